Background: an optimization exercise with open tools, aiming at small area. Do not read the settings as production practice.
In this exercise RTL edits were held to simulation tests only and were not proved equivalent to the original.
The runs stand in the order in which they began. Some may have run side by side, so a run need not build on the results above it, and the first need not be the original design.
The series may have gaps, and a smaller design here may also do less where the tests do not look.
Power figures rest on the tool's default switching activity, not on a simulated workload.

## design.v

```verilog
module mpl115a2_comp (
    input  wire [15:0] a0_raw,
    input  wire [15:0] b1_raw,
    input  wire [15:0] b2_raw,
    input  wire [13:0] c12_raw,
    input  wire [9:0]  padc,
    input  wire [9:0]  tadc,
    output wire [31:0] p100,
    output wire [31:0] t10
);
    wire signed [15:0] a0  = a0_raw;
    wire signed [15:0] b1  = b1_raw;
    wire signed [15:0] b2  = b2_raw;
    wire signed [13:0] c12 = c12_raw;
    wire signed [10:0] tadc_s = {1'b0, tadc};
    wire signed [10:0] padc_s = {1'b0, padc};
    wire signed [36:0] a0_q22 = {{2{a0[15]}}, a0, 19'd0};
    wire signed [25:0] b1_q22 = {{1{b1[15]}}, b1, 9'd0};
    wire signed [23:0] b2_q22 = {b2, 8'd0};
    wire signed [24:0] c12_t  = c12 * tadc_s;
    wire signed [25:0] s      = b1_q22 + {c12_t[24], c12_t};
    wire signed [36:0] s_p    = s * padc_s;
    wire signed [34:0] b2_t   = b2_q22 * tadc_s;
    wire signed [36:0] p22    = a0_q22 + s_p + {{2{b2_t[34]}}, b2_t};
    wire signed [49:0] num     = p22 * 50'sd6500;
    wire               num_neg = num[49];
    wire [49:0]        num_mag = num_neg ? -num : num;
    wire [27:0]        num_hi  = num_mag[49:22];
    wire [21:0]        num_lo  = num_mag[21:0];
    wire [27:0]        pq      = num_hi / 28'd1023;
    wire [27:0]        pr_hi   = num_hi % 28'd1023;
    wire [32:0]        p_rem2  = {pr_hi[9:0], num_lo, 1'b0};
    wire [32:0]        p_den   = {1'b0, 10'd1023, 22'd0};
    wire               p_up    = (p_rem2 > p_den) || ((p_rem2 == p_den) && pq[0]);
    wire [27:0]        p_mag   = pq + {27'd0, p_up};
    wire signed [31:0] p_rnd   = num_neg ? -$signed({4'd0, p_mag}) : $signed({4'd0, p_mag});
    assign p100 = p_rnd + 32'sd5000;
    wire signed [18:0] tx      = 19'sd200 * (19'sd498 - $signed({9'd0, tadc}));
    wire               tx_neg  = tx[18];
    wire [18:0]        tx_mag  = tx_neg ? -tx : tx;
    wire [18:0]        tq      = tx_mag / 19'd107;
    wire [18:0]        tr      = tx_mag % 19'd107;
    wire               t_up    = (tr > 19'd53);
    wire [18:0]        t_mag   = tq + {18'd0, t_up};
    wire signed [31:0] t_rnd   = tx_neg ? -$signed({13'd0, t_mag}) : $signed({13'd0, t_mag});
    assign t10 = t_rnd + 32'sd250;
endmodule
module mpl115a2_seq #(
    parameter [6:0]   P_DEVADDR          = 7'h60,
    parameter integer P_CONV_WAIT_CYCLES = 1000
) (
    input  wire        clk,
    input  wire        rst,
    input  wire        h_valid,
    input  wire        h_write,
    input  wire [7:0]  h_addr,
    input  wire [31:0] h_wdata,
    input  wire [3:0]  h_be,
    output wire [31:0] h_rdata,
    output wire        h_err,
    output wire        req_valid,
    input  wire        req_ready,
    output wire        req_kind,
    output wire [6:0]  req_dev,
    output wire [1:0]  req_wlen,
    output wire [15:0] req_wdata,
    output wire [3:0]  req_rlen,
    input  wire        rsp_valid,
    input  wire        rsp_ok,
    input  wire [63:0] rsp_rdata
);
    localparam integer WCNT_W = (P_CONV_WAIT_CYCLES < 1) ? 1 : $clog2(P_CONV_WAIT_CYCLES + 1);
    localparam [2:0] ST_IDLE  = 3'd0,
                     ST_COEF  = 3'd1,
                     ST_CONV  = 3'd2,
                     ST_DELAY = 3'd3,
                     ST_ADC   = 3'd4,
                     ST_COMP  = 3'd5,
                     ST_SETWR = 3'd6;
    localparam [3:0] EC_NONE = 4'd0, EC_IO_READ = 4'd1, EC_IO_WRITE = 4'd2,
                     EC_INVALID_ARG = 4'd3, EC_ILLEGAL = 4'd4;
    localparam [3:0] ES_NONE = 4'd0, ES_DECODE = 4'd1, ES_COEF_READ = 4'd2,
                     ES_CONV_WRITE = 4'd3, ES_ADC_READ = 4'd4, ES_SETREG_WRITE = 4'd5;
    localparam [7:0] OFF_CMD = 8'h00, OFF_STATUS = 8'h04, OFF_PRESS = 8'h08,
                     OFF_TEMP = 8'h0C, OFF_CFG = 8'h10, OFF_ADC_RAW = 8'h14,
                     OFF_COEF0 = 8'h18, OFF_COEF1 = 8'h1C;
    reg [2:0]        st;
    reg              req_pend;      
    reg [15:0]       a0_raw, b1_raw, b2_raw;
    reg [13:0]       c12_raw;
    reg [9:0]        padc, tadc;
    reg [7:0]        l_addr, l_data;
    reg [WCNT_W-1:0] wcnt;
    reg              done, err, valid, overrun;
    reg [3:0]        errcode, errstage;
    reg [31:0]       press, temp;
    wire busy = (st != ST_IDLE);
    wire h_legal   = (h_addr[1:0] == 2'b00) && (h_be == 4'b1111);
    wire cmd_write = h_valid && h_write && h_legal && (h_addr == OFF_CMD);
    wire [31:0] status_word = {16'd0, errstage, errcode, 3'd0,
                               overrun, valid, err, done, busy};
    reg [31:0] rd_mux;
    always @(*) begin
        case (h_addr)
            OFF_STATUS:  rd_mux = status_word;
            OFF_PRESS:   rd_mux = press;
            OFF_TEMP:    rd_mux = temp;
            OFF_CFG:     rd_mux = {25'd0, P_DEVADDR};
            OFF_ADC_RAW: rd_mux = {6'd0, tadc, 6'd0, padc};
            OFF_COEF0:   rd_mux = {b1_raw, a0_raw};
            OFF_COEF1:   rd_mux = {2'd0, c12_raw, b2_raw};
            default:     rd_mux = 32'd0;     
        endcase
    end
    assign h_rdata = h_legal ? rd_mux : 32'd0;
    assign h_err   = h_valid && !h_legal;
    wire is_measure = (h_wdata == 32'h0000_0001);
    wire is_setreg  = (h_wdata[7:0] == 8'h02) && (h_wdata[31:24] == 8'h00);
    wire [7:0] cmd_addr = h_wdata[15:8];
    wire [7:0] cmd_data = h_wdata[23:16];
    wire txn_state = (st == ST_COEF) || (st == ST_CONV) ||
                     (st == ST_ADC)  || (st == ST_SETWR);
    assign req_valid = req_pend && !rst;
    assign req_dev   = P_DEVADDR;
    assign req_kind  = (st == ST_COEF) || (st == ST_ADC);
    assign req_wlen  = req_kind ? 2'd1 : 2'd2;
    assign req_rlen  = (st == ST_COEF) ? 4'd8 : (st == ST_ADC) ? 4'd4 : 4'd0;
    assign req_wdata = (st == ST_COEF)  ? 16'h0004 :
                       (st == ST_ADC)   ? 16'h0000 :
                       (st == ST_CONV)  ? 16'h0012 :    
                                          {l_data, l_addr};
    wire rsp_take = rsp_valid && txn_state && !req_pend;
    wire [31:0] p100, t10;
    mpl115a2_comp u_comp (
        .a0_raw (a0_raw),
        .b1_raw (b1_raw),
        .b2_raw (b2_raw),
        .c12_raw(c12_raw),
        .padc   (padc),
        .tadc   (tadc),
        .p100   (p100),
        .t10    (t10)
    );
    always @(posedge clk) begin
        if (rst) begin
            st       <= ST_IDLE;
            req_pend <= 1'b0;
            a0_raw   <= 16'd0;
            b1_raw   <= 16'd0;
            b2_raw   <= 16'd0;
            c12_raw  <= 14'd0;
            padc     <= 10'd0;
            tadc     <= 10'd0;
            l_addr   <= 8'd0;
            l_data   <= 8'd0;
            wcnt     <= {WCNT_W{1'b0}};
            done     <= 1'b0;
            err      <= 1'b0;
            valid    <= 1'b0;
            overrun  <= 1'b0;
            errcode  <= EC_NONE;
            errstage <= ES_NONE;
            press    <= 32'd0;
            temp     <= 32'd0;
        end else begin
            if (req_valid && req_ready)
                req_pend <= 1'b0;
            if (cmd_write) begin
                if (busy) begin
                    overrun <= 1'b1;
                end else begin
                    done     <= 1'b0;
                    err      <= 1'b0;
                    errcode  <= EC_NONE;
                    errstage <= ES_NONE;
                    overrun  <= 1'b0;
                    if (is_measure) begin
                        valid    <= 1'b0;
                        st       <= ST_COEF;
                        req_pend <= 1'b1;
                    end else if (is_setreg) begin
                        l_addr <= cmd_addr;
                        l_data <= cmd_data;
                        if (cmd_addr > 8'h02) begin
                            done     <= 1'b1;
                            err      <= 1'b1;
                            errcode  <= EC_INVALID_ARG;
                            errstage <= ES_DECODE;
                        end else begin
                            st       <= ST_SETWR;
                            req_pend <= 1'b1;
                        end
                    end else begin
                        done     <= 1'b1;
                        err      <= 1'b1;
                        errcode  <= EC_ILLEGAL;
                        errstage <= ES_DECODE;
                    end
                end
            end
            case (st)
                ST_COEF: if (rsp_take) begin
                    if (rsp_ok) begin
                        a0_raw   <= {rsp_rdata[7:0],   rsp_rdata[15:8]};
                        b1_raw   <= {rsp_rdata[23:16], rsp_rdata[31:24]};
                        b2_raw   <= {rsp_rdata[39:32], rsp_rdata[47:40]};
                        c12_raw  <= {rsp_rdata[55:48], rsp_rdata[63:58]};
                        st       <= ST_CONV;
                        req_pend <= 1'b1;
                    end else begin
                        st       <= ST_IDLE;
                        done     <= 1'b1;
                        err      <= 1'b1;
                        errcode  <= EC_IO_READ;
                        errstage <= ES_COEF_READ;
                    end
                end
                ST_CONV: if (rsp_take) begin
                    if (rsp_ok) begin
                        wcnt <= P_CONV_WAIT_CYCLES[WCNT_W-1:0];
                        st   <= ST_DELAY;
                    end else begin
                        st       <= ST_IDLE;
                        done     <= 1'b1;
                        err      <= 1'b1;
                        errcode  <= EC_IO_WRITE;
                        errstage <= ES_CONV_WRITE;
                    end
                end
                ST_DELAY: begin
                    if (wcnt != {WCNT_W{1'b0}}) begin
                        wcnt <= wcnt - 1'b1;
                    end else begin
                        st       <= ST_ADC;
                        req_pend <= 1'b1;
                    end
                end
                ST_ADC: if (rsp_take) begin
                    if (rsp_ok) begin
                        padc <= {rsp_rdata[7:0],   rsp_rdata[15:14]};
                        tadc <= {rsp_rdata[23:16], rsp_rdata[31:30]};
                        st   <= ST_COMP;
                    end else begin
                        st       <= ST_IDLE;
                        done     <= 1'b1;
                        err      <= 1'b1;
                        errcode  <= EC_IO_READ;
                        errstage <= ES_ADC_READ;
                    end
                end
                ST_COMP: begin
                    press <= p100;
                    temp  <= t10;
                    valid <= 1'b1;
                    done  <= 1'b1;
                    st    <= ST_IDLE;
                end
                ST_SETWR: if (rsp_take) begin
                    st <= ST_IDLE;
                    if (rsp_ok) begin
                        done <= 1'b1;
                    end else begin
                        done     <= 1'b1;
                        err      <= 1'b1;
                        errcode  <= EC_IO_WRITE;
                        errstage <= ES_SETREG_WRITE;
                    end
                end
                default: ;
            endcase
        end
    end
endmodule
```

## run.sh

```bash
#!/bin/bash
# synth_recipe.tcl (not shown) runs the flow's synth.tcl, then flattens the netlist and writes it again
# the make line also repeats each setting of config.mk as NAME=value (left out here)
make -C /OpenROAD-flow-scripts/flow DESIGN_CONFIG=/design/flow/config.mk WORK_HOME=/design/flow/orfs CLKGATE_MAP_FILE= SYNTH_SCRIPT=/design/flow/synth_recipe.tcl finish
```

## config.mk

```make
export PLATFORM = sky130hd
export DESIGN_NAME = mpl115a2_seq
export DESIGN_NICKNAME = mpl115a2_seq
export VERILOG_FILES = /design/flow/design.v
export SDC_FILE = /design/flow/constraint.sdc
export NUM_CORES = 4
export LEC_CHECK = 0
export CAP_MARGIN = 20
export CORE_MARGIN = 2
export CORE_UTILIZATION = 40
export SLEW_MARGIN = 20
```

## constraint.sdc

```tcl
create_clock -name core_clock -period 50.0 [get_ports {clk}]
set_input_delay 10.0000 -clock core_clock [delete_from_list [all_inputs] [get_ports {clk}]]
set_output_delay 10.0000 -clock core_clock [all_outputs]
set_load 0.01 [all_outputs]
```

==> run notes, run 1 <==
GR peak layer met2; worst reg2reg path startpoint tadc[3]; RSZ-0062 raised after global routing no; final setup violation count 0; post-synthesis mux area share 0.995%; dpl hpwl 126 mm; Root Buffer clkbuf_16; standard-cell row count 133; CP Class flip-flop to flip-flop; Via density 5.54; DR WL/cell 18.3 um; DRC viols 0; Worst Setup EP press[20]; Initial Util 40.3%; compound-gate portion of the synthesized area 18.4%; fraction of layout instances using a drive strength above 1 4.47%; Post-CTS Resized 0; distinct cell type count after synthesis 146; post-CTS setup buffer count 0; CTS tree built; largest net degree at the start of global routing 68; GR Util All Layers 22.5%; Startpoint Class flip-flop; Post-Place Cells 8345; Primary FF master, synth dfxtp_1; # port buffers 167; critical path's top delay family compound AO/OA/AOI/OAI gates; worst setup path startpoint tadc[3]; reg2reg setup slack 7.70 ns; worst reg2reg path depth 138; CTS buffer count 17; Stages on worst setup path 138; area leader, netlist fa_1; initial antenna violation count 2; WP data required 50.34 ns; first-pass GRT wire length 248 mm; Synth area leaders fa_1, ha_1, inv_1, dfxtp_1, nand2_1; sequential share of the synthesized area 7.11%; GRT Residual Overflow 0; R2R Path End press[20]; Net count, final 7864; Worst-Skew Late Latency 0.51 ns; clk_skew 0.0205 ns; Synth-to-Final Area Change 7.25%; grt met1 use 32.7%; Tcrit/Tclk final 84.6%; die area 135000 sq um; GPL Wtd Cong 0.930; first drt pass iteration count 6; htree depth 4; Post-Route WL 153 mm; Post-Syn Area 52900 sq um; critical path's largest stage delay 0.85 ns; Maximum Capacitance Violations 0; WP data arrival 42.64 ns; Final min period 42.30 ns; cell count after synthesis 6636; Avg Cell Area, Syn 7.97 sq um; Max Fanout on Critical Path 35; EDFF count, synth 0; Die W 368 um; Post-synth ARST share 0%; Worst Hold Class flip-flop to flip-flop; commonest non-fill, non-tap cell in the layout inv_1; status complete, no violations; fin cells 8380; Vias 46500; Routed Antenna Nets 0; relative slew slack 19.8%; crit path buf inv count 18; Slew Limit Fails 0; top-area cell type share of the netlist area 26.5%; Clock Sink Count 188; commonest cells after routing, fill and taps aside inv_1, nand2_1, fa_1, ha_1, a21oi_1; GR Util met3 2.50%; initial DRC count 3466; slowest CP cell nor3_2; io pins 179; XOR/XNOR Fraction of Synth Area 6.65%; crit end category flip-flop; Slew @ Worst Pin 1.19 ns; Synth Register Bits 188; core region area 131000 sq um; Adder-Cell Fraction of Synth Area 37.1%; simple-gate share of the synthesized area 19.7%; Longest Clk Path Bufs 2; final hold viol count 0; hold buffer count at cts 0; GRT met2 Usage 36.4%; total number of yosys warnings 1; die height 368 um; largest family of logic cells by synthesized area adder cells; fmax 23.6 MHz; Reg clk slew, reported paths 0.09 ns; final setup TNS 0 ns; vias in the first global route 45000
==> layer usage <==
metal | wire length [um] | part of all wire [%]
met1 | 72000 | 47
met2 | 70000 | 46
met3 | 8610 | 5.6
met4 | 2580 | 1.7
met5 | 13 | 0.0085
==> kinds of logic (layout without fill, tap and decap cells) <==
| family | after synthesis | count (layout) |
|---|---|---|
| other | 2 | 11 |
| and+or+nand+nor | 2121 | 2121 |
| xor gates and xnor gates | 390 | 390 |
| DFF | 188 | 188 |
| muxes | 48 | 48 |
| adders and majority gates | 1151 | 1151 |
| AOI/OAI and AO/OA | 1391 | 1391 |
| buffers and inverters | 1345 | 1325 |
==> synthesized netlist by cell type, types with 15 or more instances <==
| library cell | n |
|---|---|
| a21boi_0 | 21 |
| a222oi_1 | 20 |
| a211oi_1 | 37 |
| and2_1 | 338 |
| dfxtp_1 | 188 |
| buf_2 | 15 |
| ha_1 | 437 |
| nor2_1 | 325 |
| and3_1 | 53 |
| nor2b_1 | 28 |
| a21o_1 | 64 |
| a31oi_1 | 58 |
| o221ai_1 | 21 |
| fa_1 | 701 |
| a21oi_1 | 434 |
| nor3_1 | 126 |
| a211o_1 | 15 |
| xor2_1 | 120 |
| nand4_1 | 48 |
| nor4_1 | 36 |
| or3_1 | 52 |
| or2_2 | 31 |
| a22oi_1 | 62 |
| nand2_1 | 823 |
| o21ai_1 | 24 |
| xnor2_1 | 261 |
| a221oi_1 | 16 |
| clkbuf_1 | 217 |
| o21a_1 | 45 |
| o21ai_0 | 170 |
| o31ai_1 | 22 |
| nand3_1 | 105 |
| or4_1 | 16 |
| o21bai_1 | 57 |
| nand2b_1 | 34 |
| a31o_2 | 17 |
| inv_1 | 1062 |
| o211ai_1 | 42 |
| nor3b_1 | 16 |
| mux2i_1 | 31 |
| buf_4 | 27 |
| o22ai_1 | 18 |
==> through the flow <==
stage	instance area (sq um)	hold WS (ns)	setup WS, ns	util [%]
3_5_place_dp	56100	0.434	8.32	42.6
6_report	56800	0.446	7.70	43.2
2_1_floorplan	53000	0.419	16.09	-
3_3_place_gp	56000	0.429	8.87	42.6
4_1_cts	56700	0.447	8.16	43.1
5_1_grt	56800	0.462	4.50	43.2
==> state kept, by name, summed over array words and instances (netlist names), 3 cells and up <==
| name | count |
|---|---|
| a0_raw | 16 |
| b1_raw | 16 |
| b2_raw | 16 |
| c12_raw | 14 |
| errcode | 4 |
| errstage | 4 |
| l_addr | 8 |
| l_data | 8 |
| padc | 10 |
| press | 32 |
| st | 3 |
| tadc | 10 |
| temp | 32 |
| wcnt | 10 |
==> how the worst min path moves through the flow <==
| stage | start | endpoint | slack [ns] | depth (start not counted) |
|---|---|---|---|---|
| 6_report | press[21] | press[21] | 0.45 | 2 |
| 5_1_grt | press[23] | press[23] | 0.46 | 2 |
| 4_1_cts | press[23] | press[23] | 0.45 | 2 |
| 3_5_place_dp | press[19] | press[19] | 0.43 | 2 |
| 3_3_place_gp | press[23] | press[23] | 0.43 | 2 |
| 2_1_floorplan | temp[30] | temp[30] | 0.42 | 2 |
==> layout make-up <==
| cell class | count | area, sq um |
|---|---|---|
| flip-flops and latches | 188 | 3760 |
| clock inverters | 15 | 213 |
| clock buffers | 17 | 425 |
| diodes | 1 | 2.50 |
| well taps | 1755 | 2200 |
| inverters | 1064 | 3990 |
| fillers | 13400 | 74700 |
| multi-input cells | 5111 | 44000 |
| repair buffers | 229 | 2130 |
==> tightest hold or removal path, cell delays in order, from the launching register on <==
cell and delay (ns):
dfxtp_1 0.32, nand2_1 0.05, nand2_1 0.04
Power of run 1 is not shown: the default activity estimate is doubtful for this run.
==> inputs of run 2 (changes only) <==
==> design.v (replaced) <==
module mpl115a2_comp (
    input  wire       clk,
    input  wire       cload,    
    input  wire       cinit,
    input  wire       x0,
    input  wire       x1,
    input  wire       x2,
    input  wire       x3,
    output wire       s
);
    reg  [1:0] c;
    wire [1:0] ci  = cload ? {1'b0, cinit} : c;
    wire [2:0] sum = x0 + x1 + x2 + x3 + ci;
    assign s = sum[0];
    always @(posedge clk) c <= sum[2:1];
endmodule
module mpl115a2_seq #(
    parameter [6:0]   P_DEVADDR          = 7'h60,
    parameter integer P_CONV_WAIT_CYCLES = 1000
) (
    input  wire        clk,
    input  wire        rst,
    input  wire        h_valid,
    input  wire        h_write,
    input  wire [7:0]  h_addr,
    input  wire [31:0] h_wdata,
    input  wire [3:0]  h_be,
    output wire [31:0] h_rdata,
    output wire        h_err,
    output wire        req_valid,
    input  wire        req_ready,
    output wire        req_kind,
    output wire [6:0]  req_dev,
    output wire [1:0]  req_wlen,
    output wire [15:0] req_wdata,
    output wire [3:0]  req_rlen,
    input  wire        rsp_valid,
    input  wire        rsp_ok,
    input  wire [63:0] rsp_rdata
);
    localparam integer WAIT_PASSES = (P_CONV_WAIT_CYCLES + 47) / 48;
    localparam [3:0] S_IDLE = 4'd0, S_COEF = 4'd1, S_CONV = 4'd2, S_WAIT = 4'd3,
                     S_ADC  = 4'd4, S_SETWR = 4'd5, S_SYNC = 4'd6, S_CW = 4'd7,
                     S_CH   = 4'd8, S_CM = 4'd9, S_CD = 4'd10, S_CT = 4'd11,
                     S_FIN  = 4'd12;
    localparam [47:0] KA  = 48'd103323 << 9;                      
    localparam [47:0] KP  = 48'd185082;                           
    localparam [47:0] KT0 = 48'd302423 << 18;                     
    localparam [47:0] KT1 = 48'd57429 << 18;                      
    localparam [47:0] KTN = ((48'd1 << 30) - 48'd244994) << 18;   
    reg [3:0]   st;
    reg         req_pend;
    reg [15:0]  a0_raw, b1_raw, b2_raw;
    reg [13:0]  c12_raw;
    reg [9:0]   padc, tadc;
    reg [1:0]   l_addr;
    reg [7:0]   l_data;
    reg         done, valid, overrun;
    reg [2:0]   ekind;
    reg [17:0]  press;
    reg [11:0]  temp;
    reg [5:0]   p;
    reg [4:0]   idx;
    reg [47:0]  A;
    reg [23:0]  B;
    reg         dA, dB, zf;
    wire busy = (st != S_IDLE);
    wire err  = (ekind != 3'd0);
    reg [3:0] errcode, errstage;
    always @(*) begin
        case (ekind)
            3'd1: begin errcode = 4'd4; errstage = 4'd1; end
            3'd2: begin errcode = 4'd3; errstage = 4'd1; end
            3'd3: begin errcode = 4'd1; errstage = 4'd2; end
            3'd4: begin errcode = 4'd2; errstage = 4'd3; end
            3'd5: begin errcode = 4'd1; errstage = 4'd4; end
            3'd6: begin errcode = 4'd2; errstage = 4'd5; end
            default: begin errcode = 4'd0; errstage = 4'd0; end
        endcase
    end
    wire h_legal   = (h_addr[1:0] == 2'b00) && (h_be == 4'b1111);
    wire cmd_write = h_valid && h_write && h_legal && (h_addr == 8'h00);
    reg [31:0] rd_mux;
    always @(*) begin
        case (h_addr)
            8'h04: rd_mux = {16'd0, errstage, errcode, 3'd0, overrun, valid, err, done, busy};
            8'h08: rd_mux = {{14{press[17]}}, press};
            8'h0C: rd_mux = {{20{temp[11]}}, temp};
            8'h10: rd_mux = {25'd0, P_DEVADDR};
            8'h14: rd_mux = {6'd0, tadc, 6'd0, padc};
            8'h18: rd_mux = {b1_raw, a0_raw};
            8'h1C: rd_mux = {2'd0, c12_raw, b2_raw};
            default: rd_mux = 32'd0;
        endcase
    end
    assign h_rdata = h_legal ? rd_mux : 32'd0;
    assign h_err   = !h_legal;
    wire is_measure = (h_wdata == 32'h0000_0001);
    wire is_setreg  = (h_wdata[7:0] == 8'h02) && (h_wdata[31:24] == 8'h00);
    wire [7:0] cmd_addr = h_wdata[15:8];
    wire [7:0] cmd_data = h_wdata[23:16];
    assign req_valid = req_pend;
    assign req_dev   = P_DEVADDR;
    assign req_kind  = (st == S_COEF) || (st == S_ADC);
    assign req_wlen  = req_kind ? 2'd1 : 2'd2;
    assign req_rlen  = (st == S_COEF) ? 4'd8 : (st == S_ADC) ? 4'd4 : 4'd0;
    assign req_wdata = (st == S_COEF)  ? 16'h0004 :
                       (st == S_ADC)   ? 16'h0000 :
                       (st == S_CONV)  ? 16'h0012 :
                                         {l_data, 6'd0, l_addr};
    wire txn_state = (st == S_COEF) || (st == S_CONV) || (st == S_ADC) || (st == S_SETWR);
    wire rsp_take  = rsp_valid && txn_state && !req_pend;
    wire pe = (p == 6'd47);
    wire [4:0] i = idx;
    wire tb_i = (i < 5'd10) ? tadc[i[3:0]] : 1'b0;
    wire pb_i = (i < 5'd10) ? padc[i[3:0]] : 1'b0;
    wire cb_i = (i < 5'd14) ? c12_raw[i[3:0]] : 1'b0;
    wire tb_p = (p < 6'd10) ? tadc[p[3:0]] : 1'b0;
    wire [5:0] j8 = p - 6'd8;
    wire [5:0] j9 = p - 6'd9;
    wire b2_p8 = (p < 6'd8) ? 1'b0 : (j8 > 6'd15) ? b2_raw[15] : b2_raw[j8[3:0]];
    wire b1_p9 = (p < 6'd9) ? 1'b0 : (j9 > 6'd15) ? b1_raw[15] : b1_raw[j9[3:0]];
    wire a0_p9 = (p < 6'd9) ? 1'b0 : (j9 > 6'd15) ? a0_raw[15] : a0_raw[j9[3:0]];
    wire r_first = (st == S_CD) && (idx == 5'd27);
    wire [9:0] R = B[9:0] & {10{~r_first}};
    wire q = R[9] | (A[47] & (&R[8:0]));
    wire tie = zf & (B[9:0] == 10'd0);
    reg x0, x1, x2, x3, cload, cinit, a_in, b_in;
    wire s;
    always @(*) begin
        x0 = 1'b0; x1 = 1'b0; x2 = 1'b0; x3 = 1'b0;
        cload = (p == 6'd0); cinit = 1'b0;
        a_in = s; b_in = B[0];
        case (st)
            S_CW: begin
                x0 = (p == 6'd0 || idx == 5'd9) ? 1'b0 : dB;
                x1 = pb_i & tb_p;
                if (p < 6'd24) b_in = s;
            end
            S_CH: begin
                x0 = (p == 6'd0 || idx == 5'd13) ? 1'b0 : dA;
                x1 = (cb_i & (p < 6'd24) & B[0]) ^ ((idx == 5'd13) & c12_raw[13]);
                cinit = (idx == 5'd13) & c12_raw[13];
                x2 = (tb_i & b2_p8) | ((idx == 5'd10) & KA[p]);
                x3 = (pb_i & b1_p9) | ((idx == 5'd10) & a0_p9);
            end
            S_CM: begin
                x0 = A[0];
                x1 = (idx == 5'd2) ? ((p >= 6'd6) & B[18]) : ((p >= 6'd2) & B[22]);
                b_in = A[0];
            end
            S_CD: begin
                a_in = (p == 6'd0) ? q : dA;
                x0 = (p == 6'd0) ? A[47] : (r_first ? 1'b0 : dB);
                cinit = q;
                if (p < 6'd10) b_in = s;
            end
            S_CT: begin
                if (p < 6'd18) begin
                    x0 = A[0] & ~((p == 6'd0) & tie & (idx == 5'd9));
                    x1 = (idx == 5'd9) & KP[p];
                end else begin
                    cload = (p == 6'd18);
                    x0 = (p == 6'd18 || idx == 5'd9) ? 1'b0 : dA;
                    x1 = (idx == 5'd9) ? (tadc[9] ? KT1[p] : KT0[p]) : (tb_i & KTN[p]);
                end
            end
            default: ;
        endcase
    end
    mpl115a2_comp u_add (
        .clk(clk), .cload(cload), .cinit(cinit),
        .x0(x0), .x1(x1), .x2(x2), .x3(x3), .s(s)
    );
    always @(posedge clk) begin
        A  <= {a_in, A[47:1]};
        B  <= {b_in, B[23:1]};
        dA <= A[0];
        dB <= B[0];
        if (st == S_CM && idx == 5'd0) begin
            if (p == 6'd0)      zf <= ~s;
            else if (p < 6'd20) zf <= zf & ~s;
        end
    end
    always @(posedge clk) begin
        if (rst) begin
            st       <= S_IDLE;
            req_pend <= 1'b0;
            a0_raw   <= 16'd0;
            b1_raw   <= 16'd0;
            b2_raw   <= 16'd0;
            c12_raw  <= 14'd0;
            padc     <= 10'd0;
            tadc     <= 10'd0;
            done     <= 1'b0;
            valid    <= 1'b0;
            overrun  <= 1'b0;
            ekind    <= 3'd0;
            press    <= 18'd0;
            temp     <= 12'd0;
            p        <= 6'd0;
            idx      <= 5'd0;
        end else begin
            p <= pe ? 6'd0 : p + 6'd1;
            if (req_valid && req_ready)
                req_pend <= 1'b0;
            if (cmd_write) begin
                if (busy) begin
                    overrun <= 1'b1;
                end else begin
                    done    <= 1'b0;
                    ekind   <= 3'd0;
                    overrun <= 1'b0;
                    if (is_measure) begin
                        valid    <= 1'b0;
                        st       <= S_COEF;
                        req_pend <= 1'b1;
                    end else if (is_setreg) begin
                        l_addr <= cmd_addr[1:0];
                        l_data <= cmd_data;
                        if (cmd_addr > 8'h02) begin
                            done  <= 1'b1;
                            ekind <= 3'd2;
                        end else begin
                            st       <= S_SETWR;
                            req_pend <= 1'b1;
                        end
                    end else begin
                        done  <= 1'b1;
                        ekind <= 3'd1;
                    end
                end
            end
            case (st)
                S_COEF: if (rsp_take) begin
                    if (rsp_ok) begin
                        a0_raw   <= {rsp_rdata[7:0],   rsp_rdata[15:8]};
                        b1_raw   <= {rsp_rdata[23:16], rsp_rdata[31:24]};
                        b2_raw   <= {rsp_rdata[39:32], rsp_rdata[47:40]};
                        c12_raw  <= {rsp_rdata[55:48], rsp_rdata[63:58]};
                        st       <= S_CONV;
                        req_pend <= 1'b1;
                    end else begin
                        st    <= S_IDLE;
                        done  <= 1'b1;
                        ekind <= 3'd3;
                    end
                end
                S_CONV: if (rsp_take) begin
                    if (rsp_ok) begin
                        st  <= S_WAIT;
                        idx <= WAIT_PASSES[4:0];
                    end else begin
                        st    <= S_IDLE;
                        done  <= 1'b1;
                        ekind <= 3'd4;
                    end
                end
                S_WAIT: if (pe) begin
                    idx <= idx - 5'd1;
                    if (idx == 5'd0) begin
                        st       <= S_ADC;
                        req_pend <= 1'b1;
                    end
                end
                S_ADC: if (rsp_take) begin
                    if (rsp_ok) begin
                        padc <= {rsp_rdata[7:0],   rsp_rdata[15:14]};
                        tadc <= {rsp_rdata[23:16], rsp_rdata[31:30]};
                        st   <= S_SYNC;
                    end else begin
                        st    <= S_IDLE;
                        done  <= 1'b1;
                        ekind <= 3'd5;
                    end
                end
                S_SYNC: if (pe) begin
                    st  <= S_CW;
                    idx <= 5'd9;
                end
                S_CW: if (pe) begin
                    idx <= idx - 5'd1;
                    if (idx == 5'd0) begin st <= S_CH; idx <= 5'd13; end
                end
                S_CH: if (pe) begin
                    idx <= idx - 5'd1;
                    if (idx == 5'd0) begin st <= S_CM; idx <= 5'd2; end
                end
                S_CM: if (pe) begin
                    idx <= idx - 5'd1;
                    if (idx == 5'd0) begin st <= S_CD; idx <= 5'd27; end
                end
                S_CD: if (pe) begin
                    idx <= idx - 5'd1;
                    if (idx == 5'd0) begin st <= S_CT; idx <= 5'd9; end
                end
                S_CT: if (pe) begin
                    idx <= idx - 5'd1;
                    if (idx == 5'd0) st <= S_FIN;
                end
                S_FIN: begin
                    press <= A[17:0];
                    temp  <= A[46:35];
                    valid <= 1'b1;
                    done  <= 1'b1;
                    st    <= S_IDLE;
                end
                S_SETWR: if (rsp_take) begin
                    st   <= S_IDLE;
                    done <= 1'b1;
                    if (!rsp_ok) ekind <= 3'd6;
                end
                default: ;
            endcase
        end
    end
endmodule
==> run 2 against run 1 <==
Effect of this change: still clean on timing, DRC and antenna; flip-flop and latch count rose by 33; worst setup slack improved by 19 ns; synthesized cell count down 81%; count of clock-buffer cells in the layout increased by 18; non-clock buffer count is 48 lower; utilization rose by 7.3 points; design area is 77% lower; hold slack worse by 0.12 ns; final cell count is 79% lower; via count fell by 79%.
==> run notes, run 2 <==
status complete, no violations (unchanged); max FFs per register 48; setup ws final 26.50 ns (was 7.70 ns); vias in the first global route 9160 (was 45000); WP data required 40.00 ns (was 50.34 ns); CTS buffer count 24 (was 17); Post-Syn Area 10700 sq um (was 52900 sq um); distinct cell type count after synthesis 79 (was 146); fmax 42.5 MHz (was 23.6 MHz); critical path's largest stage delay 0.71 ns (was 0.85 ns); Via density 5.65 (was 5.54); Longest Clk Path Bufs 3 (was 2); htree depth 1 (was 4); Vias 9813 (was 46500); total number of yosys warnings 2 (was 1); EDFF count, synth 11 (was 0); Die W 167 um (was 368 um); Worst-Skew Late Latency 0.53 ns (was 0.51 ns); CP Class input pin to output port (was flip-flop to flip-flop); die area 28000 sq um (was 135000 sq um); standard-cell row count 59 (was 133); commonest non-fill, non-tap cell in the layout nand2_1 (was inv_1); Maximum Capacitance Violations 0 (unchanged); Startpoint Class input pin (was flip-flop); Synth-to-Final Area Change 23.6% (was 7.25%); # port buffers 163 (was 167); clk_skew 0.0175 ns (was 0.0205 ns); Tcrit/Tclk final 47.0% (was 84.6%); top-area cell type share of the netlist area 39.4% (was 26.5%); Crit path top cell by count clkdlybuf4s50_1; CP Cell Sequence clkdlybuf4s50_1 > or4_1 > nor3b_2 > buf_4 > and2_1 > a22o_1 > nand2_1 > a31oi_1 > clkdlybuf4s50_1; Stages on worst setup path 9 (was 138); cell count after synthesis 1274 (was 6636); first drt pass iteration count 17 (was 6); sequential share of the synthesized area 42.5% (was 7.11%); Initial Util 40.8% (was 40.3%); Net count, final 1525 (was 7864); Final min period 23.51 ns (was 42.30 ns); leakage 4.45 nW; Reg clk slew, reported paths 0.06 ns (was 0.09 ns); crit path buf inv count 3 (was 18); largest registers A x48, B x24, press x18 (was press x32, temp x32); first-pass GRT wire length 52.0 mm (was 248 mm); Post-CTS Resized 0 (unchanged); reg2reg setup slack 45.71 ns (was 7.70 ns); Root Buffer clkbuf_16 (unchanged); Synth top cells by count nand2_1, dfxtp_1, a21oi_1, clkbuf_1, nor2_1 (was inv_1, nand2_1, fa_1, ha_1, a21oi_1); commonest cells after routing, fill and taps aside nand2_1, dfxtp_1, clkdlybuf4s50_1, a21oi_1, nor2_1 (was inv_1, nand2_1, fa_1, ha_1, a21oi_1); hold depth 0 (was 2); CTS tree built (unchanged); worst reg2reg path depth 12 (was 138); Primary FF master, synth dfxtp_1 (unchanged); initial DRC count 901 (was 3466); Avg Cell Area, Syn 8.37 sq um (was 7.97 sq um); Routed Antenna Nets 0 (unchanged); area leader, netlist dfxtp_1 (was fa_1); Post-Route WL 33.4 mm (was 153 mm); io pins 179 (unchanged); Clock Sink Count 221 (was 188); Synth area leaders dfxtp_1, nand2_1, a21oi_1, mux4_2, edfxtp_1 (was fa_1, ha_1, inv_1, dfxtp_1, nand2_1); RSZ-0062 raised after global routing no (unchanged); relative slew slack 34.8% (was 19.8%); die height 167 um (was 368 um); fraction of layout instances using a drive strength above 1 7.56% (was 4.47%); Place WS 26.53 ns (was 8.32 ns); Slew Limit Fails 0 (unchanged); critical path's top delay family simple AND/OR/NAND/NOR gates (was compound AO/OA/AOI/OAI gates); post-CTS setup buffer count 0 (unchanged); final hold viol count 0 (unchanged); worst reg2reg path startpoint p[0] (was tadc[3]); Hold Path End B[14] (was press[21]); ant diodes 0 (was 1); final setup TNS 0 ns (unchanged); Synth Register Bits 221 (was 188); DR WL/cell 19.2 um (was 18.3 um); R2R Path End B[23] (was press[20]); power per cell area 29.0 nW/um^2; DRC viols 0 (unchanged); Post-synth ARST share 0% (unchanged); GR Util All Layers 23.2% (was 22.5%); Top reg by flops A; GPL Wtd Cong 0.900 (was 0.930); hold buffer count at cts 0 (unchanged); initial antenna violation count 0 (was 2); hold_sp B[15] (was press[21]); Worst Hold Class flip-flop to flip-flop (unchanged); slowest CP cell and2_1 (was nor3_2); largest net degree at the start of global routing 84 (was 68); VDD IR max 26.6 uV; crit end category output port (was flip-flop); core region area 26100 sq um (was 131000 sq um); Max Fanout on Critical Path 21 (was 35); GRT Residual Overflow 0 (unchanged); WP data arrival 13.51 ns (was 42.64 ns); Slew @ Worst Pin 0.970 ns (was 1.19 ns); final setup violation count 0 (unchanged); dpl hpwl 23.3 mm (was 126 mm); count leader, synth nand2_1 (was inv_1)
## run 2: per-layer routing
metal  up-vias  wire length [um]  GRT usage (%)  share of wire [%]
met5         -                 0              0                  0
met4         0               597           5.33                1.8
met3        41              2510           3.17                7.5
met2       389             15100           36.2                 45
met1      4698             15100           34.1                 45
li1       4685                 -              -                  -
## run 2: how the worst max path moves through the flow
stage | to | from | slack [ns]
after floorplan | h_rdata[3] | h_addr[7] | 28.30
after global placement | h_rdata[15] | h_addr[1] | 26.55
after detailed placement | h_rdata[15] | h_addr[1] | 26.53
after CTS | h_rdata[15] | h_addr[1] | 26.52
after global routing | h_rdata[15] | h_addr[1] | 26.44
final | h_rdata[15] | h_addr[1] | 26.50
## run 2: kinds of logic after synthesis
| logic type | synth area share (%) |
|---|---|
| adder cells (fa/ha/maj) | 3.07 |
| flip-flops | 42.5 |
| AO/OA/AOI/OAI | 18.1 |
| other | 0.0704 |
| buffers and inverters | 5.69 |
| XOR/XNOR | 0.985 |
| multiplexers | 7.91 |
| AND/OR/NAND/NOR | 21.6 |
## run 2: report_power, final
part | total [W] | internal [W] | switching, W | leakage, nW
combinational | 0.0000246 | 0.0000122 | 0.0000124 | 2.28
clock | 0.000170 | 0.0000977 | 0.0000727 | 0.371
sequential | 0.000187 | 0.000184 | 0.00000327 | 1.80
## run 2: layout make-up
cell class	instances	area [sq um]
timing repair buffer	181	1760
inverter	28	105
fill	2505	12900
multi-input combinational	929	5610
tap	335	419
sequential	221	4530
clock buffer	35	704
clock inverter	8	46.3
## run 2: stage by stage
| step | area (sq um) | std cells | power, W | hold WS (ns) | utilization [%] |
|---|---|---|---|---|---|
| after floorplan | 10700 | 1285 | 0.000201 | 0.310 | - |
| after global placement | 12400 | 1694 | 0.000215 | 0.311 | 47.5 |
| after detailed placement | 12400 | 1694 | 0.000215 | 0.312 | 47.5 |
| after CTS | 13200 | 1737 | 0.000385 | 0.323 | 50.4 |
| after global routing | 13200 | 1737 | 0.000396 | 0.329 | 50.5 |
| final | 13200 | 1737 | 0.000382 | 0.325 | 50.5 |
==> inputs of run 3 (changes only) <==
==> design.v (replaced) <==
module mpl115a2_comp (
    input  wire       clk,
    input  wire       cload,    
    input  wire       cinit,
    input  wire       x0,
    input  wire       x1,
    input  wire       x2,
    input  wire       x3,
    output wire       s
);
    reg  [1:0] c;
    wire [1:0] ci  = cload ? {1'b0, cinit} : c;
    wire [2:0] sum = x0 + x1 + x2 + x3 + ci;
    assign s = sum[0];
    always @(posedge clk) c <= sum[2:1];
endmodule
module mpl115a2_seq #(
    parameter [6:0]   P_DEVADDR          = 7'h60,
    parameter integer P_CONV_WAIT_CYCLES = 1000
) (
    input  wire        clk,
    input  wire        rst,
    input  wire        h_valid,
    input  wire        h_write,
    input  wire [7:0]  h_addr,
    input  wire [31:0] h_wdata,
    input  wire [3:0]  h_be,
    output wire [31:0] h_rdata,
    output wire        h_err,
    output wire        req_valid,
    input  wire        req_ready,
    output wire        req_kind,
    output wire [6:0]  req_dev,
    output wire [1:0]  req_wlen,
    output wire [15:0] req_wdata,
    output wire [3:0]  req_rlen,
    input  wire        rsp_valid,
    input  wire        rsp_ok,
    input  wire [63:0] rsp_rdata
);
    localparam integer WAIT_PASSES = (P_CONV_WAIT_CYCLES + 47) / 48;
    localparam [3:0] S_IDLE = 4'd0, S_WAIT = 4'd1, S_CW = 4'd2, S_CH = 4'd3,
                     S_CM   = 4'd4, S_CD   = 4'd5, S_CT = 4'd6, S_FIN = 4'd7,
                     S_COEF = 4'b1001, S_CONV = 4'b1011, S_ADC = 4'b1101, S_SETWR = 4'b1111;
    localparam [1:0] K_COEF = 2'd0, K_CONV = 2'd1, K_ADC = 2'd2, K_SET = 2'd3;
    localparam [47:0] KA  = 48'd103323 << 9;    
    localparam [47:0] KP  = 48'd185082;         
    localparam [47:0] KT  = 48'd122497 << 21;   
    localparam [47:0] KT0 = 48'd25 << 21;       
    localparam [47:0] KTM = 48'd3365 << 36;     
    reg [3:0]   st;
    reg [15:0]  a0_raw, b1_raw, b2_raw;
    reg [13:0]  c12_raw;
    reg [9:0]   padc, tadc;
    reg [1:0]   l_addr;
    reg [7:0]   l_data;
    reg         done, valid, overrun;
    reg [2:0]   ek;
    reg [17:0]  press;
    reg [11:0]  temp;
    reg [5:0]   p;
    reg [4:0]   idx;
    reg [47:0]  A;
    reg [23:0]  B;
    reg         dA, dB, d2, d3, zf, qf;
    wire busy = (st != S_IDLE);
    wire err  = (ek != 3'd0);
    wire [3:0] errstage = ek[2] & ek[1] ? 4'd1 : {1'b0, ek};
    wire [3:0] errcode  = (ek == 3'd6) ? 4'd4 : (ek == 3'd7) ? 4'd3 :
                          {2'b00, ek[0], err & ~ek[0]};
    wire        txn  = st[3];
    wire [1:0]  kind = st[2:1];
    wire h_legal   = (h_addr[1:0] == 2'b00) && (h_be == 4'b1111);
    wire cmd_write = h_valid && h_write && h_legal && (h_addr == 8'h00);
    reg [31:0] rd_mux;
    always @(*) begin
        case (h_addr)
            8'h04: rd_mux = {16'd0, errstage, errcode, 3'd0, overrun, valid, err, done, busy};
            8'h08: rd_mux = {{14{press[17]}}, press};
            8'h0C: rd_mux = {{20{temp[11]}}, temp};
            8'h10: rd_mux = {25'd0, P_DEVADDR};
            8'h14: rd_mux = {6'd0, tadc, 6'd0, padc};
            8'h18: rd_mux = {b1_raw, a0_raw};
            8'h1C: rd_mux = {2'd0, c12_raw, b2_raw};
            default: rd_mux = 32'd0;
        endcase
    end
    assign h_rdata = h_legal ? rd_mux : 32'd0;
    assign h_err   = !h_legal;
    wire is_measure = (h_wdata == 32'h0000_0001);
    wire is_setreg  = (h_wdata[7:0] == 8'h02) && (h_wdata[31:24] == 8'h00);
    wire [7:0] cmd_addr = h_wdata[15:8];
    wire [7:0] cmd_data = h_wdata[23:16];
    assign req_valid = txn & st[0];
    assign req_dev   = P_DEVADDR;
    assign req_kind  = ~kind[0];                        
    assign req_wlen  = {kind[0], ~kind[0]};
    assign req_rlen  = {kind == K_COEF, kind == K_ADC, 2'b00};
    assign req_wdata = kind[1] ? (kind[0] ? {l_data, 6'd0, l_addr} : 16'h0000)
                               : (kind[0] ? 16'h0012 : 16'h0004);
    wire rsp_take = rsp_valid && txn && !st[0];
    wire rsp_good = rsp_take && rsp_ok;
    wire pe = (p == 6'd47);
    wire [4:0] i = idx;
    wire tb_i = (i < 5'd10) ? tadc[i[3:0]] : 1'b0;
    wire pb_i = (i < 5'd10) ? padc[i[3:0]] : 1'b0;
    wire cb_i = (i < 5'd14) ? c12_raw[i[3:0]] : 1'b0;
    wire tb_p = (p < 6'd10) ? tadc[p[3:0]] : 1'b0;
    wire [5:0] j8 = p - 6'd8;
    wire [5:0] j9 = p - 6'd9;
    wire b2_p8 = (p < 6'd8) ? 1'b0 : (j8 > 6'd15) ? b2_raw[15] : b2_raw[j8[3:0]];
    wire b1_p9 = (p < 6'd9) ? 1'b0 : (j9 > 6'd15) ? b1_raw[15] : b1_raw[j9[3:0]];
    wire a0_p9 = (p < 6'd9) ? 1'b0 : (j9 > 6'd15) ? a0_raw[15] : a0_raw[j9[3:0]];
    wire q = A[47] | (A[37] & (&A[46:38]));
    reg x0, x1, x2, x3, cload, cinit, b_in;
    wire s;
    always @(*) begin
        x0 = 1'b0; x1 = 1'b0; x2 = 1'b0; x3 = 1'b0;
        cload = (p == 6'd0); cinit = 1'b0;
        b_in = B[0];
        case (st)
            S_CW: begin
                cload = (p == 6'd0) || (p == 6'd21);
                if (p < 6'd21) begin
                    x0 = (p == 6'd0 || idx == 5'd9) ? 1'b0 : dB;
                    x1 = pb_i & tb_p;
                    if (p < 6'd20) b_in = s;
                end else begin
                    x0 = (p == 6'd21 || idx == 5'd9) ? 1'b0 : dA;
                    x1 = ~tb_i & KT[p];
                    x2 = (idx == 5'd9) & KT0[p];
                end
            end
            S_CH: begin
                cload = (p == 6'd0) || (p == 6'd37);
                if (p < 6'd37) begin
                    x0 = (p == 6'd0 || idx == 5'd13) ? 1'b0 : dA;
                    x1 = (cb_i & (p < 6'd20) & B[0]) ^ ((idx == 5'd13) & c12_raw[13]);
                    cinit = (idx == 5'd13) & c12_raw[13];
                    x2 = (tb_i & b2_p8) | ((idx == 5'd10) & KA[p]);
                    if (idx == 5'd0 && p == 6'd36) b_in = A[1];
                    x3 = (pb_i & b1_p9) | ((idx == 5'd10) & a0_p9);
                end else begin
                    x0 = A[0] & (idx != 5'd0);
                    if (idx == 5'd0 && p != 6'd47) b_in = A[1];
                end
            end
            S_CM: begin
                x0 = A[0];
                x1 = (p >= 6'd2) & d2;
                x2 = (idx == 5'd0) & (p >= 6'd3) & d3;
            end
            S_CD: begin
                cload = (p == 6'd0) || (p == 6'd38);
                cinit = (p == 6'd38) & qf;
                x0 = (p == 6'd0) ? q : dA;
            end
            S_CT: begin
                cload = (p == 6'd0) || (p == 6'd36);
                if (p < 6'd18) begin
                    x0 = A[0] & ~((p == 6'd0) & zf);
                    x1 = KP[p];
                end else begin
                    x0 = B[0] & (p != 6'd47);
                    x1 = KTM[p];
                    if (p >= 6'd36) b_in = s;
                end
            end
            default: ;
        endcase
    end
    mpl115a2_comp u_add (
        .clk(clk), .cload(cload), .cinit(cinit),
        .x0(x0), .x1(x1), .x2(x2), .x3(x3), .s(s)
    );
    always @(posedge clk) begin
        A  <= {s, A[47:1]};
        B  <= {b_in, B[23:1]};
        dA <= A[0];
        dB <= B[0];
        d2 <= dA;
        d3 <= d2;
        if (st == S_CD && p == 6'd0) qf <= q;
        if (st == S_CD && idx == 5'd0) begin
            if (p == 6'd18)     zf <= ~s;
            else if (p > 6'd18) zf <= zf & ~s;
        end
    end
    wire p_clr = rsp_good && (kind == K_CONV || kind == K_ADC);
    always @(posedge clk) begin
        if (rst) begin
            st       <= S_IDLE;
            a0_raw   <= 16'd0;
            b1_raw   <= 16'd0;
            b2_raw   <= 16'd0;
            c12_raw  <= 14'd0;
            padc     <= 10'd0;
            tadc     <= 10'd0;
            done     <= 1'b0;
            valid    <= 1'b0;
            overrun  <= 1'b0;
            ek       <= 3'd0;
            press    <= 18'd0;
            temp     <= 12'd0;
            p        <= 6'd0;
            idx      <= 5'd0;
        end else begin
            p <= (pe || p_clr) ? 6'd0 : p + 6'd1;
            if (req_valid && req_ready)
                st[0] <= 1'b0;
            if (cmd_write) begin
                if (busy) begin
                    overrun <= 1'b1;
                end else begin
                    done    <= 1'b0;
                    ek      <= 3'd0;
                    overrun <= 1'b0;
                    if (is_measure) begin
                        valid <= 1'b0;
                        st    <= S_COEF;
                    end else if (is_setreg) begin
                        l_addr <= cmd_addr[1:0];
                        l_data <= cmd_data;
                        if (cmd_addr > 8'h02) begin
                            done <= 1'b1;
                            ek   <= 3'd7;
                        end else begin
                            st <= S_SETWR;
                        end
                    end else begin
                        done <= 1'b1;
                        ek   <= 3'd6;
                    end
                end
            end
            if (rsp_take) begin
                if (!rsp_ok) begin
                    st   <= S_IDLE;
                    done <= 1'b1;
                    ek   <= {1'b0, kind} + 3'd2;      
                end else begin
                    case (kind)
                        K_COEF: begin
                            a0_raw  <= {rsp_rdata[7:0],   rsp_rdata[15:8]};
                            b1_raw  <= {rsp_rdata[23:16], rsp_rdata[31:24]};
                            b2_raw  <= {rsp_rdata[39:32], rsp_rdata[47:40]};
                            c12_raw <= {rsp_rdata[55:48], rsp_rdata[63:58]};
                            st      <= S_CONV;
                        end
                        K_CONV: begin
                            st  <= S_WAIT;
                            idx <= WAIT_PASSES[4:0] - 5'd1;
                        end
                        K_ADC: begin
                            padc <= {rsp_rdata[7:0],   rsp_rdata[15:14]};
                            tadc <= {rsp_rdata[23:16], rsp_rdata[31:30]};
                            st   <= S_CW;
                            idx  <= 5'd9;
                        end
                        default: begin
                            st   <= S_IDLE;
                            done <= 1'b1;
                        end
                    endcase
                end
            end
            if (pe && !txn) begin
                idx <= idx - 5'd1;
                if (idx == 5'd0) begin
                    case (st)
                        S_WAIT: st <= S_ADC;
                        S_CW:   begin st <= S_CH; idx <= 5'd13; end
                        S_CH:   begin st <= S_CM; idx <= 5'd3; end
                        S_CM:   begin st <= S_CD; idx <= 5'd17; end
                        S_CD:   begin st <= S_CT; idx <= 5'd0; end
                        S_CT:   st <= S_FIN;
                        default: ;
                    endcase
                end
            end
            if (st == S_FIN) begin
                press <= A[17:0];
                temp  <= B[23:12];
                valid <= 1'b1;
                done  <= 1'b1;
                st    <= S_IDLE;
            end
        end
    end
endmodule
==> flow/run.sh (new file) <==
#!/bin/bash
# The standard layout (standard.sh: the standard synthesis and the ORFS steps), with two
# changes made through ORFS's own variables: every port still gets a buffer, but the smallest
# one (buf_1); and the clock tree is built from clkbuf_4 with small sink clusters and no dummy
# loads. make's output goes to standard.log; each tool's full log is under orfs/logs/.
set -euo pipefail
export BUFFER_PORTS_ARGS="-buffer_cell sky130_fd_sc_hd__buf_1"
export CTS_ARGS="-sink_clustering_enable -repair_clock_nets -dont_use_dummy_load -buf_list sky130_fd_sc_hd__clkbuf_4 -sink_clustering_size 10 -sink_clustering_max_diameter 50"
bash standard.sh > standard.log 2>&1
==> standard.sh (new file) <==
#!/bin/bash
# synth_recipe.tcl (not shown) runs the flow's synth.tcl, then flattens the netlist and writes it again
# the make line also repeats each setting of config.mk as NAME=value (left out here)
make -C /OpenROAD-flow-scripts/flow DESIGN_CONFIG=/design/flow/config.mk WORK_HOME=/design/flow/orfs CLKGATE_MAP_FILE= SYNTH_SCRIPT=/design/flow/synth_recipe.tcl "${@:-finish}"
--- a/config.mk
+++ b/config.mk
@@ -5,7 +5,7 @@
 export SDC_FILE = /design/flow/constraint.sdc
 export NUM_CORES = 4
 export LEC_CHECK = 0
-export CAP_MARGIN = 20
+export CAP_MARGIN = 0
 export CORE_MARGIN = 2
-export CORE_UTILIZATION = 40
-export SLEW_MARGIN = 20
+export CORE_UTILIZATION = 60
+export SLEW_MARGIN = 0
removed: run.sh
==> run 3 against run 2 <==
Effect of this change: critical endpoint is now h_rdata[29]; still clean; utilization increased by 16 points; clock skew is 0.019 ns higher; non-clock buffer count fell by 3; global-route usage up 8.5 points; hold slack improved by 0.0082 ns; synthesized area decreased by 4.5%; register-to-register slack lost 0.30 ns; via count decreased by 6.4%; routed wire length is 14% lower; critical path depth shrank 2; worst setup slack improved by 1.0 ns.
==> run notes, run 3 <==
status complete, no violations (unchanged); Routed Antenna Nets 0 (unchanged); standard-cell row count 47 (was 59); final setup TNS 0 ns (unchanged); count leader, synth nand2_1 (unchanged); Die W 134 um (was 167 um); fraction of layout instances using a drive strength above 1 6.78% (was 7.56%); Initial Util 61.5% (was 40.8%); post-CTS setup buffer count 0 (unchanged); commonest cells after routing, fill and taps aside nand2_1, dfxtp_1, a21oi_1, buf_1, nor2_1 (was nand2_1, dfxtp_1, clkdlybuf4s50_1, a21oi_1, nor2_1); max FFs per register 48 (unchanged); WL met1 12.6 mm (was 15.1 mm); Slew @ Worst Pin 1.26 ns (was 0.970 ns); worst reg2reg path startpoint p[1] (was p[0]); simple-gate share of the synthesized area 19.0% (was 21.6%); Tcrit/Tclk final 44.9% (was 47.0%); Maximum Capacitance Violations 0 (unchanged); Max Fanout on Critical Path 15 (was 21); Final Power 0.000276 W (was 0.000382 W); Via density 6.10 (was 5.65); Post-synth ARST share 0% (unchanged); WP data required 40.00 ns (about the same); Synth-to-Final Area Change 7.66% (was 23.6%); post-synthesis mux area share 6.72% (was 7.91%); GRT Residual Overflow 0 (unchanged); final hold viol count 0 (unchanged); htree depth 1 (unchanged); leakage 3.52 nW (was 4.45 nW); Longest Clk Path Bufs 3 (unchanged); critical path's top delay family compound AO/OA/AOI/OAI gates (was simple AND/OR/NAND/NOR gates); Adder-Cell Fraction of Synth Area 3.31% (was 3.07%); hold buffer count at cts 0 (unchanged); Reg clk slew, reported paths 0.09 ns (was 0.06 ns); cell count after synthesis 1162 (was 1274); Place WS 27.62 ns (was 26.53 ns); Worst-Skew Late Latency 0.67 ns (was 0.53 ns); power per cell area 25.1 nW/um^2 (was 29.0 nW/um^2); Max Used Layer met4 (unchanged); total number of yosys warnings 2 (unchanged); area leader, netlist dfxtp_1 (unchanged); compound-gate portion of the synthesized area 19.0% (was 18.1%); fmax 44.5 MHz (was 42.5 MHz); first-pass GRT wire length 45.6 mm (was 52.0 mm); final setup violation count 0 (unchanged); RSZ-0062 raised after global routing no (unchanged); die height 134 um (was 167 um); fin cells 1504 (was 1737); setup ws final 27.54 ns (was 26.50 ns); CP Class input pin to output port (unchanged); routed wl met2 12.6 mm (was 15.1 mm); first drt pass iteration count 6 (was 17); largest registers A x48, B x24, press x18 (unchanged); CP Cell Sequence buf_1 > nand3_1 > nor2_1 > and2_0 > a21oi_1 > a21oi_1 > buf_1 (was clkdlybuf4s50_1 > or4_1 > nor3b_2 > buf_4 > and2_1 > a22o_1 > nand2_1 > a31oi_1 > clkdlybuf4s50_1); vias in the first global route 8492 (was 9160); Post-Route WL 28.8 mm (was 33.4 mm); Primary FF master, synth dfxtp_1 (unchanged); # port buffers 163 (unchanged); Vias 9181 (was 9813); VDD IR max 21.9 uV (was 26.6 uV); DRC viols 0 (unchanged); GR Util All Layers 31.7% (was 23.2%); GPL Wtd Cong 0.890 (was 0.900); crit path buf inv count 2 (was 3); sequential share of the synthesized area 45.0% (was 42.5%); DR WL/cell 19.1 um (was 19.2 um); Clock Sink Count 223 (was 221); distinct cell type count after synthesis 80 (was 79); initial DRC count 993 (was 901); Final min period 22.46 ns (was 23.51 ns); largest family of logic cells by synthesized area simple AND/OR/NAND/NOR gates (unchanged); largest net degree at the start of global routing 90 (was 84); met3 wire length 2.64 mm (was 2.51 mm); io pins 179 (unchanged); top-area cell type share of the netlist area 41.4% (was 39.4%); critical path's largest stage delay 1.04 ns (was 0.71 ns); Root Buffer clkbuf_4 (was clkbuf_16); core region area 16600 sq um (was 26100 sq um); Post-CTS Resized 0 (unchanged); commonest non-fill, non-tap cell in the layout nand2_1 (unchanged); XOR/XNOR Fraction of Synth Area 1.03% (was 0.985%); hold_sp A[32] (was B[15]); clk_skew 0.0362 ns (was 0.0175 ns); Worst Hold Class flip-flop to flip-flop (unchanged); worst setup path startpoint h_addr[2] (was h_addr[1]); Net count, final 1425 (was 1525); Startpoint Class input pin (unchanged); die area 18000 sq um (was 28000 sq um); slowest CP cell a21oi_1 (was and2_1); initial antenna violation count 1 (was 0); Synth Register Bits 223 (was 221); relative slew slack 15.9% (was 34.8%); CTS tree built (unchanged); Util after Layout 66.2% (was 50.5%); EDFF count, synth 12 (was 11); crit end category output port (unchanged); Avg Cell Area, Syn 8.77 sq um (was 8.37 sq um); WP data arrival 12.46 ns (was 13.51 ns); Post-Place Cells 1476 (was 1694); Slew Limit Fails 0 (unchanged); CTS buffer count 27 (was 24); Synth top cells by count nand2_1, dfxtp_1, a21oi_1, clkbuf_1, nor2_1 (unchanged); Top reg by flops A (unchanged); Post-Syn Area 10200 sq um (was 10700 sq um); Synth area leaders dfxtp_1, nand2_1, a21oi_1, mux4_2, edfxtp_1 (unchanged); dpl hpwl 20.1 mm (was 23.3 mm)
## run 3: cell types whose count changed after synthesis, sizes merged, moves of 8 or more
cell    previous run  this run
a211oi             3        11
a21oi            160       171
a221oi             5        14
a22o              13         2
a22oi             18        26
a31oi             21        12
clkbuf            73        60
mux2i             28        20
nand2            308       266
nor2              60        44
o21ai             39        16
## run 3: logic make-up after synthesis
| logic type | after synthesis |
|---|---|
| multiplexers | 43 |
| buffers and inverters | 123 |
| adder cells (fa/ha/maj) | 26 |
| other | 2 |
| XOR/XNOR | 12 |
| flip-flops | 223 |
| AND/OR/NAND/NOR | 423 |
| AO/OA/AOI/OAI | 310 |
## run 3: worst reg2reg max path, delay by kind of cell, from the launching register on
kind | cells | cell delay [ns]
buffers and inverters | 3 | 0.45
adders and majority gates | 5 | 1.75
AOI/OAI and AO/OA | 4 | 0.91
and+or+nand+nor | 2 | 0.46
xor gates and xnor gates | 1 | 0.15
DFF | 1 | 0.75
## run 3: area by class of cell
type / instances / area (sq um)
fill: 1493 / 5610
multi-input combinational: 827 / 5070
sequential: 223 / 4580
timing repair buffer: 178 / 728
tap: 220 / 275
clock buffer: 27 / 203
inverter: 28 / 105
antenna: 1 / 2.50
## run 3: routing by layer
metal	up-vias	global-route usage, %
li1	4344	-
met1	4279	45.4
met2	488	48.0
met3	70	6.80
met4	0	10.1
met5	-	0
## run 3: through the flow
step	hold WS, ns	area, sq um
after floorplan	0.310	10200
after CTS	0.335	11000
final	0.333	11000
after global placement	0.312	10800
after global routing	0.342	11000
after detailed placement	0.313	10800
## run 3: final timing paths
kind                            slack, ns  cells past startpoint           to
worst max-delay path                27.54                      7  h_rdata[29]
worst min-delay path                 0.33                      0        A[31]
worst max register to register      45.41                     15   u_add.c[1]
worst min register to register       0.33                      0        A[31]
## run 3: where the power goes
| group | switching (W) | total [W] | internal, W |
|---|---|---|---|
| Clock | 0.0000559 | 0.0000807 | 0.0000248 |
| Combinational | 0.0000100 | 0.0000155 | 0.00000550 |
| Sequential | 0.000000559 | 0.000180 | 0.000179 |
==> inputs of run 4 (changes only) <==
--- a/design.v
+++ b/design.v
@@ -52,8 +52,6 @@
     reg [15:0]  a0_raw, b1_raw, b2_raw;
     reg [13:0]  c12_raw;
     reg [9:0]   padc, tadc;
-    reg [1:0]   l_addr;
-    reg [7:0]   l_data;
     reg         done, valid, overrun;
     reg [2:0]   ek;
     reg [17:0]  press;
@@ -96,10 +94,11 @@
     assign req_kind  = ~kind[0];                        
     assign req_wlen  = {kind[0], ~kind[0]};
     assign req_rlen  = {kind == K_COEF, kind == K_ADC, 2'b00};
-    assign req_wdata = kind[1] ? (kind[0] ? {l_data, 6'd0, l_addr} : 16'h0000)
+    assign req_wdata = kind[1] ? (kind[0] ? {idx[3:0], d2, d3, zf, qf, 6'd0, idx[4], dB} : 16'h0000)
                                : (kind[0] ? 16'h0012 : 16'h0004);
     wire rsp_take = rsp_valid && txn && !st[0];
     wire rsp_good = rsp_take && rsp_ok;
+    wire set_ld = cmd_write && !busy && !is_measure && is_setreg && (cmd_addr <= 8'h02);
     wire pe = (p == 6'd47);
     wire [4:0] i = idx;
     wire tb_i = (i < 5'd10) ? tadc[i[3:0]] : 1'b0;
@@ -177,13 +176,18 @@
         A  <= {s, A[47:1]};
         B  <= {b_in, B[23:1]};
         dA <= A[0];
-        dB <= B[0];
-        d2 <= dA;
-        d3 <= d2;
-        if (st == S_CD && p == 6'd0) qf <= q;
-        if (st == S_CD && idx == 5'd0) begin
-            if (p == 6'd18)     zf <= ~s;
-            else if (p > 6'd18) zf <= zf & ~s;
+        if (set_ld) begin
+            {d2, d3, zf, qf} <= h_wdata[19:16];
+            dB <= h_wdata[8];
+        end else if (st[3:1] != 3'b111) begin
+            dB <= B[0];
+            d2 <= dA;
+            d3 <= d2;
+            if (st == S_CD && p == 6'd0) qf <= q;
+            if (st == S_CD && idx == 5'd0) begin
+                if (p == 6'd18)     zf <= ~s;
+                else if (p > 6'd18) zf <= zf & ~s;
+            end
         end
     end
     wire p_clr = rsp_good && (kind == K_CONV || kind == K_ADC);
@@ -219,8 +223,7 @@
                         valid <= 1'b0;
                         st    <= S_COEF;
                     end else if (is_setreg) begin
-                        l_addr <= cmd_addr[1:0];
-                        l_data <= cmd_data;
+                        idx <= {cmd_addr[1], cmd_data[7:4]};
                         if (cmd_addr > 8'h02) begin
                             done <= 1'b1;
                             ek   <= 3'd7;
@@ -264,7 +267,7 @@
                     endcase
                 end
             end
-            if (pe && !txn) begin
+            if (pe && !txn && busy) begin
                 idx <= idx - 5'd1;
                 if (idx == 5'd0) begin
                     case (st)
==> flow/run.sh (replaced) <==
#!/bin/bash
# The standard layout (standard.sh: the standard synthesis and the ORFS steps), with two
# changes made through ORFS's own variables: every port still gets a buffer, but the smallest
# one (buf_1); and the clock tree is built from clkbuf_4 with small sink clusters and no dummy
# loads; and timing repair at global route may downsize gates off the critical path
# (RECOVER_POWER). make's output goes to standard.log; each tool's full log is under orfs/logs/.
set -euo pipefail
export BUFFER_PORTS_ARGS="-buffer_cell sky130_fd_sc_hd__buf_1"
export CTS_ARGS="-sink_clustering_enable -repair_clock_nets -dont_use_dummy_load -buf_list sky130_fd_sc_hd__clkbuf_4 -sink_clustering_size 10 -sink_clustering_max_diameter 50"
export RECOVER_POWER=100
bash standard.sh > standard.log 2>&1
==> run 4 against run 3 <==
Effect of this change: now fails the layout checks on max-capacitance violations, max-slew violations; sequential share of layout area decreased by 1.5 points; synthesized cell count increased by 2.0%; clock skew increased by 0.025 ns; via count decreased by 0.48%; critical path depth decreased by 1; hold slack got worse by 0.033 ns; flip-flop and latch count decreased by 10; critical endpoint is now h_rdata[16]; largest cell class unchanged.
==> run notes, run 4 <==
status finished with violations (was complete, no violations); layout check fault list max-capacitance violations, max-slew violations; fmax 44.6 MHz (was 44.5 MHz); Avg Cell Area, Syn 8.44 sq um (was 8.77 sq um); cell count after synthesis 1185 (was 1162); Worst Hold Class flip-flop to flip-flop (unchanged); die area 17700 sq um (was 18000 sq um); DRC viols 0 (unchanged); worst setup path startpoint h_addr[4] (was h_addr[2]); WP data arrival 12.42 ns (was 12.46 ns); GR Util All Layers 32.2% (was 31.7%); Longest Clk Path Bufs 3 (unchanged); Synth-to-Final Area Change 7.07% (was 7.66%); distinct cell type count after synthesis 67 (was 80); Post-Syn Area 10000 sq um (was 10200 sq um); Routed Antenna Nets 0 (unchanged); hold buffer count at cts 0 (unchanged); relative slew slack -135% (was 15.9%); io pins 179 (unchanged); htree depth 1 (unchanged); Max Used Layer met4 (unchanged); DR WL/cell 19.1 um (about the same); met3 wire length 2.68 mm (was 2.64 mm); Die W 133 um (was 134 um); # port buffers 163 (unchanged); initial DRC count 1079 (was 993); Post-CTS Resized 0 (unchanged); Max Fanout on Critical Path 32 (was 15); Post-synth ARST share 0% (unchanged); EDFF count, synth 5 (was 12); total number of yosys warnings 2 (unchanged); core region area 16400 sq um (was 16600 sq um); largest net degree at the start of global routing 80 (was 90); commonest cells after routing, fill and taps aside nand2_1, dfxtp_1, a21oi_1, buf_1, nor2_1 (unchanged); leakage 3.43 nW (was 3.52 nW); Synth Register Bits 213 (was 223); Final min period 22.42 ns (was 22.46 ns); Util after Layout 65.2% (was 66.2%); crit end category output port (unchanged); final setup violation count 0 (unchanged); fraction of layout instances using a drive strength above 1 5.95% (was 6.78%); R2R Path End B[23] (was u_add.c[1]); worst reg2reg path depth 13 (was 15); commonest non-fill, non-tap cell in the layout nand2_1 (unchanged); WP data required 40.00 ns (about the same); die height 133 um (was 134 um); largest registers A x48, B x24, press x18 (unchanged); dpl hpwl 20.4 mm (was 20.1 mm); Worst Setup EP h_rdata[16] (was h_rdata[29]); initial antenna violation count 1 (unchanged); max FFs per register 48 (unchanged); Vias 9137 (was 9181); reg2reg setup slack 45.34 ns (was 45.41 ns); WL met1 12.8 mm (was 12.6 mm); final hold viol count 0 (unchanged); first-pass GRT wire length 45.3 mm (was 45.6 mm); CTS tree built (unchanged); Top reg by flops A (unchanged); post-CTS setup buffer count 0 (unchanged); standard-cell row count 47 (unchanged); Synth top cells by count nand2_1, dfxtp_1, a21oi_1, clkbuf_1, nor2_1 (unchanged); Net count, final 1437 (was 1425); count leader, synth nand2_1 (unchanged); Initial Util 60.9% (was 61.5%); final setup TNS 0 ns (unchanged); Startpoint Class input pin (unchanged); CTS buffer count 27 (unchanged); Worst-Skew Late Latency 0.67 ns (about the same); fin cells 1515 (was 1504); CP Class input pin to output port (unchanged); area leader, netlist dfxtp_1 (unchanged); first drt pass iteration count 9 (was 6); Maximum Capacitance Violations 3 (was 0); GPL Wtd Cong 0.900 (was 0.890); power per cell area 24.8 nW/um^2 (was 25.1 nW/um^2); RSZ-0062 raised after global routing no (unchanged); Tcrit/Tclk final 44.8% (was 44.9%); GRT Residual Overflow 0 (unchanged); Primary FF master, synth dfxtp_1 (unchanged); VDD IR max 19.9 uV (was 21.9 uV); Root Buffer clkbuf_4 (unchanged); Slew @ Worst Pin 3.52 ns (was 1.26 ns); clk_skew 0.0615 ns (was 0.0362 ns); Post-Place Cells 1487 (was 1476); sequential share of the synthesized area 43.2% (was 45.0%); Slew Limit Fails 193 (was 0); Via density 6.03 (was 6.10); vias in the first global route 8316 (was 8492); Synth area leaders dfxtp_1, nand2_1, a21oi_1, mux4_2, ha_1 (was dfxtp_1, nand2_1, a21oi_1, mux4_2, edfxtp_1); Reg clk slew, reported paths 0.10 ns (was 0.09 ns); Clock Sink Count 213 (was 223); worst reg2reg path startpoint st[1] (was p[1]); Post-Route WL 29.0 mm (was 28.8 mm); routed wl met2 12.8 mm (was 12.6 mm); top-area cell type share of the netlist area 41.7% (was 41.4%)
## run 4: cell types whose count changed in the layout (fill, tap and decap cells not counted), moves of 5 or more
cell,previous run,this run
nor2_1,41,52
nand4_1,11,6
buf_4,15,9
nor4_1,8,15
nor3_1,14,21
o21ai_0,15,23
nand2_1,265,279
a222oi_1,10,20
edfxtp_1,12,5
a22oi_1,26,11
clkbuf_1,0,5
## run 4: worst min path at each step
stage          start    end  depth (start not counted)
2_1_floorplan  A[18]  A[17]                          0
3_3_place_gp   A[29]  A[28]                          0
3_5_place_dp   A[20]  A[19]                          0
4_1_cts        A[26]  A[25]                          0
5_1_grt        A[23]  A[22]                          0
6_report       A[26]  A[25]                          0
## run 4: worst max-delay path: stages
cell	delay (ns)
buf_1	0.10
nor4_1	0.81
o21ai_0	0.21
a21o_1	0.62
a31oi_1	0.43
buf_1	0.22
## run 4: where the power goes
group	switching, W	internal [W]
sequential	0.000000459	0.000170
combinational	0.00000973	0.00000513
clock	0.0000551	0.0000248
## run 4: metal layers
layer / global-route usage, % / vias to the layer above
li1: - / 4368
met1: 47.7 / 4245
met2: 48.7 / 470
met3: 5.48 / 54
met4: 9.08 / 0
met5: 0 / -
## run 4: stage by stage
stage | area [sq um] | setup WS, ns | total power (W) | hold slack (ns)
after floorplan | 10000 | 28.26 | 0.000184 | 0.310
after global placement | 10500 | 27.65 | 0.000189 | 0.310
after detailed placement | 10500 | 27.66 | 0.000189 | 0.312
after CTS | 10700 | 27.65 | 0.000267 | 0.299
after global routing | 10700 | 27.35 | 0.000274 | 0.301
final | 10700 | 27.58 | 0.000265 | 0.300
## run 4: final cells by class
class,instances,area [sq um]
Timing Repair Buffer,175,691
Multi-Input combinational cell,854,5120
Sequential cell,213,4310
Clock buffer,27,203
Inverter,25,93.8
Antenna cell,1,2.50
Fill cell,1542,5700
Tap cell,220,275
## run 4: kinds of logic (layout without fill, tap and decap cells)
family                     count (synthesis)  after routing  synth area share (%)
buffers and inverters                    129            227                  5.80
AOI/OAI and AO/OA                        295            295                  18.1
DFF                                      213            213                  43.2
muxes                                     47             47                  7.56
other                                      2             14                0.0751
xor gates and xnor gates                  11             11                 0.964
adders and majority gates                 27             27                  3.50
and+or+nand+nor                          461            461                  20.8
==> inputs of run 5 (changes only) <==
--- a/design.v
+++ b/design.v
@@ -45,9 +45,8 @@
     localparam [1:0] K_COEF = 2'd0, K_CONV = 2'd1, K_ADC = 2'd2, K_SET = 2'd3;
     localparam [47:0] KA  = 48'd103323 << 9;    
     localparam [47:0] KP  = 48'd185082;         
-    localparam [47:0] KT  = 48'd122497 << 21;   
-    localparam [47:0] KT0 = 48'd25 << 21;       
-    localparam [47:0] KTM = 48'd3365 << 36;     
+    localparam [47:0] KT  = 48'd122497 << 20;               
+    localparam [47:0] KT0 = ((48'd1 << 28) - 48'd93543) << 20;  
     reg [3:0]   st;
     reg [15:0]  a0_raw, b1_raw, b2_raw;
     reg [13:0]  c12_raw;
@@ -119,30 +118,16 @@
         b_in = B[0];
         case (st)
             S_CW: begin
-                cload = (p == 6'd0) || (p == 6'd21);
-                if (p < 6'd21) begin
-                    x0 = (p == 6'd0 || idx == 5'd9) ? 1'b0 : dB;
-                    x1 = pb_i & tb_p;
-                    if (p < 6'd20) b_in = s;
-                end else begin
-                    x0 = (p == 6'd21 || idx == 5'd9) ? 1'b0 : dA;
-                    x1 = ~tb_i & KT[p];
-                    x2 = (idx == 5'd9) & KT0[p];
-                end
+                x0 = (p == 6'd0 || idx == 5'd9) ? 1'b0 : dB;
+                x1 = pb_i & tb_p;
+                if (p < 6'd20) b_in = s;
             end
             S_CH: begin
-                cload = (p == 6'd0) || (p == 6'd37);
-                if (p < 6'd37) begin
-                    x0 = (p == 6'd0 || idx == 5'd13) ? 1'b0 : dA;
-                    x1 = (cb_i & (p < 6'd20) & B[0]) ^ ((idx == 5'd13) & c12_raw[13]);
-                    cinit = (idx == 5'd13) & c12_raw[13];
-                    x2 = (tb_i & b2_p8) | ((idx == 5'd10) & KA[p]);
-                    if (idx == 5'd0 && p == 6'd36) b_in = A[1];
-                    x3 = (pb_i & b1_p9) | ((idx == 5'd10) & a0_p9);
-                end else begin
-                    x0 = A[0] & (idx != 5'd0);
-                    if (idx == 5'd0 && p != 6'd47) b_in = A[1];
-                end
+                x0 = (p == 6'd0 || idx == 5'd13) ? 1'b0 : dA;
+                x1 = (cb_i & (p < 6'd20) & B[0]) ^ ((idx == 5'd13) & c12_raw[13]);
+                cinit = (idx == 5'd13) & c12_raw[13];
+                x2 = (tb_i & b2_p8) | ((idx == 5'd10) & KA[p]);
+                x3 = (pb_i & b1_p9) | ((idx == 5'd10) & a0_p9);
             end
             S_CM: begin
                 x0 = A[0];
@@ -155,14 +140,14 @@
                 x0 = (p == 6'd0) ? q : dA;
             end
             S_CT: begin
-                cload = (p == 6'd0) || (p == 6'd36);
-                if (p < 6'd18) begin
+                cload = (p == 6'd0) || (p == 6'd20);
+                if (p < 6'd20) begin
                     x0 = A[0] & ~((p == 6'd0) & zf);
-                    x1 = KP[p];
+                    x1 = (idx == 5'd9) & KP[p];
                 end else begin
-                    x0 = B[0] & (p != 6'd47);
-                    x1 = KTM[p];
-                    if (p >= 6'd36) b_in = s;
+                    x0 = (p == 6'd20 || idx == 5'd9) ? 1'b0 : dA;
+                    x1 = ~tb_i & KT[p];
+                    x2 = (idx == 5'd9) & KT0[p];
                 end
             end
             default: ;
@@ -275,7 +260,7 @@
                         S_CW:   begin st <= S_CH; idx <= 5'd13; end
                         S_CH:   begin st <= S_CM; idx <= 5'd3; end
                         S_CM:   begin st <= S_CD; idx <= 5'd17; end
-                        S_CD:   begin st <= S_CT; idx <= 5'd0; end
+                        S_CD:   begin st <= S_CT; idx <= 5'd9; end
                         S_CT:   st <= S_FIN;
                         default: ;
                     endcase
@@ -283,7 +268,7 @@
             end
             if (st == S_FIN) begin
                 press <= A[17:0];
-                temp  <= B[23:12];
+                temp  <= A[47:36];
                 valid <= 1'b1;
                 done  <= 1'b1;
                 st    <= S_IDLE;
==> flow/run.sh (replaced) <==
#!/bin/bash
# The standard layout (standard.sh: the standard synthesis script and the ORFS steps), with
# these changes, all made through ORFS's own variables:
#  - ABC maps the logic for area (flow/abc_area.script: five rounds of dch + amap) in place of
#    ORFS's delay-oriented abc_speed.script; a copy of ORFS's scripts folder holds the script.
#    Nothing else in the scripts changes, so the registers are the standard synthesis's.
#  - every port still gets a buffer, but the smallest one (buf_1);
#  - the clock tree uses clkbuf_4 with small sink clusters and no dummy loads;
# make's output goes to standard.log; each tool's full log is under orfs/logs/.
set -euo pipefail
rm -rf scripts
cp -r "$FLOW_HOME/scripts" scripts
cp flow/abc_area.script scripts/abc_speed.script
export SCRIPTS_DIR="$PWD/scripts"
export BUFFER_PORTS_ARGS="-buffer_cell sky130_fd_sc_hd__buf_1"
export CTS_ARGS="-sink_clustering_enable -repair_clock_nets -dont_use_dummy_load -buf_list sky130_fd_sc_hd__clkbuf_4 -sink_clustering_size 10 -sink_clustering_max_diameter 50"
bash standard.sh > standard.log 2>&1
==> flow/abc_area.script (new file) <==
strash
dch
amap
strash
dch
amap
strash
dch
amap
strash
dch
amap
strash
dch
amap
==> run 5 against run 4 <==
Effect of this change: now clean on timing, DRC and antenna; die area fell by 9.6%; sequential share of layout area up 2.4 points; synthesized cell count shrank 12%; critical path depth grew 7; register-to-register slack got worse by 0.34 ns; design area shrank 5.6%; critical endpoint is now h_rdata[30]; count of clock-buffer cells in the layout stayed put; sequential power rose by 5%.
==> run notes, run 5 <==
Clock Sink Count 213 (unchanged); status complete, no violations (was finished with violations); Initial Util 61.8% (was 60.9%); clk_skew 0.0859 ns (was 0.0615 ns); Root Buffer clkbuf_4 (unchanged); hold buffer count at cts 0 (unchanged); hold depth 0 (unchanged); # port buffers 163 (unchanged); htree depth 1 (unchanged); largest net degree at the start of global routing 100 (was 80); footprint of the multi-input gates 4310 sq um (was 5120 sq um); fmax 43.9 MHz (was 44.6 MHz); commonest non-fill, non-tap cell in the layout nor2_1 (was nand2_1); Startpoint Class input pin (unchanged); CP Cell Sequence buf_1 > or3_1 > or2_0 > or3_1 > nor2_1 > buf_4 > nand2_1 > clkinv_1 > a21oi_1 > clkinv_1 > a21oi_1 > nor2_1 > buf_1 (was buf_1 > nor4_1 > o21ai_0 > a21o_1 > a31oi_1 > buf_1); first-pass GRT wire length 45.5 mm (was 45.3 mm); Slew @ Worst Pin 1.30 ns (was 3.52 ns); distinct cell type count after synthesis 45 (was 67); dpl hpwl 20.2 mm (was 20.4 mm); Worst Hold Margin 0.320 ns (was 0.300 ns); fin cells 1427 (was 1515); initial DRC count 1134 (was 1079); relative slew slack 12.4% (was -135%); CTS tree built (unchanged); io pins 179 (unchanged); Via density 6.44 (was 6.03); worst reg2reg path depth 14 (was 13); Slew Limit Fails 0 (was 193); power per cell area 27.2 nW/um^2 (was 24.8 nW/um^2); Worst Hold Class flip-flop to flip-flop (unchanged); EDFF count, synth 5 (unchanged); sequential share of the synthesized area 47.9% (was 43.2%); WP data arrival 12.76 ns (was 12.42 ns); critical path's top delay family compound AO/OA/AOI/OAI gates (unchanged); Post-CTS Resized 0 (unchanged); cell count after synthesis 1042 (was 1185); max FFs per register 48 (unchanged); Final min period 22.76 ns (was 22.42 ns); total number of yosys warnings 2 (unchanged); final setup violation count 0 (unchanged); WP data required 40.00 ns (about the same); VDD IR max 22.8 uV (was 19.9 uV); post-CTS setup buffer count 0 (unchanged); Reg clk slew, reported paths 0.09 ns (was 0.10 ns); standard-cell row count 44 (was 47); Post-Syn Area 9010 sq um (was 10000 sq um); Worst-Skew Late Latency 0.67 ns (about the same); Post-Place Cells 1399 (was 1487); initial antenna violation count 1 (unchanged); vias in the first global route 8352 (was 8316); commonest cells after routing, fill and taps aside nor2_1, dfxtp_1, buf_1, clkinv_1, o22ai_1 (was nand2_1, dfxtp_1, a21oi_1, buf_1, nor2_1); Avg Cell Area, Syn 8.65 sq um (was 8.44 sq um); Routed Antenna Nets 0 (unchanged); fraction of layout instances using a drive strength above 1 3.86% (was 5.95%); die area 16000 sq um (was 17700 sq um); cell area after layout 10100 sq um (was 10700 sq um); critical path's largest stage delay 0.99 ns (was 0.81 ns); Vias 9186 (was 9137); Synth area leaders dfxtp_1, nor2_1, o22ai_1, a22oi_1, clkinv_1 (was dfxtp_1, nand2_1, a21oi_1, mux4_2, ha_1); Synth top cells by count nor2_1, dfxtp_1, clkinv_1, o22ai_1, nand2_1 (was nand2_1, dfxtp_1, a21oi_1, clkbuf_1, nor2_1); GPL Wtd Cong 0.971 (was 0.900); CTS buffer count 27 (unchanged); die height 127 um (was 133 um); Post-synth ARST share 0% (unchanged); Top reg by flops A (unchanged); GR Util All Layers 35.2% (was 32.2%); final setup TNS 0 ns (unchanged); Primary FF master, synth dfxtp_1 (unchanged); Stages on worst setup path 13 (was 6); top-area cell type share of the netlist area 46.2% (was 41.7%); leakage 3.38 nW (was 3.43 nW); Die W 127 um (was 133 um); dpl cell area 9900 sq um (was 10500 sq um); Longest Clk Path Bufs 3 (unchanged); RSZ-0062 raised after global routing no (unchanged); Synth Register Bits 213 (unchanged); area leader, netlist dfxtp_1 (unchanged); Tcrit/Tclk final 45.5% (was 44.8%); final hold viol count 0 (unchanged); Max Fanout on Critical Path 14 (was 32); DR WL/cell 20.1 um (was 19.1 um); CP Class input pin to output port (unchanged); Synth-to-Final Area Change 12.2% (was 7.07%); GRT Residual Overflow 0 (unchanged); count leader, synth nor2_1 (was nand2_1); sequential cell area 4310 sq um (unchanged); largest registers A x48, B x24, press x18 (unchanged); Maximum Capacitance Violations 0 (was 3); DRC viols 0 (unchanged); crit path buf inv count 5 (was 2); Post-Route WL 28.7 mm (was 29.0 mm); core region area 14600 sq um (was 16400 sq um); Net count, final 1384 (was 1437); first drt pass iteration count 7 (was 9); slowest CP cell a21oi_1 (was nor4_1); crit end category output port (unchanged); filler instances 1287 (was 1542)
==> run 5: path summary, 6_finish.rpt <==
check	start	to	slack (ns)
min reg2reg	B[19]	B[18]	0.32
max	h_addr[6]	h_rdata[30]	27.24
max reg2reg	p[0]	u_add.c[0]	45.00
min	B[19]	B[18]	0.32
==> run 5: report_power, final <==
group	internal, W	switching, W
Sequential	0.000176	0.00000347
Clock	0.0000248	0.0000521
Combinational	0.00000567	0.0000129
Total	0.000207	0.0000685
==> run 5: routing by layer <==
| layer | vias to the layer above | part of all wire (%) | wire (um) | track usage (%) |
|---|---|---|---|---|
| met1 | 4232 | 40 | 11600 | 50.3 |
| met5 | - | 0 | 0 | 0 |
| li1 | 4287 | - | - | - |
| met4 | 0 | 2.7 | 775 | 8.99 |
| met2 | 608 | 46 | 13100 | 55.2 |
| met3 | 59 | 11 | 3170 | 6.33 |
==> run 5: worst reg2reg max path: cells and delay by family, from the launching register on <==
kind | cells | cell delay [ns]
simple gates | 1 | 0.09
fa+ha+maj | 3 | 1.36
compound gates | 4 | 1.59
buf+inv | 6 | 1.48
flops | 1 | 0.32
==> run 5: stage by stage <==
stage | utilization, % | setup WS (ns) | power, W
3_3_place_gp | 67.9 | 27.39 | 0.000201
4_1_cts | 69.3 | 27.32 | 0.000276
3_5_place_dp | 67.9 | 27.33 | 0.000201
5_1_grt | 69.3 | 26.86 | 0.000285
2_1_floorplan | - | 27.51 | 0.000191
6_report | 69.3 | 27.24 | 0.000275
==> run 5: cell families after synthesis <==
logic type / synth area share [%]
flip-flops: 47.9
adder cells (fa/ha/maj): 3.64
other: 0.0833
buffers and inverters: 4.87
AND/OR/NAND/NOR: 16.8
AO/OA/AOI/OAI: 26.7
==> run 5: layout make-up <==
| cell class | count | area share [%] |
|---|---|---|
| Timing Repair Buffer | 178 | 7.20 |
| Sequential cell | 213 | 42.7 |
| Antenna cell | 1 | 0.0248 |
| Clock buffer | 27 | 2.01 |
| Inverter | 85 | 3.16 |
| Tap cell | 184 | 2.28 |
| Multi-Input combinational cell | 739 | 42.7 |
==> inputs of run 6 (changes only) <==
--- a/design.v
+++ b/design.v
@@ -40,7 +40,7 @@
 );
     localparam integer WAIT_PASSES = (P_CONV_WAIT_CYCLES + 47) / 48;
     localparam [3:0] S_IDLE = 4'd0, S_WAIT = 4'd1, S_CW = 4'd2, S_CH = 4'd3,
-                     S_CM   = 4'd4, S_CD   = 4'd5, S_CT = 4'd6, S_FIN = 4'd7,
+                     S_CM   = 4'd4, S_CD   = 4'd5, S_CT = 4'd6,
                      S_COEF = 4'b1001, S_CONV = 4'b1011, S_ADC = 4'b1101, S_SETWR = 4'b1111;
     localparam [1:0] K_COEF = 2'd0, K_CONV = 2'd1, K_ADC = 2'd2, K_SET = 2'd3;
     localparam [47:0] KA  = 48'd103323 << 9;    
@@ -104,11 +104,12 @@
     wire pb_i = (i < 5'd10) ? padc[i[3:0]] : 1'b0;
     wire cb_i = (i < 5'd14) ? c12_raw[i[3:0]] : 1'b0;
     wire tb_p = (p < 6'd10) ? tadc[p[3:0]] : 1'b0;
-    wire [5:0] j8 = p - 6'd8;
-    wire [5:0] j9 = p - 6'd9;
-    wire b2_p8 = (p < 6'd8) ? 1'b0 : (j8 > 6'd15) ? b2_raw[15] : b2_raw[j8[3:0]];
-    wire b1_p9 = (p < 6'd9) ? 1'b0 : (j9 > 6'd15) ? b1_raw[15] : b1_raw[j9[3:0]];
-    wire a0_p9 = (p < 6'd9) ? 1'b0 : (j9 > 6'd15) ? a0_raw[15] : a0_raw[j9[3:0]];
+    wire [63:0] b2_x = {{40{b2_raw[15]}}, b2_raw, 8'd0};
+    wire [63:0] b1_x = {{39{b1_raw[15]}}, b1_raw, 9'd0};
+    wire [63:0] a0_x = {{39{a0_raw[15]}}, a0_raw, 9'd0};
+    wire b2_p8 = b2_x[p];
+    wire b1_p9 = b1_x[p];
+    wire a0_p9 = a0_x[p];
     wire q = A[47] | (A[37] & (&A[46:38]));
     reg x0, x1, x2, x3, cload, cinit, b_in;
     wire s;
@@ -261,18 +262,17 @@
                         S_CH:   begin st <= S_CM; idx <= 5'd3; end
                         S_CM:   begin st <= S_CD; idx <= 5'd17; end
                         S_CD:   begin st <= S_CT; idx <= 5'd9; end
-                        S_CT:   st <= S_FIN;
+                        S_CT: begin
+                            press <= A[18:1];
+                            temp  <= {s, A[47:37]};
+                            valid <= 1'b1;
+                            done  <= 1'b1;
+                            st    <= S_IDLE;
+                        end
                         default: ;
                     endcase
                 end
             end
-            if (st == S_FIN) begin
-                press <= A[17:0];
-                temp  <= A[47:36];
-                valid <= 1'b1;
-                done  <= 1'b1;
-                st    <= S_IDLE;
-            end
         end
     end
 endmodule
==> run 6 against run 5 <==
Effect of this change: design area decreased by 2.3%; count of clock-buffer cells in the layout unchanged; register-to-register slack improved by 0.08 ns; flip-flop and latch count unchanged; final cell count decreased by 2.0%; critical path depth unchanged; combinational power decreased by 23%; power decreased by 0.30%; highest routed layer unchanged; clock skew increased by 0.035 ns.
==> run notes, run 6 <==
Final min period 23.16 ns (was 22.76 ns); cell area after layout 9880 sq um (was 10100 sq um); Startpoint Class input pin (unchanged); Vias 9049 (was 9186); status complete, no violations (unchanged); worst setup path startpoint h_addr[5] (was h_addr[6]); total number of yosys warnings 2 (unchanged); Max Fanout on Critical Path 12 (was 14); area leader, netlist dfxtp_1 (unchanged); commonest non-fill, non-tap cell in the layout nor2_1 (unchanged); Primary FF master, synth dfxtp_1 (unchanged); io pins 179 (unchanged); Root Buffer clkbuf_4 (unchanged); leakage 3.28 nW (was 3.38 nW); CTS buffer count 27 (unchanged); simple-gate share of the synthesized area 17.6% (was 16.8%); post-synthesis mux area share 0% (unchanged); Post-synth ARST share 0% (unchanged); compound-gate portion of the synthesized area 25.8% (was 26.7%); Post-CTS Resized 0 (unchanged); relative slew slack 33.4% (was 12.4%); Post-Route WL 28.5 mm (was 28.7 mm); power per cell area 27.8 nW/um^2 (was 27.2 nW/um^2); sequential share of the synthesized area 49.0% (was 47.9%); GR Util All Layers 35.2% (about the same); hold buffer count at cts 0 (unchanged); Routed Antenna Nets 0 (unchanged); VDD IR max 24.7 uV (was 22.8 uV); Reg clk slew, reported paths 0.10 ns (was 0.09 ns); Worst Hold Margin 0.330 ns (was 0.320 ns); initial DRC count 1309 (was 1134); Synth top cells by count nor2_1, dfxtp_1, o22ai_1, clkinv_1, a22oi_1 (was nor2_1, dfxtp_1, clkinv_1, o22ai_1, nand2_1); clk_skew 0.121 ns (was 0.0859 ns); distinct cell type count after synthesis 47 (was 45); CP Class input pin to output port (unchanged); Avg Cell Area, Syn 8.67 sq um (was 8.65 sq um); cell count after synthesis 1015 (was 1042); Longest Clk Path Bufs 3 (unchanged); die area 15700 sq um (was 16000 sq um); Synth area leaders dfxtp_1, nor2_1, o22ai_1, a22oi_1, clkinv_1 (unchanged); EDFF count, synth 5 (unchanged); count leader, synth nor2_1 (unchanged); commonest cells after routing, fill and taps aside nor2_1, dfxtp_1, buf_1, o22ai_1, clkinv_1 (was nor2_1, dfxtp_1, buf_1, clkinv_1, o22ai_1); Synth Register Bits 213 (unchanged); worst reg2reg path startpoint p[2] (was p[0]); final setup violation count 0 (unchanged); Worst Hold Class flip-flop to flip-flop (unchanged); WP data arrival 13.16 ns (was 12.76 ns); Tcrit/Tclk final 46.3% (was 45.5%); Clock Sink Count 213 (unchanged); Net count, final 1349 (was 1384); Worst Setup EP h_rdata[29] (was h_rdata[30]); fraction of layout instances using a drive strength above 1 3.79% (was 3.86%); standard-cell row count 44 (unchanged); XOR/XNOR Fraction of Synth Area 0% (unchanged); dpl cell area 9670 sq um (was 9900 sq um); initial antenna violation count 1 (unchanged); Worst-Skew Late Latency 0.69 ns (was 0.67 ns); WP data required 40.00 ns (about the same); filler instances 1268 (was 1287); largest registers A x48, B x24, press x18 (unchanged); Maximum Capacitance Violations 0 (unchanged); Top reg by flops A (unchanged); largest net degree at the start of global routing 73 (was 100); worst reg2reg path depth 16 (was 14); Die W 125 um (was 127 um); reg2reg setup slack 45.08 ns (was 45.00 ns); RSZ-0062 raised after global routing no (unchanged); DR WL/cell 20.4 um (was 20.1 um); first-pass GRT wire length 44.8 mm (was 45.5 mm); GRT Residual Overflow 0 (unchanged); die height 125 um (was 127 um); largest family of logic cells by synthesized area compound AO/OA/AOI/OAI gates (unchanged); core region area 14400 sq um (was 14600 sq um); Final Power 0.000274 W (was 0.000275 W); dpl hpwl 20.0 mm (was 20.2 mm); Synth-to-Final Area Change 12.3% (was 12.2%); GPL Wtd Cong 0.986 (was 0.971); CP Cell Sequence buf_1 > or3_1 > or2_0 > or3_1 > nor2_1 > nand2_1 > clkinv_1 > a21oi_1 > buf_4 > clkinv_1 > a221oi_1 > nor2_1 > buf_1 (was buf_1 > or3_1 > or2_0 > or3_1 > nor2_1 > buf_4 > nand2_1 > clkinv_1 > a21oi_1 > clkinv_1 > a21oi_1 > nor2_1 > buf_1); first drt pass iteration count 8 (was 7); # port buffers 163 (unchanged); CTS tree built (unchanged); fmax 43.2 MHz (was 43.9 MHz); Slew Limit Fails 0 (unchanged); post-CTS setup buffer count 0 (unchanged); crit end category output port (unchanged); final hold viol count 0 (unchanged); Via density 6.47 (was 6.44); DRC viols 0 (unchanged); Slew @ Worst Pin 0.993 ns (was 1.30 ns); htree depth 1 (unchanged); max FFs per register 48 (unchanged); final setup TNS 0 ns (unchanged); Initial Util 61.0% (was 61.8%); vias in the first global route 8232 (was 8352); slowest CP cell nor2_1 (was a21oi_1); top-area cell type share of the netlist area 47.3% (was 46.2%); R2R Path End u_add.c[0] (unchanged); Util after Layout 68.5% (was 69.3%); Adder-Cell Fraction of Synth Area 2.87% (was 3.64%); critical path's largest stage delay 0.76 ns (was 0.99 ns); Post-Syn Area 8800 sq um (was 9010 sq um)
## run 6: cell count changes in the layout (fill, tap and decap cells not counted), sizes merged, moves of 6 or more
cell	change
a21oi	-10
a221oi	-11
clkinv	-10
ha	-6
nand2	-8
nand3	+9
nor2	+17
o21ai	-8
## run 6: per-layer routing
layer	up-vias	track usage, %	wire (um)
met2	557	56.2	13100
met3	62	5.99	2930
met5	-	0	0
met1	4239	49.6	11700
li1	4191	-	-
met4	0	10.3	811
## run 6: where the power goes
group | total, W | switching, W | internal [W]
sequential | 0.000182 | 0.00000428 | 0.000177
clock | 0.0000784 | 0.0000537 | 0.0000247
combinational | 0.0000143 | 0.00000990 | 0.00000437
total | 0.000274 | 0.0000679 | 0.000206
## run 6: through the flow
stage	cells	setup slack (ns)
global placement	1370	27.00
CTS	1397	26.93
finish	1398	26.84
global route	1398	26.69
floorplan	1026	27.54
detailed placement	1370	26.93
## run 6: final cells by class
type                    count  area (sq um)  area share, %
diodes                      1          2.50         0.0253
clock buffers              27           203           2.05
inverters                  75           282           2.85
multi-input cells         722          4140           41.9
flip-flops and latches    213          4310           43.7
well taps                 184           230           2.33
repair buffers            176           713           7.22
## run 6: kinds of logic after synthesis
| kind of cell | after synthesis |
|---|---|
| adders and majority gates | 19 |
| DFF | 213 |
| other | 2 |
| AOI/OAI and AO/OA | 323 |
| buffers and inverters | 91 |
| and+or+nand+nor | 367 |
## run 6: how the worst min path moves through the flow
stage | start | endpoint | slack [ns] | cells after the start
floorplan | A[19] | A[18] | 0.31 | 0
global placement | B[12] | B[11] | 0.31 | 0
detailed placement | B[2] | B[1] | 0.31 | 0
CTS | A[19] | A[18] | 0.34 | 0
global route | A[26] | A[25] | 0.34 | 0
finish | A[26] | A[25] | 0.33 | 0
## run 6: worst max-delay path: cells and delay by family
kind                   cells  cell delay, ns
AND/OR/NAND/NOR            6            2.29
buffers and inverters      5            0.74
AO/OA/AOI/OAI              2            0.13
==> inputs of run 7 (changes only) <==
--- a/design.v
+++ b/design.v
@@ -38,7 +38,7 @@
     input  wire        rsp_ok,
     input  wire [63:0] rsp_rdata
 );
-    localparam integer WAIT_PASSES = (P_CONV_WAIT_CYCLES + 47) / 48;
+    localparam integer WAIT_PASSES = (P_CONV_WAIT_CYCLES + 48) / 48;
     localparam [3:0] S_IDLE = 4'd0, S_WAIT = 4'd1, S_CW = 4'd2, S_CH = 4'd3,
                      S_CM   = 4'd4, S_CD   = 4'd5, S_CT = 4'd6,
                      S_COEF = 4'b1001, S_CONV = 4'b1011, S_ADC = 4'b1101, S_SETWR = 4'b1111;
--- a/flow/run.sh
+++ b/flow/run.sh
@@ -6,6 +6,7 @@
 #    Nothing else in the scripts changes, so the registers are the standard synthesis's.
 #  - every port still gets a buffer, but the smallest one (buf_1);
 #  - the clock tree uses clkbuf_4 with small sink clusters and no dummy loads;
+#  - the tie cells are not duplicated per load (SKIP_REPAIR_TIE_FANOUT).
 # make's output goes to standard.log; each tool's full log is under orfs/logs/.
 set -euo pipefail
 rm -rf scripts
@@ -13,5 +14,6 @@
 cp flow/abc_area.script scripts/abc_speed.script
 export SCRIPTS_DIR="$PWD/scripts"
 export BUFFER_PORTS_ARGS="-buffer_cell sky130_fd_sc_hd__buf_1"
-export CTS_ARGS="-sink_clustering_enable -repair_clock_nets -dont_use_dummy_load -buf_list sky130_fd_sc_hd__clkbuf_4 -sink_clustering_size 10 -sink_clustering_max_diameter 50"
+export CTS_ARGS="-sink_clustering_enable -repair_clock_nets -dont_use_dummy_load -buf_list sky130_fd_sc_hd__clkbuf_4 -sink_clustering_size 9 -sink_clustering_max_diameter 45"
+export SKIP_REPAIR_TIE_FANOUT=1
 bash standard.sh > standard.log 2>&1
==> flow/abc_area.script (replaced) <==
strash
dch
amap -F 2 -A 8
strash
dch
amap -F 2 -A 8
strash
dch
amap -F 2 -A 8
strash
dch
amap -F 2 -A 8
strash
dch
amap -F 2 -A 8
==> run 7 against run 6 <==
Effect of this change: worst setup slack better by 0.36 ns; synthesized cell count is 1.9% lower; clock power increased by 2%; synthesized area shrank 1.3%.
==> run notes, run 7 <==
Routed Antenna Nets 0 (unchanged); CP Class input pin to output port (unchanged); vias in the first global route 8408 (was 8232); GPL Wtd Cong 0.979 (was 0.986); Primary FF master, synth dfxtp_1 (unchanged); top-area cell type share of the netlist area 47.9% (was 47.3%); Top reg by flops A (unchanged); Initial Util 62.1% (was 61.0%); total number of yosys warnings 2 (unchanged); Post-Place Cells 1337 (was 1370); leakage 3.27 nW (was 3.28 nW); hold buffer count at cts 0 (unchanged); initial antenna violation count 0 (was 1); count leader, synth nor2_1 (unchanged); core region area 14000 sq um (was 14400 sq um); CP Cell Sequence buf_1 > or2_0 > or3_1 > nor2_1 > buf_4 > nand2_1 > clkinv_1 > a21oi_1 > clkinv_1 > a221oi_1 > nor2_1 > buf_1 (was buf_1 > or3_1 > or2_0 > or3_1 > nor2_1 > nand2_1 > clkinv_1 > a21oi_1 > buf_4 > clkinv_1 > a221oi_1 > nor2_1 > buf_1); io pins 179 (unchanged); DR WL/cell 20.4 um (about the same); Startpoint Class input pin (unchanged); Slew @ Worst Pin 1.04 ns (was 0.993 ns); Util after Layout 69.6% (was 68.5%); slowest CP cell a21oi_1 (was nor2_1); htree depth 1 (unchanged); Post-Route WL 27.9 mm (was 28.5 mm); Synth-to-Final Area Change 12.1% (was 12.3%); first drt pass iteration count 9 (was 8); WP data required 40.00 ns (about the same); VDD IR max 39.2 uV (was 24.7 uV); CTS buffer count 28 (was 27); Synth Register Bits 213 (unchanged); crit end category output port (unchanged); power per cell area 28.3 nW/um^2 (was 27.8 nW/um^2); critical path's top delay family compound AO/OA/AOI/OAI gates (was simple AND/OR/NAND/NOR gates); Synth area leaders dfxtp_1, nor2_1, o22ai_1, a222oi_1, a21oi_1 (was dfxtp_1, nor2_1, o22ai_1, a22oi_1, clkinv_1); initial DRC count 1293 (was 1309); Slew Limit Fails 0 (unchanged); critical path's largest stage delay 0.73 ns (was 0.76 ns); Max Fanout on Critical Path 12 (unchanged); Post-CTS Resized 0 (unchanged); WP data arrival 12.79 ns (was 13.16 ns); die height 124 um (was 125 um); crit path buf inv count 5 (unchanged); Post-Syn Area 8690 sq um (was 8800 sq um); relative slew slack 30.5% (was 33.4%); cell count after synthesis 996 (was 1015); Net count, final 1321 (was 1349); commonest non-fill, non-tap cell in the layout nor2_1 (unchanged); final hold viol count 0 (unchanged); filler instances 1247 (was 1268); Maximum Capacitance Violations 0 (unchanged); Reg clk slew, reported paths 0.09 ns (was 0.10 ns); fin cells 1365 (was 1398); Longest Clk Path Bufs 3 (unchanged); max FFs per register 48 (unchanged); Final min period 22.79 ns (was 23.16 ns); Post-synth ARST share 0% (unchanged); sequential cell area 4310 sq um (unchanged); area leader, netlist dfxtp_1 (unchanged); RSZ-0062 raised after global routing no (unchanged); final setup TNS 0 ns (unchanged); # port buffers 163 (unchanged); first-pass GRT wire length 44.1 mm (was 44.8 mm); CTS tree built (unchanged); commonest cells after routing, fill and taps aside nor2_1, dfxtp_1, buf_1, o22ai_1, clkinv_1 (unchanged); Via density 6.59 (was 6.47); Worst Hold Class flip-flop to flip-flop (unchanged); standard-cell row count 43 (was 44); DRC viols 0 (unchanged); sequential share of the synthesized area 49.7% (was 49.0%); dpl cell area 9530 sq um (was 9670 sq um); distinct cell type count after synthesis 42 (was 47); dpl hpwl 19.5 mm (was 20.0 mm); cell area after layout 9740 sq um (was 9880 sq um); Die W 124 um (was 125 um); GR Util All Layers 34.6% (was 35.2%); largest registers A x48, B x24, press x18 (unchanged); Final Power 0.000276 W (was 0.000274 W); EDFF count, synth 5 (unchanged); Worst-Skew Late Latency 0.70 ns (was 0.69 ns); fraction of layout instances using a drive strength above 1 4.14% (was 3.79%); ant diodes 0 (was 1); clk_skew 0.105 ns (was 0.121 ns); fmax 43.9 MHz (was 43.2 MHz); final setup violation count 0 (unchanged); Clock Sink Count 213 (unchanged); status complete, no violations (unchanged); die area 15500 sq um (was 15700 sq um); largest net degree at the start of global routing 67 (was 73); Root Buffer clkbuf_4 (unchanged); Avg Cell Area, Syn 8.72 sq um (was 8.67 sq um); GRT Residual Overflow 0 (unchanged); post-CTS setup buffer count 0 (unchanged); Synth top cells by count nor2_1, dfxtp_1, o22ai_1, clkinv_1, a21oi_1 (was nor2_1, dfxtp_1, o22ai_1, clkinv_1, a22oi_1); Vias 8993 (was 9049); Tcrit/Tclk final 45.6% (was 46.3%); footprint of the multi-input gates 4000 sq um (was 4140 sq um)
## run 7: cell types whose count changed in the layout (fill, tap and decap cells not counted), moves of 14 or more
cell,before,now
a22oi_1,51,26
a21oi_1,46,65
o22ai_1,85,108
a211oi_1,17,3
o21ai_0,18,37
nor2_1,230,216
## run 7: path summary, 6_finish.rpt
path | start | endpoint | slack [ns] | cells after the start
worst min-delay path | A[34] | A[33] | 0.32 | 0
worst max-delay path | h_addr[1] | h_rdata[27] | 27.21 | 12
worst max register to register | idx[0] | zf | 45.06 | 12
worst min register to register | A[34] | A[33] | 0.32 | 0
## run 7: area by class of cell
cell class	count	area share, %
clock buffers	28	2.16
inverters	71	2.74
multi-input cells	696	41.1
flip-flops and latches	213	44.3
well taps	180	2.31
repair buffers	177	7.40
## run 7: cell families after synthesis
kind of cell,count (synthesis),share of synthesized area [%]
flops,213,49.7
other cells,2,0.0865
compound gates,343,26.9
simple gates,332,16.0
buf+inv,87,4.45
fa+ha+maj,19,2.91
## run 7: stage by stage
step	hold WS, ns	setup slack, ns
2_1_floorplan	0.310	27.49
3_3_place_gp	0.311	27.39
3_5_place_dp	0.312	27.32
4_1_cts	0.328	27.29
5_1_grt	0.318	26.83
6_report	0.320	27.21
## run 7: power by group
| group | switching (W) | internal (W) |
|---|---|---|
| logic | 0.0000102 | 0.00000452 |
| clock network | 0.0000543 | 0.0000256 |
| registers | 0.00000380 | 0.000177 |
| total | 0.0000684 | 0.000207 |
## run 7: metal layers
metal | up-vias | track usage, % | share of wire, %
li1 | 4119 | - | -
met1 | 4227 | 46.9 | 41
met2 | 582 | 55.3 | 45
met3 | 65 | 7.56 | 11
met4 | 0 | 10.9 | 3.0
met5 | - | 0 | 0
==> inputs of run 8 (changes only) <==
--- a/design.v
+++ b/design.v
@@ -59,7 +59,7 @@
     reg [4:0]   idx;
     reg [47:0]  A;
     reg [23:0]  B;
-    reg         dA, dB, d2, d3, zf, qf;
+    reg         dA, dB, zf;
     wire busy = (st != S_IDLE);
     wire err  = (ek != 3'd0);
     wire [3:0] errstage = ek[2] & ek[1] ? 4'd1 : {1'b0, ek};
@@ -93,11 +93,10 @@
     assign req_kind  = ~kind[0];                        
     assign req_wlen  = {kind[0], ~kind[0]};
     assign req_rlen  = {kind == K_COEF, kind == K_ADC, 2'b00};
-    assign req_wdata = kind[1] ? (kind[0] ? {idx[3:0], d2, d3, zf, qf, 6'd0, idx[4], dB} : 16'h0000)
+    assign req_wdata = kind[1] ? (kind[0] ? {idx[3:0], p[3:0], 6'd0, p[5:4]} : 16'h0000)
                                : (kind[0] ? 16'h0012 : 16'h0004);
     wire rsp_take = rsp_valid && txn && !st[0];
     wire rsp_good = rsp_take && rsp_ok;
-    wire set_ld = cmd_write && !busy && !is_measure && is_setreg && (cmd_addr <= 8'h02);
     wire pe = (p == 6'd47);
     wire [4:0] i = idx;
     wire tb_i = (i < 5'd10) ? tadc[i[3:0]] : 1'b0;
@@ -132,13 +131,15 @@
             end
             S_CM: begin
                 x0 = A[0];
-                x1 = (p >= 6'd2) & d2;
-                x2 = (idx == 5'd0) & (p >= 6'd3) & d3;
+                x1 = (p >= 6'd2) & B[22];
+                x2 = (idx == 5'd0) & (p >= 6'd3) & B[21];
+                b_in = A[0];
             end
             S_CD: begin
                 cload = (p == 6'd0) || (p == 6'd38);
-                cinit = (p == 6'd38) & qf;
+                cinit = (p == 6'd38) & B[10];
                 x0 = (p == 6'd0) ? q : dA;
+                if (p == 6'd0) b_in = q;
             end
             S_CT: begin
                 cload = (p == 6'd0) || (p == 6'd20);
@@ -162,18 +163,10 @@
         A  <= {s, A[47:1]};
         B  <= {b_in, B[23:1]};
         dA <= A[0];
-        if (set_ld) begin
-            {d2, d3, zf, qf} <= h_wdata[19:16];
-            dB <= h_wdata[8];
-        end else if (st[3:1] != 3'b111) begin
-            dB <= B[0];
-            d2 <= dA;
-            d3 <= d2;
-            if (st == S_CD && p == 6'd0) qf <= q;
-            if (st == S_CD && idx == 5'd0) begin
-                if (p == 6'd18)     zf <= ~s;
-                else if (p > 6'd18) zf <= zf & ~s;
-            end
+        dB <= B[0];
+        if (st == S_CD && idx == 5'd0) begin
+            if (p == 6'd18)     zf <= ~s;
+            else if (p > 6'd18) zf <= zf & ~s;
         end
     end
     wire p_clr = rsp_good && (kind == K_CONV || kind == K_ADC);
@@ -195,7 +188,8 @@
             p        <= 6'd0;
             idx      <= 5'd0;
         end else begin
-            p <= (pe || p_clr) ? 6'd0 : p + 6'd1;
+            if (st[3:1] != 3'b111)
+                p <= (pe || p_clr) ? 6'd0 : p + 6'd1;
             if (req_valid && req_ready)
                 st[0] <= 1'b0;
             if (cmd_write) begin
@@ -209,7 +203,8 @@
                         valid <= 1'b0;
                         st    <= S_COEF;
                     end else if (is_setreg) begin
-                        idx <= {cmd_addr[1], cmd_data[7:4]};
+                        p   <= {cmd_addr[1:0], cmd_data[3:0]};
+                        idx <= {1'b0, cmd_data[7:4]};
                         if (cmd_addr > 8'h02) begin
                             done <= 1'b1;
                             ek   <= 3'd7;
==> run 8 against run 7 <==
Effect of this change: power is 1.4% lower; largest cell class unchanged; die area is 0.40% lower; critical path depth stayed put; highest routed layer unchanged.
==> run notes, run 8 <==
status complete, no violations (unchanged); CP Cell Sequence buf_1 > or2_0 > or3_1 > nor2_1 > buf_4 > nand2_1 > clkinv_1 > a21oi_1 > clkinv_1 > a221oi_1 > nor2_1 > buf_1 (unchanged); Max Fanout on Critical Path 12 (unchanged); area leader, netlist dfxtp_1 (unchanged); leakage 3.23 nW (was 3.27 nW); Post-synth ARST share 0% (unchanged); fmax 44.1 MHz (was 43.9 MHz); hold buffer count at cts 0 (unchanged); GRT met2 Usage 58.1% (was 55.3%); post-CTS setup buffer count 0 (unchanged); final setup TNS 0 ns (unchanged); largest registers A x48, B x24, press x18 (unchanged); cell count after synthesis 988 (was 996); footprint of the multi-input gates 4070 sq um (was 4000 sq um); first drt pass iteration count 6 (was 9); GR peak layer met2 (unchanged); WP data required 40.00 ns (about the same); top-area cell type share of the netlist area 48.4% (was 47.9%); max FFs per register 48 (unchanged); Top reg by flops A (unchanged); Die W 124 um (about the same); io pins 179 (unchanged); Clock Sink Count 210 (was 213); relative slew slack 14.2% (was 30.5%); GPL Wtd Cong 0.939 (was 0.979); power per cell area 27.9 nW/um^2 (was 28.3 nW/um^2); Initial Util 61.8% (was 62.1%); Worst Hold Margin 0.278 ns (was 0.320 ns); Synth-to-Final Area Change 12.7% (was 12.1%); critical path's top delay family compound AO/OA/AOI/OAI gates (unchanged); Avg Cell Area, Syn 8.76 sq um (was 8.72 sq um); Slew Limit Fails 0 (unchanged); distinct cell type count after synthesis 43 (was 42); critical path's largest stage delay 0.76 ns (was 0.73 ns); Via density 6.55 (was 6.59); commonest cells after routing, fill and taps aside dfxtp_1, nor2_1, buf_1, o22ai_1, clkinv_1 (was nor2_1, dfxtp_1, buf_1, o22ai_1, clkinv_1); Vias 8928 (was 8993); CTS tree built (unchanged); dpl hpwl 19.5 mm (about the same); fraction of layout instances using a drive strength above 1 4.56% (was 4.14%); standard-cell row count 43 (unchanged); count leader, synth dfxtp_1 (was nor2_1); CP Class input pin to output port (unchanged); Synth top cells by count dfxtp_1, nor2_1, o22ai_1, clkinv_1, a21oi_1 (was nor2_1, dfxtp_1, o22ai_1, clkinv_1, a21oi_1); Reg clk slew, reported paths 0.09 ns (about the same); Maximum Capacitance Violations 0 (unchanged); commonest non-fill, non-tap cell in the layout dfxtp_1 (was nor2_1); WP data arrival 12.68 ns (was 12.79 ns); core region area 14000 sq um (unchanged); GR Util met3 6.87% (was 7.56%); DR WL/cell 20.5 um (was 20.4 um); Synth area leaders dfxtp_1, nor2_1, o22ai_1, a21oi_1, a22oi_1 (was dfxtp_1, nor2_1, o22ai_1, a222oi_1, a21oi_1); total number of yosys warnings 2 (unchanged); sequential share of the synthesized area 48.7% (was 49.7%); filler instances 1205 (was 1247); Final min period 22.68 ns (was 22.79 ns); Longest Clk Path Bufs 3 (unchanged); DRC viols 0 (unchanged); EDFF count, synth 1 (was 5); first-pass GRT wire length 43.1 mm (was 44.1 mm); final hold viol count 0 (unchanged); initial DRC count 1145 (was 1293); Synth Register Bits 210 (was 213); VDD IR max 31.0 uV (was 39.2 uV); Post-CTS Resized 0 (unchanged); largest net degree at the start of global routing 70 (was 67); Worst Hold Class flip-flop to flip-flop (unchanged); grt met1 use 47.3% (was 46.9%); Post-Syn Area 8650 sq um (was 8690 sq um); GRT Residual Overflow 0 (unchanged); die height 124 um (about the same); Net count, final 1319 (was 1321); sequential cell area 4210 sq um (was 4310 sq um); clk_skew 0.108 ns (was 0.105 ns); die area 15400 sq um (was 15500 sq um); Primary FF master, synth dfxtp_1 (unchanged); Worst-Skew Late Latency 0.69 ns (was 0.70 ns); slowest CP cell a21oi_1 (unchanged); crit end category output port (unchanged); Slew @ Worst Pin 1.28 ns (was 1.04 ns); CTS buffer count 30 (was 28); crit path buf inv count 5 (unchanged); Routed Antenna Nets 0 (unchanged); RSZ-0062 raised after global routing no (unchanged); vias in the first global route 8350 (was 8408); Tcrit/Tclk final 45.4% (was 45.6%); initial antenna violation count 1 (was 0); Startpoint Class input pin (unchanged); final setup violation count 0 (unchanged); Post-Route WL 28.0 mm (was 27.9 mm); Root Buffer clkbuf_4 (unchanged); htree depth 1 (unchanged); # port buffers 163 (unchanged); GR Util All Layers 35.9% (was 34.6%)
run 8: cell types whose count changed after synthesis, moves of 6 or more:
cell,previous run,this run
a22oi_1,26,44
nor3_1,21,36
nor2_1,219,206
o21ai_0,38,25
nand2_1,41,29
a211oi_1,3,10
a222oi_1,36,30
o22ai_1,108,102
run 8: metal layers:
metal / part of all wire [%] / vias to the layer above
met5: 0 / -
met4: 3.9 / 0
met3: 9.4 / 84
met2: 46 / 516
met1: 41 / 4184
li1: - / 4144
run 8: worst paths after layout:
kind | depth (start not counted) | end | from | slack [ns]
max | 12 | h_rdata[27] | h_addr[1] | 27.32
min | 0 | A[33] | A[34] | 0.28
max reg2reg | 12 | B[23] | p[2] | 45.28
min reg2reg | 0 | A[33] | A[34] | 0.28
run 8: logic make-up (layout without fill, tap and decap cells):
group / Yosys count / in the layout / share of synthesized area, %
AO/OA/AOI/OAI: 352 / 352 / 28.2
buffers and inverters: 84 / 279 / 4.34
AND/OR/NAND/NOR: 321 / 321 / 15.8
flip-flops: 210 / 210 / 48.7
other: 2 / 3 / 0.0868
adder cells (fa/ha/maj): 19 / 19 / 2.92
run 8: layout make-up:
type	count	share of cell area [%]
repair buffers	181	7.70
flip-flops and latches	210	43.2
well taps	180	2.31
multi-input cells	694	41.8
diodes	1	0.0257
inverters	68	2.62
clock buffers	30	2.31
run 8: per-stage QoR:
stage	total power [W]	util [%]	setup slack [ns]	instance area [sq um]	instances
after global placement	0.000196	68.1	27.45	9520	1333
after CTS	0.000273	69.7	27.39	9740	1363
after global routing	0.000281	69.7	27.10	9750	1364
final	0.000272	69.7	27.32	9750	1364
after floorplan	0.000186	-	27.52	8650	988
after detailed placement	0.000196	68.1	27.43	9520	1333
run 8: report_power, final:
part	internal, W	leakage [nW]	switching (W)
Combinational	0.00000487	1.39	0.0000104
Sequential	0.000174	1.71	0.00000370
Clock	0.0000273	0.138	0.0000520
==> inputs of run 9 (changes only) <==
--- a/design.v
+++ b/design.v
@@ -59,7 +59,7 @@
     reg [4:0]   idx;
     reg [47:0]  A;
     reg [23:0]  B;
-    reg         dA, dB, zf;
+    reg         dA, zf;
     wire busy = (st != S_IDLE);
     wire err  = (ek != 3'd0);
     wire [3:0] errstage = ek[2] & ek[1] ? 4'd1 : {1'b0, ek};
@@ -118,9 +118,9 @@
         b_in = B[0];
         case (st)
             S_CW: begin
-                x0 = (p == 6'd0 || idx == 5'd9) ? 1'b0 : dB;
+                x0 = (p == 6'd0 || idx == 5'd9) ? 1'b0 : dA;
                 x1 = pb_i & tb_p;
-                if (p < 6'd20) b_in = s;
+                if (p < 6'd20 && idx == 5'd0) b_in = s;
             end
             S_CH: begin
                 x0 = (p == 6'd0 || idx == 5'd13) ? 1'b0 : dA;
@@ -163,7 +163,6 @@
         A  <= {s, A[47:1]};
         B  <= {b_in, B[23:1]};
         dA <= A[0];
-        dB <= B[0];
         if (st == S_CD && idx == 5'd0) begin
             if (p == 6'd18)     zf <= ~s;
             else if (p > 6'd18) zf <= zf & ~s;
--- a/flow/run.sh
+++ b/flow/run.sh
@@ -1,7 +1,7 @@
 #!/bin/bash
 # The standard layout (standard.sh: the standard synthesis script and the ORFS steps), with
 # these changes, all made through ORFS's own variables:
-#  - ABC maps the logic for area (flow/abc_area.script: five rounds of dch + amap) in place of
+#  - ABC maps the logic for area (flow/abc_area.script: six rounds of dch + amap) in place of
 #    ORFS's delay-oriented abc_speed.script; a copy of ORFS's scripts folder holds the script.
 #    Nothing else in the scripts changes, so the registers are the standard synthesis's.
 #  - every port still gets a buffer, but the smallest one (buf_1);
--- a/flow/abc_area.script
+++ b/flow/abc_area.script
@@ -13,3 +13,6 @@
 strash
 dch
 amap -F 2 -A 8
+strash
+dch -f
+amap -F 4 -A 16
==> run 9 against run 8 <==
Effect of this change: synthesized cell count is 0.71% lower; global-route usage is 0.49 points higher; sequential power hardly changed; critical path depth is 3 lower; hold slack better by 0.0029 ns; register-to-register slack hardly changed; critical endpoint is now h_rdata[15]; still clean; via count is 0.96% higher; largest power group unchanged; worst setup slack worse by 0.38 ns; utilization is 0.15 points lower; die area is 0.68% lower.
==> run notes, run 9 <==
vias in the first global route 8243 (was 8350); power per cell area 28.2 nW/um^2 (was 27.9 nW/um^2); Top reg by flops A (unchanged); Initial Util 61.6% (was 61.8%); initial DRC count 1314 (was 1145); routed wl met2 13.1 mm (was 12.8 mm); WP data arrival 13.06 ns (was 12.68 ns); CP Cell Sequence buf_1 > or3_1 > or2_0 > nor3_1 > clkinv_1 > a31o_1 > buf_4 > a31oi_1 > buf_1 (was buf_1 > or2_0 > or3_1 > nor2_1 > buf_4 > nand2_1 > clkinv_1 > a21oi_1 > clkinv_1 > a221oi_1 > nor2_1 > buf_1); Maximum Capacitance Violations 0 (unchanged); Longest Clk Path Bufs 3 (unchanged); worst reg2reg path startpoint p[3] (was p[2]); largest registers A x48, B x24, press x18 (unchanged); standard-cell row count 43 (unchanged); WP data required 40.00 ns (about the same); GPL Wtd Cong 0.990 (was 0.939); Final min period 23.06 ns (was 22.68 ns); GRT Residual Overflow 0 (unchanged); die height 124 um (about the same); CP Class input pin to output port (unchanged); WL met1 11.0 mm (was 11.5 mm); leakage 3.19 nW (was 3.23 nW); GR Util All Layers 36.4% (was 35.9%); htree depth 1 (unchanged); max FFs per register 48 (unchanged); Worst-Skew Late Latency 0.70 ns (was 0.69 ns); cell count after synthesis 981 (was 988); setup ws final 26.94 ns (was 27.32 ns); total number of yosys warnings 2 (unchanged); Place WS 27.06 ns (was 27.43 ns); critical path's largest stage delay 0.91 ns (was 0.76 ns); Routed Antenna Nets 0 (unchanged); VDD IR max 28.5 uV (was 31.0 uV); Reg clk slew, reported paths 0.08 ns (was 0.09 ns); dpl hpwl 19.4 mm (was 19.5 mm); Crit path top cell by count buf_1; hold depth 0 (unchanged); commonest non-fill, non-tap cell in the layout dfxtp_1 (unchanged); Tcrit/Tclk final 46.1% (was 45.4%); R2R Path End temp[6] (was B[23]); Worst Hold Class flip-flop to flip-flop (unchanged); core region area 13900 sq um (was 14000 sq um); sequential share of the synthesized area 48.8% (was 48.7%); Startpoint Class input pin (unchanged); fmax 43.4 MHz (was 44.1 MHz); worst reg2reg path depth 10 (was 12); final setup TNS 0 ns (unchanged); clk_skew 0.123 ns (was 0.108 ns); hold_sp A[33] (was A[34]); io pins 179 (unchanged); Synth-to-Final Area Change 12.8% (was 12.7%); final hold viol count 0 (unchanged); # port buffers 163 (unchanged); distinct cell type count after synthesis 46 (was 43); Max Fanout on Critical Path 32 (was 12); relative slew slack 21.5% (was 14.2%); reg2reg setup slack 45.28 ns (about the same); Vias 9014 (was 8928); Synth Register Bits 209 (was 210); Worst Hold Margin 0.281 ns (was 0.278 ns); fraction of layout instances using a drive strength above 1 4.60% (was 4.56%); area leader, netlist dfxtp_1 (unchanged); initial antenna violation count 1 (unchanged); Max Used Layer met4 (unchanged); Post-CTS Resized 0 (unchanged); Post-Syn Area 8590 sq um (was 8650 sq um); Primary FF master, synth dfxtp_1 (unchanged); Avg Cell Area, Syn 8.76 sq um (about the same); crit end category output port (unchanged); Slew @ Worst Pin 1.17 ns (was 1.28 ns); Synth top cells by count dfxtp_1, nor2_1, o22ai_1, a21oi_1, clkinv_1 (was dfxtp_1, nor2_1, o22ai_1, clkinv_1, a21oi_1); first-pass GRT wire length 43.4 mm (was 43.1 mm); die area 15300 sq um (was 15400 sq um); slowest CP cell nor3_1 (was a21oi_1); hold buffer count at cts 0 (unchanged); Net count, final 1311 (was 1319); status complete, no violations (unchanged); Synth area leaders dfxtp_1, nor2_1, o22ai_1, a22oi_1, a222oi_1 (was dfxtp_1, nor2_1, o22ai_1, a21oi_1, a22oi_1); Post-Route WL 28.3 mm (was 28.0 mm); CTS tree built (unchanged); CTS buffer count 30 (unchanged); final setup violation count 0 (unchanged); DRC viols 0 (unchanged); RSZ-0062 raised after global routing no (unchanged); Hold Path End A[32] (was A[33]); largest net degree at the start of global routing 69 (was 70); post-CTS setup buffer count 0 (unchanged); Clock Sink Count 209 (was 210); top-area cell type share of the netlist area 48.5% (was 48.4%); DR WL/cell 20.9 um (was 20.5 um); EDFF count, synth 1 (unchanged); Post-synth ARST share 0% (unchanged); Die W 124 um (about the same); Via density 6.65 (was 6.55); first drt pass iteration count 8 (was 6); Root Buffer clkbuf_4 (unchanged); Slew Limit Fails 0 (unchanged); met3 wire length 3.17 mm (was 2.63 mm); commonest cells after routing, fill and taps aside dfxtp_1, nor2_1, buf_1, o22ai_1, a21oi_1 (was dfxtp_1, nor2_1, buf_1, o22ai_1, clkinv_1)
## run 9: critical path: cells and delay by family
family | cells | cell delay [ns]
and+or+nand+nor | 3 | 1.55
buffers and inverters | 4 | 0.89
AOI/OAI and AO/OA | 2 | 0.59
## run 9: metrics by stage
stage | std cells | util, % | instance area [sq um] | total power, W
floorplan | 981 | - | 8590 | 0.000187
global placement | 1325 | 67.9 | 9460 | 0.000196
detailed placement | 1325 | 67.9 | 9460 | 0.000196
CTS | 1355 | 69.5 | 9690 | 0.000273
global route | 1356 | 69.5 | 9690 | 0.000282
finish | 1356 | 69.5 | 9690 | 0.000273
## run 9: per-layer routing
layer,GRT usage [%],up-vias
met2,58.5,634
li1,-,4125
met3,6.59,100
met1,48.7,4155
met4,14.2,0
met5,0,-
## run 9: how the worst max path moves through the flow
stage | endpoint | start | depth (start not counted) | slack, ns
6_report | h_rdata[15] | h_addr[5] | 9 | 26.94
5_1_grt | h_rdata[15] | h_addr[5] | 9 | 26.85
4_1_cts | h_rdata[5] | h_addr[5] | 9 | 27.02
3_5_place_dp | h_rdata[5] | h_addr[5] | 9 | 27.06
3_3_place_gp | h_rdata[5] | h_addr[5] | 9 | 27.07
2_1_floorplan | h_rdata[13] | h_addr[5] | 5 | 27.09
## run 9: cells by family (layout without fill, tap and decap cells)
logic type	Yosys count	after routing	share of synthesized area, %
AOI/OAI and AO/OA	347	347	27.9
and+or+nand+nor	325	325	16.1
DFF	209	209	48.8
buffers and inverters	79	273	4.15
adders and majority gates	19	19	2.94
other	2	3	0.0874
## run 9: where the power goes
part           internal, W  total (W)  switching [W]
sequential        0.000174   0.000178     0.00000407
clock            0.0000273  0.0000800      0.0000527
combinational   0.00000462  0.0000150      0.0000104
total             0.000206   0.000273      0.0000672
## run 9: cell type report
| class | count | area, sq um |
|---|---|---|
| Antenna cell | 1 | 2.50 |
| Clock buffer | 30 | 225 |
| Fill cell | 1247 | 4250 |
| Inverter | 63 | 236 |
| Multi-Input combinational cell | 693 | 4060 |
| Sequential cell | 209 | 4190 |
| Tap cell | 180 | 225 |
| Timing Repair Buffer | 180 | 743 |
==> inputs of run 10 (changes only) <==
--- a/config.mk
+++ b/config.mk
@@ -7,5 +7,5 @@
 export LEC_CHECK = 0
 export CAP_MARGIN = 0
 export CORE_MARGIN = 2
-export CORE_UTILIZATION = 60
+export CORE_UTILIZATION = 68
 export SLEW_MARGIN = 0
==> run 10 against run 9 <==
Effect of this change: still clean on timing, DRC and antenna; flip-flop and latch count did not move; worst setup slack got worse by 0.21 ns; count of clock-buffer cells in the layout fell by 2; hold slack got worse by 0.0082 ns; register-to-register slack got worse by 0.04 ns; utilization rose by 7.9 points; design area fell by 0.36%; clock skew fell by 0.014 ns; power fell by 0.86%; largest cell class unchanged.
==> run notes, run 10 <==
Post-Syn Area 8590 sq um (unchanged); Initial Util 68.9% (was 61.6%); GRT Residual Overflow 0 (unchanged); htree depth 1 (unchanged); leakage 3.18 nW (was 3.19 nW); Crit path top cell by count buf_1 (unchanged); DRC viols 0 (unchanged); CP Class input pin to output port (unchanged); Post-Route WL 27.3 mm (was 28.3 mm); commonest cells after routing, fill and taps aside dfxtp_1, nor2_1, buf_1, o22ai_1, a21oi_1 (unchanged); Reg clk slew, reported paths 0.09 ns (was 0.08 ns); worst reg2reg path startpoint p[2] (was p[3]); total number of yosys warnings 2 (unchanged); vias in the first global route 7992 (was 8243); largest registers A x48, B x24, press x18 (unchanged); Tcrit/Tclk final 46.5% (was 46.1%); clk_skew 0.108 ns (was 0.123 ns); standard-cell row count 41 (was 43); Worst-Skew Late Latency 0.69 ns (was 0.70 ns); initial antenna violation count 0 (was 1); Worst Hold Class flip-flop to flip-flop (unchanged); # port buffers 163 (unchanged); fmax 43.0 MHz (was 43.4 MHz); Longest Clk Path Bufs 3 (unchanged); top-area cell type share of the netlist area 48.5% (unchanged); final setup violation count 0 (unchanged); Primary FF master, synth dfxtp_1 (unchanged); fraction of layout instances using a drive strength above 1 4.35% (was 4.60%); first-pass GRT wire length 41.6 mm (was 43.4 mm); Avg Cell Area, Syn 8.76 sq um (unchanged); initial DRC count 1617 (was 1314); core region area 12500 sq um (was 13900 sq um); dpl hpwl 18.8 mm (was 19.4 mm); Max Fanout on Critical Path 32 (unchanged); hold depth 0 (unchanged); Hold Path End A[27] (was A[32]); Synth Register Bits 209 (unchanged); distinct cell type count after synthesis 46 (unchanged); critical path's largest stage delay 0.82 ns (was 0.91 ns); Synth top cells by count dfxtp_1, nor2_1, o22ai_1, a21oi_1, clkinv_1 (unchanged); cell count after synthesis 981 (unchanged); worst reg2reg path depth 14 (was 10); Startpoint Class input pin (unchanged); die height 116 um (was 124 um); CTS buffer count 28 (was 30); Via density 6.73 (was 6.65); WP data required 40.00 ns (about the same); VDD IR max 32.0 uV (was 28.5 uV); final setup TNS 0 ns (unchanged); hold buffer count at cts 0 (unchanged); io pins 179 (unchanged); Top reg by flops A (unchanged); cell area after layout 9650 sq um (was 9690 sq um); Slew @ Worst Pin 1.25 ns (was 1.17 ns); power per cell area 28.0 nW/um^2 (was 28.2 nW/um^2); filler instances 987 (was 1247); largest net degree at the start of global routing 95 (was 69); Place WS 26.84 ns (was 27.06 ns); post-CTS setup buffer count 0 (unchanged); area leader, netlist dfxtp_1 (unchanged); Util after Layout 77.4% (was 69.5%); Root Buffer clkbuf_4 (unchanged); Synth-to-Final Area Change 12.4% (was 12.8%); GR Util All Layers 39.2% (was 36.4%); dpl cell area 9440 sq um (was 9460 sq um); RSZ-0062 raised after global routing no (unchanged); ant diodes 0 (was 1); Die W 116 um (was 124 um); Net count, final 1308 (was 1311); sequential share of the synthesized area 48.8% (unchanged); Post-synth ARST share 0% (unchanged); Maximum Capacitance Violations 0 (unchanged); Worst Hold Margin 0.273 ns (was 0.281 ns); setup ws final 26.73 ns (was 26.94 ns); DR WL/cell 20.3 um (was 20.9 um); status complete, no violations (unchanged); CTS tree built (unchanged); final hold viol count 0 (unchanged); relative slew slack 16.7% (was 21.5%); WP data arrival 13.27 ns (was 13.06 ns); first drt pass iteration count 7 (was 8); commonest non-fill, non-tap cell in the layout dfxtp_1 (unchanged); EDFF count, synth 1 (unchanged); die area 13500 sq um (was 15300 sq um); hold_sp A[28] (was A[33]); Vias 9044 (was 9014); R2R Path End B[23] (was temp[6]); GPL Wtd Cong 1.11 (was 0.990); crit end category output port (unchanged); slowest CP cell nor3_1 (unchanged); reg2reg setup slack 45.24 ns (was 45.28 ns); Routed Antenna Nets 0 (unchanged); Clock Sink Count 209 (unchanged); Post-CTS Resized 0 (unchanged); Synth area leaders dfxtp_1, nor2_1, o22ai_1, a22oi_1, a222oi_1 (unchanged); Slew Limit Fails 0 (unchanged); Final min period 23.27 ns (was 23.06 ns); max FFs per register 48 (unchanged); CP Cell Sequence buf_1 > or3_1 > or2_0 > nor3_1 > clkinv_1 > a31o_1 > a41oi_1 > buf_1 (was buf_1 > or3_1 > or2_0 > nor3_1 > clkinv_1 > a31o_1 > buf_4 > a31oi_1 > buf_1)
[run 10: how the worst max path moves through the flow]
stage / start / endpoint / slack [ns] / depth (start not counted)
global placement: h_addr[5] / h_rdata[6] / 26.85 / 8
floorplan: h_addr[5] / h_rdata[13] / 27.09 / 5
CTS: h_addr[5] / h_rdata[6] / 26.83 / 8
finish: h_addr[5] / h_rdata[5] / 26.73 / 8
global route: h_addr[1] / h_rdata[6] / 26.53 / 8
detailed placement: h_addr[5] / h_rdata[5] / 26.84 / 8
[run 10: logic make-up after synthesis]
family,after synthesis,synth area share [%]
other,2,0.0874
and+or+nand+nor,325,16.1
buffers and inverters,79,4.15
adders and majority gates,19,2.94
DFF,209,48.8
AOI/OAI and AO/OA,347,27.9
[run 10: final cells by class]
cell class,instances,area (sq um),area share [%]
inverter,63,236,2.45
sequential,209,4190,43.4
timing repair buffer,179,736,7.62
clock buffer,28,210,2.18
tap,172,215,2.23
multi-input combinational,693,4060,42.1
[run 10: stage by stage]
step | total power (W) | std cells
2_1_floorplan | 0.000187 | 981
3_3_place_gp | 0.000196 | 1316
3_5_place_dp | 0.000196 | 1316
4_1_cts | 0.000270 | 1344
5_1_grt | 0.000280 | 1344
6_report | 0.000270 | 1344
[run 10: where the power goes]
part	switching, W	leakage [nW]	internal (W)	total, W
sequential	0.00000409	1.70	0.000174	0.000178
combinational	0.0000105	1.35	0.00000463	0.0000152
clock	0.0000519	0.129	0.0000256	0.0000775
[run 10: routing by layer]
metal | vias up | wire, um | track usage [%] | share of wire (%)
met1 | 4142 | 10500 | 53.5 | 39
met5 | - | 0 | 0 | 0
met3 | 120 | 3260 | 8.46 | 12
met2 | 670 | 12400 | 61.2 | 45
met4 | 0 | 1150 | 14.9 | 4.2
li1 | 4112 | - | - | -
[run 10: critical path, delay by kind of cell]
kind,cells,cell delay (ns)
AOI/OAI and AO/OA,2,1.17
buffers and inverters,3,0.62
and+or+nand+nor,3,1.45

-- re-timing with driven ports --
The flow's constraints put no driver on any port. The routed layouts listed below were extracted and timed again, unchanged, in two steps. Step 1: set_driving_cell puts a clkbuf_16 on clk and a buf_2 on each other input, an assumption about the parent block. Step 2, shift: input delay + t, output delay - t, t = (earliest + latest rising clock arrival at the registers) / 2. This alone moves slack from input paths to output paths. a / b / c = no drivers / after step 1 / after step 2; a / b = the first two.
run | t, ns | slack for setup (ns) | pins driven straight from the clock port
run 1 | 0.545 | 7.699 / 7.699 / 7.699 | 1
run 2 | 0.568 | 26.495 / 26.474 / 26.474 | 1
run 3 | 0.691 | 27.536 / 27.507 / 27.507 | 1
run 4 | 0.676 | 27.576 / 27.556 / 27.556 | 1
run 5 | 0.667 | 27.244 / 27.222 / 27.222 | 1
run 6 | 0.671 | 26.844 / 26.824 / 26.824 | 1
run 7 | 0.682 | 27.206 / 27.181 / 27.181 | 1
run 8 | 0.675 | 27.319 / 27.294 / 27.294 | 1
run 9 | 0.682 | 26.941 / 26.921 / 26.921 | 1
run 10 | 0.670 | 26.735 / 26.710 / 26.710 | 1
For run 3, which loses most, drivers alone change the setup slack by -0.029 ns; drivers and shift together by -0.029 ns.
